This design comes from an exercise in tuning for small area, a short achievable clock period and few clock cycles on the open sky130 flow, not from production work. At most, simulation tests tie the RTL to the original design; equivalence was not proved. Order is by start time. A run may have started before the one above it ended, and the first run may already hold edits. Not every run is shown, and edits may drop behaviour that the tests do not exercise. Function not checked in runs 2 and 3: the RTL went through the layout flow alone.

[design/flow/design.v]
module mwfc (
    input             clk,
    input             rst,         
    input             bus_valid,
    input             bus_write,
    input      [7:0]  bus_addr,    
    input      [1:0]  bus_size,    
    input      [31:0] bus_wdata,
    output            bus_ready,
    output reg [31:0] bus_rdata,
    output            bus_err
);
    localparam [7:0] OPC_SET_CLOCK       = 8'hE0;
    localparam [7:0] OPC_SET_VIBRATION   = 8'hE1;
    localparam [7:0] OPC_SET_FULLSCREEN  = 8'hE2;
    localparam [7:0] OPC_UPDATE_DISPLAY  = 8'hE3;
    localparam [7:0] OPC_SET_BACKLIGHT   = 8'hE4;
    localparam [7:0] OPC_SET_WIDGET_LIST = 8'hE5;
    localparam [7:0] OPC_CLEAR_SCREEN    = 8'hE6;
    localparam [7:0] OPC_GET_BATTERY     = 8'hE7;
    localparam [7:0] OPC_RESET_DEVICE    = 8'hE8;
    localparam [7:0] IDLE_MODE           = 8'h00;
    localparam [7:0] C_CRC_START   = 8'h01;
    localparam [7:0] C_CRC_FEED    = 8'h02;
    localparam [7:0] C_CRC_FINAL   = 8'h03;
    localparam [7:0] C_CRC_SPAN    = 8'h04;
    localparam [7:0] C_FINALIZE    = 8'h08;
    localparam [7:0] C_SET_CLOCK   = 8'h10;
    localparam [7:0] C_SET_VIB     = 8'h11;
    localparam [7:0] C_FULLSCREEN  = 8'h12;
    localparam [7:0] C_UPDATE      = 8'h13;
    localparam [7:0] C_UPDATE_DEF  = 8'h14;
    localparam [7:0] C_BACKLIGHT   = 8'h15;
    localparam [7:0] C_WIDGETS     = 8'h16;
    localparam [7:0] C_CLEAR       = 8'h17;
    localparam [7:0] C_GET_BATTERY = 8'h18;
    localparam [7:0] C_RESET_DEV   = 8'h19;
    localparam [7:0] C_PARSE_BATT  = 8'h20;
    localparam [3:0] E_OK        = 4'd0;
    localparam [3:0] E_ILLEGAL   = 4'd1;
    localparam [3:0] E_BAD_ARG   = 4'd2;
    localparam [3:0] E_BAD_LEN   = 4'd3;
    localparam [3:0] E_SHORT     = 4'd4;
    localparam [3:0] E_BAD_CFG   = 4'd5;
    localparam [2:0] S_IDLE  = 3'd0;   
    localparam [2:0] S_LOAD  = 3'd1;   
    localparam [2:0] S_CONV  = 3'd2;   
    localparam [2:0] S_SHIFT = 3'd3;   
    localparam [2:0] S_DONE  = 3'd4;   
    localparam [1:0] J_FEED = 2'd0;    
    localparam [1:0] J_SPAN = 2'd1;    
    localparam [1:0] J_FIN  = 2'd2;    
    reg [2:0]   state;
    reg [31:0]  cmd_q;
    reg [3:0]   err_q;
    reg [7:0]   frame_len_q;
    reg [7:0]   resp_count_q;
    reg [5:0]   order_q;
    reg [31:0]  poly_q;
    reg [31:0]  init_q;
    reg [31:0]  xorout_q;
    reg [2:0]   flags_q;           
    reg [31:0]  init_direct_q;
    reg [31:0]  crc_reg_q;
    reg [31:0]  crc_result_q;
    reg [31:0]  arg0_q, arg1_q, arg2_q, arg3_q, arg4_q;
    reg [24:0]  batt_status_q;
    reg [15:0]  batt_mv_q;
    reg [255:0] frame_q;           
    reg [95:0]  resp_q;            
    reg [31:0]  sr_q;              
    reg [5:0]   idx_q;             
    reg [5:0]   left_q;            
    reg [2:0]   bit_q;             
    reg [5:0]   steps_q;           
    reg [1:0]   job_q;
    reg [5:0]   tail_q;            
    wire refin  = flags_q[0];
    wire refout = flags_q[1];
    wire direct = flags_q[2];
    wire [5:0] widx = bus_addr[7:2];
    reg mapped;
    always @(*) begin
        mapped = 1'b0;
        if (widx <= 6'd13)                      mapped = 1'b1;   
        else if (widx >= 6'd16 && widx <= 6'd22) mapped = 1'b1;   
        else if (widx >= 6'd24 && widx <= 6'd34) mapped = 1'b1;   
    end
    wire legal  = (bus_size == 2'd2) && (bus_addr[1:0] == 2'b00) && mapped;
    wire wr_acc = (state == S_IDLE) && bus_valid && bus_write && legal;
    wire wr_seq = wr_acc && (widx == 6'd0 || widx == 6'd4 || widx == 6'd5 ||
                             widx == 6'd6 || widx == 6'd8);
    assign bus_ready = ((state == S_IDLE) && !wr_seq) || (state == S_DONE);
    assign bus_err   = !legal;
    wire [31:0] mask    = 32'hFFFFFFFF >> (6'd32 - order_q);
    wire [31:0] highbit = 32'h00000001 << (order_q - 6'd1);
    wire [31:0] poly_m  = poly_q & mask;
    function [31:0] rev32(input [31:0] v);
        integer i;
        begin
            for (i = 0; i < 32; i = i + 1)
                rev32[i] = v[31 - i];
        end
    endfunction
    function [31:0] crc_output(input [31:0] r, input [5:0] ord, input ro,
                               input [31:0] xo, input [31:0] m);
        reg [31:0] t;
        begin
            t = r & m;
            if (ro)
                t = rev32(t) >> (6'd32 - ord);
            crc_output = (t ^ xo) & m;
        end
    endfunction
    reg  [7:0] frame_byte;
    integer q;
    always @(*) begin
        frame_byte = 8'd0;
        for (q = 0; q < 32; q = q + 1)
            if (idx_q[4:0] == q)
                frame_byte = frame_q[8*q +: 8];
    end
    wire [7:0] cur_byte   = (job_q == J_FEED) ? arg0_q[7:0] : frame_byte;
    wire       data_bit   = refin ? cur_byte[bit_q] : cur_byte[3'd7 - bit_q];
    wire       step_in    = (state == S_CONV) ? 1'b0 : data_bit;
    wire        fb      = (|(sr_q & highbit)) ^ step_in;
    wire [31:0] sr_step = ((sr_q << 1) & mask) ^ (fb ? poly_m : 32'd0);
    wire [31:0] sr_out  = crc_output(sr_q,      order_q, refout, xorout_q, mask);
    wire [31:0] reg_out = crc_output(crc_reg_q, order_q, refout, xorout_q, mask);
    wire [7:0] code   = bus_wdata[7:0];
    wire       rsv_ok = (bus_wdata[31:8] == 24'd0);
    reg code_known;
    always @(*) begin
        case (code)
            C_CRC_START, C_CRC_FEED, C_CRC_FINAL, C_CRC_SPAN, C_FINALIZE,
            C_SET_CLOCK, C_SET_VIB, C_FULLSCREEN, C_UPDATE, C_UPDATE_DEF,
            C_BACKLIGHT, C_WIDGETS, C_CLEAR, C_GET_BATTERY, C_RESET_DEV,
            C_PARSE_BATT: code_known = 1'b1;
            default:      code_known = 1'b0;
        endcase
    end
    wire       cmd_go    = wr_acc && (widx == 6'd0) && rsv_ok && code_known;
    wire [2:0] pairs     = arg0_q[10:8];
    wire       is_enc    = (code >= C_SET_CLOCK) && (code <= C_RESET_DEV);
    wire       enc_start = cmd_go && is_enc && !(code == C_WIDGETS && pairs == 3'd0);
    reg [7:0] enc_len;
    reg [7:0] enc_opc;
    reg [7:0] enc_opt;
    reg [7:0] enc_pl [0:13];
    integer p;
    always @(*) begin
        enc_len = 8'd6;
        enc_opc = 8'h00;
        enc_opt = 8'h00;
        for (p = 0; p < 14; p = p + 1)
            enc_pl[p] = 8'h00;
        case (code)
            C_SET_CLOCK: begin
                enc_len = 8'd14;
                enc_opc = OPC_SET_CLOCK;
                enc_pl[0] = arg0_q[15:8];
                enc_pl[1] = arg0_q[7:0];
                enc_pl[2] = arg0_q[23:16];
                enc_pl[3] = arg0_q[31:24];
                enc_pl[4] = arg1_q[7:0];
                enc_pl[5] = arg1_q[15:8];
                enc_pl[6] = arg1_q[23:16];
                enc_pl[7] = arg1_q[31:24];
            end
            C_SET_VIB: begin
                enc_len = 8'd12;
                enc_opc = OPC_SET_VIBRATION;
                enc_pl[0] = 8'h01;
                enc_pl[1] = arg0_q[7:0];
                enc_pl[2] = arg0_q[15:8];
                enc_pl[3] = arg0_q[23:16];
                enc_pl[4] = arg0_q[31:24];
                enc_pl[5] = arg1_q[7:0];
            end
            C_FULLSCREEN: begin
                enc_opc = OPC_SET_FULLSCREEN;
                enc_opt = {7'd0, arg0_q[0]};
            end
            C_UPDATE: begin
                enc_len = 8'd8;
                enc_opc = OPC_UPDATE_DISPLAY;
                enc_opt = {arg0_q[20], 1'b0, arg0_q[21], 1'b0, arg0_q[17:16], arg0_q[19:18]};
                enc_pl[0] = arg0_q[7:0];
                enc_pl[1] = arg0_q[15:8];
            end
            C_UPDATE_DEF: begin
                enc_len = 8'd8;
                enc_opc = OPC_UPDATE_DISPLAY;
                enc_opt = 8'hA0;
                enc_pl[0] = 8'h00;
                enc_pl[1] = 8'h60;
            end
            C_BACKLIGHT: begin
                enc_opc = OPC_SET_BACKLIGHT;
                enc_opt = {7'd0, arg0_q[0]};
            end
            C_WIDGETS: begin
                enc_len = 8'd6 + {4'd0, pairs, 1'b0};
                enc_opc = OPC_SET_WIDGET_LIST;
                enc_opt = {4'd0, arg0_q[3:2], arg0_q[1:0]};
                for (p = 0; p < 4; p = p + 1) begin
                    enc_pl[p]     = arg1_q[8*p +: 8];
                    enc_pl[4 + p] = arg2_q[8*p +: 8];
                    enc_pl[8 + p] = arg3_q[8*p +: 8];
                end
                enc_pl[12] = arg4_q[7:0];
                enc_pl[13] = arg4_q[15:8];
            end
            C_CLEAR: begin
                enc_len = 8'd7;
                enc_opc = OPC_CLEAR_SCREEN;
                enc_opt = {7'd0, arg0_q[0]};
                enc_pl[0] = IDLE_MODE;
            end
            C_GET_BATTERY: enc_opc = OPC_GET_BATTERY;
            C_RESET_DEV:   enc_opc = OPC_RESET_DEVICE;
            default: ;
        endcase
    end
    wire [8:0] span_end = {1'b0, arg0_q[7:0]} + {1'b0, arg0_q[15:8]};
    always @(posedge clk) begin
        if (rst) begin
            state         <= S_IDLE;
            cmd_q         <= 32'd0;
            err_q         <= E_OK;
            frame_len_q   <= 8'd0;
            resp_count_q  <= 8'd0;
            order_q       <= 6'd16;
            poly_q        <= 32'h00001021;
            init_q        <= 32'h0000FFFF;
            xorout_q      <= 32'd0;
            flags_q       <= 3'b101;
            init_direct_q <= 32'h0000FFFF;
            crc_reg_q     <= 32'h0000FFFF;
            crc_result_q  <= 32'd0;
            arg0_q        <= 32'd0;
            arg1_q        <= 32'd0;
            arg2_q        <= 32'd0;
            arg3_q        <= 32'd0;
            arg4_q        <= 32'd0;
            batt_status_q <= 25'd0;
            batt_mv_q     <= 16'd0;
            sr_q          <= 32'd0;
            idx_q         <= 6'd0;
            left_q        <= 6'd0;
            bit_q         <= 3'd0;
            steps_q       <= 6'd0;
            job_q         <= J_FEED;
            tail_q        <= 6'd0;
        end else begin
            case (state)
            S_IDLE: if (wr_acc) begin
                case (widx)
                6'd0: begin
                    cmd_q <= bus_wdata;
                    state <= S_DONE;
                    bit_q <= 3'd0;
                    if (!rsv_ok || !code_known) begin
                        err_q <= E_ILLEGAL;
                    end else begin
                        case (code)
                        C_CRC_START: begin
                            crc_reg_q <= init_direct_q;
                            err_q     <= E_OK;
                        end
                        C_CRC_FEED: begin
                            sr_q   <= crc_reg_q & mask;
                            left_q <= 6'd1;
                            job_q  <= J_FEED;
                            state  <= S_SHIFT;
                        end
                        C_CRC_FINAL: begin
                            crc_result_q <= reg_out;
                            err_q        <= E_OK;
                        end
                        C_CRC_SPAN: begin
                            if (span_end > 9'd32) begin
                                err_q <= E_BAD_LEN;
                            end else begin
                                sr_q   <= init_direct_q;
                                idx_q  <= arg0_q[5:0];
                                left_q <= arg0_q[13:8];
                                job_q  <= J_SPAN;
                                state  <= S_SHIFT;
                            end
                        end
                        C_FINALIZE: begin
                            if (frame_len_q < 8'd2 || frame_len_q > 8'd32) begin
                                err_q <= E_BAD_LEN;
                            end else begin
                                sr_q   <= init_direct_q;
                                idx_q  <= 6'd0;
                                left_q <= frame_len_q[5:0] - 6'd2;
                                tail_q <= frame_len_q[5:0] - 6'd2;
                                job_q  <= J_FIN;
                                state  <= S_SHIFT;
                            end
                        end
                        C_PARSE_BATT: begin
                            if (resp_count_q < 8'd12) begin
                                err_q <= E_SHORT;
                            end else if (resp_count_q > 8'd12) begin
                                err_q <= E_BAD_LEN;
                            end else begin
                                batt_status_q <= {1'b1, resp_q[55:48], resp_q[47:40], resp_q[39:32]};
                                batt_mv_q     <= {resp_q[79:72], resp_q[71:64]};
                                err_q         <= E_OK;
                            end
                        end
                        default: begin   
                            if (code == C_WIDGETS && pairs == 3'd0) begin
                                err_q <= E_BAD_ARG;
                            end else begin
                                frame_len_q <= enc_len;
                                sr_q        <= init_direct_q;
                                idx_q       <= 6'd0;
                                left_q      <= enc_len[5:0] - 6'd2;
                                tail_q      <= enc_len[5:0] - 6'd2;
                                job_q       <= J_FIN;
                                state       <= S_SHIFT;
                            end
                        end
                        endcase
                    end
                end
                6'd2:  frame_len_q  <= bus_wdata[7:0];
                6'd3:  resp_count_q <= bus_wdata[7:0];
                6'd4: begin
                    if (bus_wdata[5:0] >= 6'd1 && bus_wdata[5:0] <= 6'd32) begin
                        order_q <= bus_wdata[5:0];
                        err_q   <= E_OK;
                    end else begin
                        err_q   <= E_BAD_CFG;
                    end
                    state <= S_LOAD;
                end
                6'd5: begin poly_q  <= bus_wdata;      state <= S_LOAD; end
                6'd6: begin init_q  <= bus_wdata;      state <= S_LOAD; end
                6'd7: xorout_q <= bus_wdata;
                6'd8: begin flags_q <= bus_wdata[2:0]; state <= S_LOAD; end
                6'd16: arg0_q <= bus_wdata;
                6'd17: arg1_q <= bus_wdata;
                6'd18: arg2_q <= bus_wdata;
                6'd19: arg3_q <= bus_wdata;
                6'd20: arg4_q <= bus_wdata;
                default: ;
                endcase
            end
            S_LOAD: begin
                if (direct) begin
                    init_direct_q <= init_q & mask;
                    state         <= S_DONE;
                end else begin
                    sr_q    <= init_q & mask;
                    steps_q <= order_q;
                    state   <= S_CONV;
                end
            end
            S_CONV: begin
                if (steps_q == 6'd0) begin
                    init_direct_q <= sr_q;
                    state         <= S_DONE;
                end else begin
                    sr_q    <= sr_step;
                    steps_q <= steps_q - 6'd1;
                end
            end
            S_SHIFT: begin
                if (left_q == 6'd0) begin
                    case (job_q)
                        J_FEED:  crc_reg_q    <= sr_q;
                        default: crc_result_q <= sr_out;
                    endcase
                    err_q <= E_OK;
                    state <= S_DONE;
                end else begin
                    sr_q  <= sr_step;
                    bit_q <= bit_q + 3'd1;
                    if (bit_q == 3'd7) begin
                        idx_q  <= idx_q + 6'd1;
                        left_q <= left_q - 6'd1;
                    end
                end
            end
            default: state <= S_IDLE;   
            endcase
        end
    end
    integer k;
    always @(posedge clk) begin
        if (!rst) begin
            for (k = 0; k < 8; k = k + 1)
                if (wr_acc && widx == 6'd24 + k)
                    frame_q[32*k +: 32] <= bus_wdata;
            if (enc_start) begin
                frame_q[7:0]   <= 8'h01;
                frame_q[15:8]  <= enc_len;
                frame_q[23:16] <= enc_opc;
                frame_q[31:24] <= enc_opt;
                for (k = 0; k < 14; k = k + 1)
                    if (k + 6 < enc_len)
                        frame_q[32 + 8*k +: 8] <= enc_pl[k];
            end
            if (state == S_SHIFT && left_q == 6'd0 && job_q == J_FIN) begin
                for (k = 0; k < 31; k = k + 1)
                    if (k == tail_q) begin
                        frame_q[8*k +: 8]     <= sr_out[7:0];
                        frame_q[8*k + 8 +: 8] <= sr_out[15:8];
                    end
            end
            for (k = 0; k < 3; k = k + 1)
                if (wr_acc && widx == 6'd32 + k)
                    resp_q[32*k +: 32] <= bus_wdata;
        end
    end
    always @(*) begin
        bus_rdata = 32'd0;
        case (widx)
            6'd0:  bus_rdata = cmd_q;
            6'd1:  bus_rdata = {28'd0, err_q};
            6'd2:  bus_rdata = {24'd0, frame_len_q};
            6'd3:  bus_rdata = {24'd0, resp_count_q};
            6'd4:  bus_rdata = {26'd0, order_q};
            6'd5:  bus_rdata = poly_q;
            6'd6:  bus_rdata = init_q;
            6'd7:  bus_rdata = xorout_q;
            6'd8:  bus_rdata = {29'd0, flags_q};
            6'd9:  bus_rdata = init_direct_q;
            6'd10: bus_rdata = mask;
            6'd11: bus_rdata = highbit;
            6'd12: bus_rdata = crc_reg_q;
            6'd13: bus_rdata = crc_result_q;
            6'd16: bus_rdata = arg0_q;
            6'd17: bus_rdata = arg1_q;
            6'd18: bus_rdata = arg2_q;
            6'd19: bus_rdata = arg3_q;
            6'd20: bus_rdata = arg4_q;
            6'd21: bus_rdata = {7'd0, batt_status_q};
            6'd22: bus_rdata = {16'd0, batt_mv_q};
            6'd24: bus_rdata = frame_q[31:0];
            6'd25: bus_rdata = frame_q[63:32];
            6'd26: bus_rdata = frame_q[95:64];
            6'd27: bus_rdata = frame_q[127:96];
            6'd28: bus_rdata = frame_q[159:128];
            6'd29: bus_rdata = frame_q[191:160];
            6'd30: bus_rdata = frame_q[223:192];
            6'd31: bus_rdata = frame_q[255:224];
            6'd32: bus_rdata = resp_q[31:0];
            6'd33: bus_rdata = resp_q[63:32];
            6'd34: bus_rdata = resp_q[95:64];
            default: bus_rdata = 32'd0;
        endcase
    end
endmodule
[design/flow/run.sh]
#!/bin/bash
# synth_recipe.tcl (not shown) runs the flow's synth.tcl, then flattens the netlist and writes it again
# the make line also repeats each setting of config.mk as NAME=value (left out here)
make -C /OpenROAD-flow-scripts/flow DESIGN_CONFIG=/design/flow/config.mk WORK_HOME=/design/flow/orfs CLKGATE_MAP_FILE= SYNTH_SCRIPT=/design/flow/synth_recipe.tcl finish
[design/flow/config.mk]
export PLATFORM = sky130hd
export DESIGN_NAME = mwfc
export DESIGN_NICKNAME = mwfc
export VERILOG_FILES = /design/flow/design.v
export SDC_FILE = /design/flow/constraint.sdc
export NUM_CORES = 4
export LEC_CHECK = 0
export CAP_MARGIN = 20
export CORE_MARGIN = 2
export CORE_UTILIZATION = 25
export PLACE_DENSITY = 0.4
export SLEW_MARGIN = 20
[design/flow/constraint.sdc]
create_clock -name core_clock -period 10.0 [get_ports {clk}]
set_input_delay 2.0000 -clock core_clock [delete_from_list [all_inputs] [get_ports {clk}]]
set_output_delay 2.0000 -clock core_clock [all_outputs]
set_load 0.01 [all_outputs]
==> flow_summary.json, run 1 <==
{
  "outcome": "complete, no violations",
  "clock_latency_ps": 850,
  "start_kind": "input pin",
  "cp-end-kind": "output port",
  "yosysMostFrequentCell": "nand2_1",
  "cts_sinks": 868,
  "yosys_most_used_dff": "dfxtp_1",
  "holdPathStages": 2,
  "worst_pin_slew_ps": 1280,
  "setup_viol": 0,
  "antenna_found_initial": 95,
  "critPathTopFamily": "compound AO/OA/AOI/OAI gates",
  "via_per_inst": 6.82,
  "die_w_um": 486,
  "grt_max_degree": 125,
  "criticalPathCategory": "input pin to output port",
  "max-slew-margin-rel_pct": 14.5,
  "min_period_over_period_pct": 87.1,
  "drt-total-wl_um": 498000,
  "yosys.area_share.simple_pct": 22.2,
  "drt_iter0_drc": 13132,
  "cts_buffer_depth": 3,
  "fin_skew_ps": 70.1,
  "rows": 176,
  "drc": 0,
  "crit_top_cell": "clkdlybuf4s50_1",
  "cts_tree": "done",
  "core-area_sq_mm": 0.230,
  "finalHoldViolCount": 0,
  "synth_compound_gate_area_share_pct": 30.4,
  "portBuffers": 79,
  "slowest_stage": "a211oi_1",
  "htree_levels": 3,
  "rr_worst_depth": 18,
  "ys_seq_area_share_pct": 36.0,
  "rrSetupSlack_ps": 2560,
  "worst-path-max-fanout": 23,
  "hold_buffers": 0,
  "grt_pass1_wl_um": 645000,
  "muxShareOfSynthArea_pct": 3.58,
  "yosysTopAreaCell": "edfxtp_1",
  "dieArea_sq_mm": 0.236,
  "critical_path_buf_inv_count": 2,
  "cp.arrival_ps": 6710,
  "drive_gt1_share_pct": 10.6,
  "regArea_sq_mm": 0.0209,
  "regToRegStartpoint": "order_q[1]",
  "post-cts-setup-buffers": 0,
  "grt_pass1_vias": 63658,
  "rsz0062_at_grt": "false",
  "slowest_delay_ps": 1010,
  "nets": 7292,
  "postSynthAreaPerCell_sq_um": 7.80,
  "ys_seq_elements": 868,
  "place_congestion": 1.09,
  "path_cells": "clkdlybuf4s50_1 > nor2_1 > nand3_1 > nor2_4 > a221o_1 > a221oi_1 > nand4_1 > a211oi_1 > o21ai_0 > clkdlybuf4s50_1",
  "yosys-top-cells-area": "edfxtp_1, dfxtp_1, nand2_1, a21oi_1, a221oi_1",
  "overflow": 0,
  "synth_warnings": 2,
  "io_pins": 80,
  "syn_area_sq_mm": 0.0580,
  "grt_usage_pct": 40.5,
  "synthCells": 7436,
  "fin_crit_ps": 8710,
  "synth_common_cells": "nand2_1, a21oi_1, clkbuf_1, nor2_1, dfxtp_1",
  "drv_cap": 0,
  "root_buffer": "clkbuf_16",
  "via_count": 70697,
  "hold_end": "batt_status_q[5]",
  "firstDrtPassIters": 9,
  "yosysTopAreaCellShare_pct": 18.2,
  "rr_endpoint": "frame_q[113]",
  "async_flop_share_pct": 0,
  "multiInputGateArea_sq_mm": 0.0343,
  "synth.net_count": 7517,
  "die_h_um": 486,
  "synth_adder_area_share_pct": 0.768,
  "area_growth_pct": 15.0,
  "initial_core_util_pct": 25.2,
  "synth.distinct_cells": 118,
  "maxSlewViolCount": 0,
  "hold_class": "flop to flop",
  "timing.fmax_mhz": 115,
  "cts_made_buffers": 112,
  "wl_per_cell_um": 48.0,
  "clk_pin_slew_worst_paths_ps": 60,
  "synth-xor-area-share_pct": 1.08,
  "ant_nets": 0,
  "fillers": 24739,
  "hp-start": "batt_status_q[5]",
  "dp_hpwl_um": 372000,
  "synth_edf_count": 352,
  "synth_comb_area_leader": "compound AO/OA/AOI/OAI gates",
  "finalSetupTns_ps": 0,
  "worstPathRequired_ps": 8000,
  "cts_resized": 0
}
layout make-up:
cell class	count	share of cell area (%)
diodes	29	0.109
clock buffers	162	4.95
clock inverters	51	0.876
inverters	92	0.529
multi-input cells	5725	51.5
flip-flops and latches	868	31.4
well taps	3026	5.68
repair buffers	412	4.98
cell families after synthesis:
group / Yosys count
and+or+nand+nor: 2876
AOI/OAI and AO/OA: 2554
DFF: 868
buffers and inverters: 843
muxes: 191
xor gates and xnor gates: 69
adders and majority gates: 35
through the flow:
step | util [%] | cells | hold WS (ps) | setup WS, ps | cell area (sq um)
after floorplan | - | 7436 | 431 | 3000 | 58000
after global placement | 27.2 | 10119 | 439 | 1240 | 62600
after detailed placement | 27.2 | 10122 | 445 | 1530 | 62700
after CTS | 28.9 | 10335 | 451 | 1530 | 66500
after global routing | 28.9 | 10340 | 464 | 1470 | 66600
final | 28.9 | 10365 | 453 | 1290 | 66700
placed cells by master (no fill, tap or decap), types with 100 or more instances in the layout:
cell and n:
nand2_1 1424, a21oi_1 765, nor2_1 528, dfxtp_1 511, edfxtp_1 352, buf_4 327, o21ai_0 287, a221oi_1 263
nand3_1 255, a22oi_1 174, mux2i_1 159, clkbuf_16 117, nor3_1 107, a22o_1 101, o211ai_1 100
worst max path at each step:
stage / end / depth (start not counted) / start
floorplan: bus_rdata[26] / 19 / order_q[0]
global placement: frame_q[62] / 14 / bus_wdata[14]
detailed placement: bus_rdata[14] / 10 / bus_addr[2]
CTS: bus_rdata[14] / 10 / bus_addr[2]
global route: bus_rdata[14] / 10 / bus_addr[2]
finish: bus_rdata[14] / 10 / bus_addr[2]
per-layer routing:
layer / vias up / part of all wire (%) / global-route usage, %
met5: - / 0.060 / 0.0204
met4: 38 / 8.2 / 26.7
met3: 1383 / 12 / 13.0
met2: 5707 / 41 / 58.7
met1: 35945 / 39 / 51.1
li1: 27624 / - / -
flip-flops by register name, summed over array words and instances, names as in the netlist, 8 cells and up:
register	flops
arg0_q	32
arg1_q	32
arg2_q	32
arg3_q	32
arg4_q	32
batt_mv_q	16
batt_status_q	25
cmd_q	32
crc_reg_q	32
crc_result_q	32
frame_len_q	8
frame_q	256
init_direct_q	32
init_q	32
poly_q	32
resp_count_q	8
resp_q	96
sr_q	32
xorout_q	32
worst min-delay path: cells and delay by family, from the launching register on:
kind	cells	cell delay, ps
simple gates	1	50
compound gates	1	50
flops	1	310
Testbench counts, summed over its fixed seeds: cycles 149,168.
Power of run 1 is not shown: the default activity estimate is doubtful for this run.
==> inputs of run 2 (changes only) <==
==> design/flow/design.v (replaced) <==
module mwfc (
    input             clk,
    input             rst,         
    input             bus_valid,
    input             bus_write,
    input      [7:0]  bus_addr,    
    input      [1:0]  bus_size,    
    input      [31:0] bus_wdata,
    output            bus_ready,
    output reg [31:0] bus_rdata,
    output            bus_err
);
    localparam [7:0] OPC_SET_CLOCK       = 8'hE0;
    localparam [7:0] OPC_SET_VIBRATION   = 8'hE1;
    localparam [7:0] OPC_SET_FULLSCREEN  = 8'hE2;
    localparam [7:0] OPC_UPDATE_DISPLAY  = 8'hE3;
    localparam [7:0] OPC_SET_BACKLIGHT   = 8'hE4;
    localparam [7:0] OPC_SET_WIDGET_LIST = 8'hE5;
    localparam [7:0] OPC_CLEAR_SCREEN    = 8'hE6;
    localparam [7:0] OPC_GET_BATTERY     = 8'hE7;
    localparam [7:0] OPC_RESET_DEVICE    = 8'hE8;
    localparam [7:0] IDLE_MODE           = 8'h00;
    localparam [7:0] C_CRC_START   = 8'h01;
    localparam [7:0] C_CRC_FEED    = 8'h02;
    localparam [7:0] C_CRC_FINAL   = 8'h03;
    localparam [7:0] C_CRC_SPAN    = 8'h04;
    localparam [7:0] C_FINALIZE    = 8'h08;
    localparam [7:0] C_PARSE_BATT  = 8'h20;
    localparam [3:0] E_OK        = 4'd0;
    localparam [3:0] E_ILLEGAL   = 4'd1;
    localparam [3:0] E_BAD_ARG   = 4'd2;
    localparam [3:0] E_BAD_LEN   = 4'd3;
    localparam [3:0] E_SHORT     = 4'd4;
    localparam [3:0] E_BAD_CFG   = 4'd5;
    reg [31:0]  cmd_q;
    reg [3:0]   err_q;
    reg [7:0]   frame_len_q;
    reg [7:0]   resp_count_q;
    reg [4:0]   om1_q;             
    reg [31:0]  poly_q;
    reg [31:0]  init_q;
    reg [31:0]  xorout_q;
    reg [2:0]   flags_q;           
    reg [31:0]  init_direct_q;     
    reg [31:0]  crc_reg_q;
    reg [31:0]  crc_result_q;
    reg [31:0]  arg0_q, arg1_q, arg2_q, arg3_q, arg4_q;
    reg [24:0]  batt_status_q;
    reg [15:0]  batt_mv_q;
    reg [255:0] frame_q;           
    reg [95:0]  resp_q;            
    reg         fj_q;              
    reg [4:0]   idx_q;             
    reg [5:0]   left_q;            
    reg [4:0]   tail_q;            
    reg         trl_q;             
    reg         enc_q;             
    reg [3:0]   ecode_q;           
    reg         fd_q;              
    reg [7:0]   pend_q;            
    reg         ib_q;              
    reg         if_q;              
    reg         ip_q;              
    reg [1:0]   bi_q;              
    wire refin  = flags_q[0];
    wire refout = flags_q[1];
    wire direct = flags_q[2];
    wire ij = ib_q & ~direct & ~ip_q;   
    wire [7:0] code = bus_wdata[7:0];   
    wire [5:0]  order   = {1'b0, om1_q} + 6'd1;
    wire [31:0] highbit = 32'h00000001 << om1_q;
    wire [31:0] mask    = ~(32'hFFFFFFFE << om1_q);
    wire [31:0] init_m  = init_q & mask;
    wire [31:0] init_direct = direct ? init_m : init_direct_q;
    function [31:0] rev32(input [31:0] v);
        integer i;
        begin
            for (i = 0; i < 32; i = i + 1)
                rev32[i] = v[31 - i];
        end
    endfunction
    function [7:0] rev8(input [7:0] v);
        integer i;
        begin
            for (i = 0; i < 8; i = i + 1)
                rev8[i] = v[7 - i];
        end
    endfunction
    wire        idle     = !fj_q && !ij && !fd_q;
    wire [31:0] eng_x    = fj_q ? crc_result_q : ij ? (if_q ? 32'd0 : init_direct_q) :
                           fd_q ? crc_reg_q : init_direct;
    wire [4:0]  bidx       = fj_q ? idx_q : arg0_q[4:0];
    wire [7:0]  frame_byte = frame_q[{bidx, 3'b000} +: 8];
    wire [7:0]  feed_src   = fd_q ? arg0_q[7:0] : frame_byte;
    wire [7:0]  feed_byte  = refin ? rev8(feed_src) : feed_src;
    wire [1:0]  init_bsel  = if_q ? om1_q[4:3] : bi_q;
    wire [7:0]  init_byte  = init_m[{init_bsel, 3'b000} +: 8];
    wire [7:0]  eng_d      = ij ? init_byte : feed_byte;
    wire [38:0] xe = {eng_x, 7'd0} >> om1_q;
    wire [38:0] pe = {poly_q, 7'd0} >> om1_q;
    wire [7:0]  eq = pe[7:0];
    reg [7:0]  linv [0:7];
    reg [63:0] linv_q;
    integer i, j, m;
    always @(*) begin
        for (i = 0; i < 8; i = i + 1) begin
            linv[i] = 8'd0;
            linv[i][i] = 1'b1;
            for (m = 0; m < i; m = m + 1)
                for (j = m; j < i; j = j + 1)
                    linv[i][m] = linv[i][m] ^ (eq[8 - i + j] & linv[j][m]);
        end
    end
    always @(posedge clk)
        for (i = 0; i < 8; i = i + 1)
            linv_q[8*i +: 8] <= linv[i];
    wire [7:0] d_sel = (idle && code[4]) ? (refin ? 8'h80 : 8'h01) : eng_d;
    wire [7:0] eu = xe[7:0] ^ d_sel;
    reg [7:0] fb;
    always @(*) begin
        for (i = 0; i < 8; i = i + 1) begin
            fb[i] = 1'b0;
            for (j = 0; j <= i; j = j + 1)
                fb[i] = fb[i] ^ (linv_q[8*i + j] & eu[7 - j]);
        end
    end
    reg [31:0] eng_acc;
    always @(*) begin
        eng_acc = eng_x << 8;
        for (i = 0; i < 8; i = i + 1)
            if (fb[i])
                eng_acc = eng_acc ^ (poly_q << (7 - i));
    end
    wire [31:0] eng_y = eng_acc & mask;
    wire [31:0] out_x   = fj_q ? crc_result_q : crc_reg_q;
    wire [4:0]  out_sh  = ~om1_q;                 
    wire [31:0] out_rev = rev32(out_x) >> out_sh;
    wire        merge   = fj_q && (left_q == 6'd1) && !refout;
    wire [31:0] out_y   = ((merge ? eng_acc : refout ? out_rev : out_x) ^ xorout_q) & mask;
    wire [5:0] widx = bus_addr[7:2];
    reg mapped;
    always @(*) begin
        mapped = 1'b0;
        if (widx <= 6'd13)                       mapped = 1'b1;   
        else if (widx >= 6'd16 && widx <= 6'd22) mapped = 1'b1;   
        else if (widx >= 6'd24 && widx <= 6'd34) mapped = 1'b1;   
    end
    wire legal = (bus_size == 2'd2) && (bus_addr[1:0] == 2'b00) && mapped;
    wire a_cmd   = (widx == 6'd0);
    wire a_cfg   = (widx >= 6'd4) && (widx <= 6'd8);
    wire a_arg   = (widx >= 6'd16) && (widx <= 6'd20);
    wire a_frame = (widx[5:3] == 3'b011);
    wire [2:0] fw = widx[2:0];
    wire wstall = (a_cmd && (fj_q || fd_q || ib_q)) || (a_cfg && (fj_q || fd_q)) ||
                  (a_frame && fj_q) || (a_arg && fj_q && enc_q);
    wire rstall = (widx == 6'd9 && ib_q && !direct) || (widx == 6'd12 && fd_q) ||
                  (widx == 6'd13 && fj_q) ||
                  (a_frame && pend_q[fw]);
    wire stall  = legal && (bus_write ? wstall : rstall);
    assign bus_ready = !stall;
    assign bus_err   = !legal;
    wire wr_acc = bus_valid && bus_write && legal && !stall;
    wire       rsv_ok = (bus_wdata[31:8] == 24'd0);
    wire       is_enc = (code[7:4] == 4'h1) && (code[3:0] <= 4'd9);
    reg code_known;
    always @(*) begin
        case (code)
            C_CRC_START, C_CRC_FEED, C_CRC_FINAL, C_CRC_SPAN, C_FINALIZE,
            C_PARSE_BATT: code_known = 1'b1;
            default:      code_known = is_enc;
        endcase
    end
    wire       cmd_wr  = wr_acc && a_cmd;
    wire       cmd_go  = cmd_wr && rsv_ok && code_known;
    wire [2:0] pairs   = arg0_q[10:8];
    wire       enc_go  = cmd_go && is_enc && !(code[3:0] == 4'h6 && pairs == 3'd0);
    wire [8:0] span_end = {1'b0, arg0_q[7:0]} + {1'b0, arg0_q[15:8]};
    reg [7:0] enc_len;
    reg [7:0] enc_opc;
    reg [7:0] enc_opt;
    always @(*) begin
        enc_len = 8'd6;
        enc_opc = OPC_GET_BATTERY;
        enc_opt = 8'h00;
        case (code[3:0])
            4'h0: begin enc_len = 8'd14; enc_opc = OPC_SET_CLOCK; end
            4'h1: begin enc_len = 8'd12; enc_opc = OPC_SET_VIBRATION; end
            4'h2: begin enc_opc = OPC_SET_FULLSCREEN; enc_opt = {7'd0, arg0_q[0]}; end
            4'h3: begin
                enc_len = 8'd8;
                enc_opc = OPC_UPDATE_DISPLAY;
                enc_opt = {arg0_q[20], 1'b0, arg0_q[21], 1'b0, arg0_q[17:16], arg0_q[19:18]};
            end
            4'h4: begin enc_len = 8'd8; enc_opc = OPC_UPDATE_DISPLAY; enc_opt = 8'hA0; end
            4'h5: begin enc_opc = OPC_SET_BACKLIGHT; enc_opt = {7'd0, arg0_q[0]}; end
            4'h6: begin
                enc_len = 8'd6 + {4'd0, pairs, 1'b0};
                enc_opc = OPC_SET_WIDGET_LIST;
                enc_opt = {4'd0, arg0_q[3:2], arg0_q[1:0]};
            end
            4'h7: begin enc_len = 8'd7; enc_opc = OPC_CLEAR_SCREEN; enc_opt = {7'd0, arg0_q[0]}; end
            4'h8: enc_opc = OPC_GET_BATTERY;
            default: enc_opc = OPC_RESET_DEVICE;
        endcase
    end
    wire [31:0] enc_hdr = {enc_opt, enc_opc, enc_len, 8'h01};
    reg [31:0] enc_word;
    always @(*) begin
        enc_word = 32'd0;
        case (ecode_q)
            4'h0: enc_word = (idx_q[1:0] == 2'd1) ?
                             {arg0_q[31:24], arg0_q[23:16], arg0_q[7:0], arg0_q[15:8]} : arg1_q;
            4'h1: enc_word = (idx_q[1:0] == 2'd1) ?
                             {arg0_q[23:0], 8'h01} : {16'd0, arg1_q[7:0], arg0_q[31:24]};
            4'h3: enc_word = {16'd0, arg0_q[15:8], arg0_q[7:0]};
            4'h4: enc_word = {16'd0, 8'h60, 8'h00};
            4'h6: case (idx_q[1:0])
                      2'd1: enc_word = arg1_q;
                      2'd2: enc_word = arg2_q;
                      2'd3: enc_word = arg3_q;
                      default: enc_word = arg4_q;
                  endcase
            4'h7: enc_word = {24'd0, IDLE_MODE};
            default: enc_word = 32'd0;
        endcase
    end
    wire        job_step  = fj_q && (left_q != 6'd0);
    wire        job_final = fj_q && (left_q == 6'd0 || merge);
    wire [31:0] out_tr    = {out_y[15:8], out_y[7:0], out_y[15:8], out_y[7:0]};
    wire [31:0] trl_word  = tail_q[0] ? {out_tr[23:0], out_tr[31:24]} : out_tr;
    wire [31:0] fw_data = fj_q ? (job_final ? trl_word : enc_word)
                               : (a_cmd ? enc_hdr : bus_wdata);
    reg [31:0] fw_en;
    integer b;
    always @(*) begin
        for (b = 0; b < 32; b = b + 1) begin
            fw_en[b] = 1'b0;
            if (wr_acc && a_frame && fw == b / 4)
                fw_en[b] = 1'b1;
            if (enc_go && b < 4)
                fw_en[b] = 1'b1;
            if (job_step && enc_q && idx_q <= 5'd4 && b / 4 == idx_q && b < tail_q)
                fw_en[b] = 1'b1;
            if (job_final && trl_q && (b == tail_q || b == tail_q + 1))
                fw_en[b] = 1'b1;
        end
    end
    integer k;
    always @(posedge clk) begin
        for (k = 0; k < 32; k = k + 1)
            if (fw_en[k])
                frame_q[8*k +: 8] <= fw_data[8*(k%4) +: 8];
        for (k = 0; k < 3; k = k + 1)
            if (wr_acc && widx == 6'd32 + k)
                resp_q[32*k +: 32] <= bus_wdata;
    end
    wire [31:0] wd0 = bus_wdata & {32{~rst}};    
    wire [31:0] wd1 = bus_wdata | {32{rst}};     
    wire a_wr = wr_acc;
    wire cfg_kick = a_wr && (widx == 6'd4 || widx == 6'd5 || widx == 6'd6 || widx == 6'd8);
    wire ord_ok   = (bus_wdata[5:0] >= 6'd1) && (bus_wdata[5:0] <= 6'd32);
    wire c_ok    = cmd_go;
    wire c_start = c_ok && code == C_CRC_START;
    wire c_feed  = c_ok && code == C_CRC_FEED;
    wire c_final = c_ok && code == C_CRC_FINAL;
    wire c_span  = c_ok && code == C_CRC_SPAN;
    wire c_fin   = c_ok && code == C_FINALIZE;
    wire c_parse = c_ok && code == C_PARSE_BATT;
    wire span_bad  = span_end > 9'd32;
    wire fin_bad   = frame_len_q < 8'd2 || frame_len_q > 8'd32;
    wire parse_ok  = resp_count_q == 8'd12;
    wire span_go   = c_span && !span_bad;
    wire fin_go    = c_fin && !fin_bad;
    wire job_go    = span_go || fin_go || enc_go;
    wire span_len0 = arg0_q[15:8] == 8'd0;
    wire [4:0] fin_tail = frame_len_q[4:0] - 5'd2;
    reg  [7:0] fin_pend;       
    integer t;
    always @(*)
        for (t = 0; t < 8; t = t + 1)
            fin_pend[t] = (t >= fin_tail[4:2]);
    reg [3:0] cmd_err;
    always @(*) begin
        if (!rsv_ok || !code_known)           cmd_err = E_ILLEGAL;
        else if (code == C_CRC_SPAN)          cmd_err = span_bad ? E_BAD_LEN : E_OK;
        else if (code == C_FINALIZE)          cmd_err = fin_bad ? E_BAD_LEN : E_OK;
        else if (code == C_PARSE_BATT)        cmd_err = (resp_count_q < 8'd12) ? E_SHORT :
                                                        (resp_count_q > 8'd12) ? E_BAD_LEN : E_OK;
        else if (is_enc && code[3:0] == 4'h6 && pairs == 3'd0) cmd_err = E_BAD_ARG;
        else                                  cmd_err = E_OK;
    end
    always @(posedge clk) begin
        if (rst || cmd_wr) cmd_q <= wd0;
        if (rst || (a_wr && widx == 6'd16)) arg0_q <= wd0;
        if (rst || (a_wr && widx == 6'd17)) arg1_q <= wd0;
        if (rst || (a_wr && widx == 6'd18)) arg2_q <= wd0;
        if (rst || (a_wr && widx == 6'd19)) arg3_q <= wd0;
        if (rst || (a_wr && widx == 6'd20)) arg4_q <= wd0;
        if (rst || (a_wr && widx == 6'd7))  xorout_q <= wd0;
        if (rst || (a_wr && widx == 6'd5))
            poly_q <= {wd0[31:13], wd1[12], wd0[11:6], wd1[5], wd0[4:1], wd1[0]};
        if (rst || (a_wr && widx == 6'd6))  init_q <= {wd0[31:16], wd1[15:0]};
        if (rst || (a_wr && widx == 6'd8))  flags_q <= {wd1[2], wd0[1], wd1[0]};
        if (rst || (a_wr && widx == 6'd4 && ord_ok))
            om1_q <= rst ? 5'd15 : bus_wdata[4:0] - 5'd1;
        if (rst || (a_wr && widx == 6'd3))  resp_count_q <= wd0[7:0];
        if (rst || (a_wr && widx == 6'd2) || enc_go)
            frame_len_q <= (a_cmd ? enc_len : bus_wdata[7:0]) & {8{~rst}};
        if (rst || (a_wr && widx == 6'd4) || cmd_wr)
            err_q <= (a_cmd ? cmd_err : (ord_ok ? E_OK : E_BAD_CFG)) & {4{~rst}};
        if (rst || (c_parse && parse_ok)) begin
            batt_status_q <= {1'b1, resp_q[55:48], resp_q[47:40], resp_q[39:32]} & {25{~rst}};
            batt_mv_q     <= {resp_q[79:72], resp_q[71:64]} & {16{~rst}};
        end
        if (rst || c_start || fd_q)
            crc_reg_q <= rst ? 32'h0000FFFF : (fd_q ? eng_y : init_direct);
        if (rst || c_final || job_go || fj_q)
            crc_result_q <= rst ? 32'd0 :
                            (c_final || job_final) ? out_y :
                            (fin_go || (span_go && span_len0)) ? init_direct : eng_y;
        if (rst || ij)
            init_direct_q <= rst ? 32'h0000FFFF : eng_y;
    end
    always @(posedge clk) begin
        if (rst) begin
            fj_q    <= 1'b0;
            fd_q    <= 1'b0;
            pend_q  <= 8'd0;
            ib_q    <= 1'b0;
            ip_q    <= 1'b0;
        end else begin
            fd_q <= c_feed;
            if (job_go)
                pend_q <= enc_go ? 8'hFE : fin_go ? fin_pend : 8'h00;
            else if (job_final)
                pend_q <= 8'h00;
            else if (job_step && enc_q && idx_q[4:2] == 3'd0 &&
                     (tail_q[4] || idx_q[1:0] < tail_q[3:2]))
                pend_q[idx_q[1:0]] <= 1'b0;
            if (job_go)
                fj_q <= 1'b1;
            else if (job_final)
                fj_q <= 1'b0;
            ip_q <= cfg_kick;
            if (cfg_kick)
                ib_q <= 1'b1;
            else if (ib_q && !ip_q && (direct || init_bsel == 2'd0))
                ib_q <= 1'b0;
        end
        if (rst) begin
            idx_q   <= 5'd0;
            left_q  <= 6'd0;
            tail_q  <= 5'd0;
            trl_q   <= 1'b0;
            enc_q   <= 1'b0;
            ecode_q <= 4'd0;
        end else if (job_go) begin
            idx_q   <= span_go ? arg0_q[4:0] + {4'd0, !span_len0} : {4'd0, enc_go};
            left_q  <= span_go ? arg0_q[13:8] - {5'd0, !span_len0} :
                       fin_go ? frame_len_q[5:0] - 6'd2 : enc_len[5:0] - 6'd3;
            tail_q  <= fin_go ? frame_len_q[4:0] - 5'd2 : enc_len[4:0] - 5'd2;
            trl_q   <= !span_go;
            enc_q   <= enc_go;
            ecode_q <= code[3:0];
        end else if (fj_q && left_q != 6'd0) begin
            idx_q  <= idx_q + 5'd1;
            left_q <= left_q - 6'd1;
        end
        if (rst) begin
            if_q <= 1'b0;
            bi_q <= 2'd0;
        end else if (cfg_kick)
            if_q <= 1'b1;
        else if (ij) begin
            if_q <= 1'b0;
            bi_q <= init_bsel - 2'd1;
        end
    end
    always @(*) begin
        bus_rdata = 32'd0;
        case (widx)
            6'd0:  bus_rdata = cmd_q;
            6'd1:  bus_rdata = {28'd0, err_q};
            6'd2:  bus_rdata = {24'd0, frame_len_q};
            6'd3:  bus_rdata = {24'd0, resp_count_q};
            6'd4:  bus_rdata = {26'd0, order};
            6'd5:  bus_rdata = poly_q;
            6'd6:  bus_rdata = init_q;
            6'd7:  bus_rdata = xorout_q;
            6'd8:  bus_rdata = {29'd0, flags_q};
            6'd9:  bus_rdata = init_direct;
            6'd10: bus_rdata = mask;
            6'd11: bus_rdata = highbit;
            6'd12: bus_rdata = crc_reg_q;
            6'd13: bus_rdata = crc_result_q;
            6'd16: bus_rdata = arg0_q;
            6'd17: bus_rdata = arg1_q;
            6'd18: bus_rdata = arg2_q;
            6'd19: bus_rdata = arg3_q;
            6'd20: bus_rdata = arg4_q;
            6'd21: bus_rdata = {7'd0, batt_status_q};
            6'd22: bus_rdata = {16'd0, batt_mv_q};
            6'd24: bus_rdata = frame_q[31:0];
            6'd25: bus_rdata = frame_q[63:32];
            6'd26: bus_rdata = frame_q[95:64];
            6'd27: bus_rdata = frame_q[127:96];
            6'd28: bus_rdata = frame_q[159:128];
            6'd29: bus_rdata = frame_q[191:160];
            6'd30: bus_rdata = frame_q[223:192];
            6'd31: bus_rdata = frame_q[255:224];
            6'd32: bus_rdata = resp_q[31:0];
            6'd33: bus_rdata = resp_q[63:32];
            6'd34: bus_rdata = resp_q[95:64];
            default: bus_rdata = 32'd0;
        endcase
    end
endmodule
--- a/design/flow/config.mk
+++ b/design/flow/config.mk
@@ -8,5 +8,6 @@
 export CAP_MARGIN = 20
 export CORE_MARGIN = 2
-export CORE_UTILIZATION = 25
-export PLACE_DENSITY = 0.4
+export CORE_UTILIZATION = 60
+export PLACE_DENSITY = 0.72
+export SETUP_SLACK_MARGIN = 4.0
 export SLEW_MARGIN = 20
==> run 2 against run 1 <==
Effect of this change:
- the flow now stops in global routing
- synthesized cell count is 23% lower
- synthesized area down 4.4%
==> flow_summary.json, run 2 <==
{
  "postSynthAreaPerCell_sq_um": 9.69,
  "cts_sinks": 848,
  "place_congestion": 1.38,
  "synthCells": 5721,
  "yosysTopAreaCell": "edfxtp_1",
  "yosys-top-cells-area": "edfxtp_1, nand2_1, nor2_1, xnor2_1, o21ai_0",
  "overflow": 73,
  "portBuffers": 79,
  "htree_levels": 3,
  "die_h_um": 308,
  "haltStage": "global routing",
  "grt_pass1_vias": 63478,
  "rows": 111,
  "synth.distinct_cells": 111,
  "synth_common_cells": "edfxtp_1, nand2_1, nor2_1, clkbuf_1, o21ai_0",
  "ys_seq_area_share_pct": 45.2,
  "grt_max_degree": 70,
  "hold_buffers": 0,
  "root_buffer": "clkbuf_16",
  "yosys_most_used_dff": "edfxtp_1",
  "synth_warnings": 2,
  "synth.net_count": 5817,
  "yosysTopAreaCellShare_pct": 43.6,
  "cts_buffer_depth": 3,
  "cts_made_buffers": 90,
  "ys_seq_elements": 848,
  "io_pins": 80,
  "syn_area_sq_mm": 0.0554,
  "stop_error": "[ERROR GRT-0116] Global routing finished with congestion. Check the congestion regions in the DRC Viewer.",
  "yosysMostFrequentCell": "edfxtp_1",
  "dp_hpwl_um": 256000,
  "grt_pass1_wl_um": 530000,
  "async_flop_share_pct": 0,
  "die_w_um": 308,
  "grt_usage_pct": 81.0,
  "initial_core_util_pct": 60.5,
  "place_inst": 6760,
  "outcome": "aborted with a tool error",
  "synth_edf_count": 804
}
## run 2: metrics by stage
stage	setup WS (ps)	util [%]	area (sq um)
3_3_place_gp	1370	63.4	58100
3_5_place_dp	1300	63.4	58100
4_1_cts	3600	74.4	68200
2_1_floorplan	3590	-	55700
## run 2: layer usage
metal,GRT overflow,global-route usage (%)
met3,0,71.6
met2,44,91.9
met1,0,83.1
met4,29,75.8
met5,0,45.2
## run 2: worst max-delay path by stage
| stage | to | cells after the start | startpoint |
|---|---|---|---|
| floorplan | frame_q[108] | 29 | om1_q[1] |
| detailed placement | bus_rdata[30] | 12 | bus_addr[3] |
| CTS | bus_rdata[30] | 12 | bus_addr[3] |
| global placement | bus_rdata[30] | 12 | bus_addr[3] |
## run 2: logic make-up after synthesis
family          after synthesis  share of synthesized area, %
buf+inv                     576                          4.33
mux                         236                          5.67
xor+xnor                    251                          4.57
simple gates               1916                          15.7
fa+ha+maj                    50                          1.14
flops                       848                          45.2
compound gates             1844                          23.4
## run 2: timing repair
item	CTS
hold endpoints to repair	0
pin swaps	292
setup buffers	328
gates resized for setup	1037
endpoints found under the setup margin	1105
cloned	18
==> inputs of run 3 (changes only) <==
--- a/design/flow/design.v
+++ b/design/flow/design.v
@@ -58,4 +58,5 @@
     reg [3:0]   ecode_q;           
     reg         fd_q;              
+    reg         fo_q;              
     reg [7:0]   pend_q;            
     reg         ib_q;              
@@ -87,7 +88,7 @@
         end
     endfunction
-    wire        idle     = !fj_q && !ij && !fd_q;
+    wire        idle     = !fj_q && !ij && !fd_q && !fo_q;
     wire [31:0] eng_x    = fj_q ? crc_result_q : ij ? (if_q ? 32'd0 : init_direct_q) :
-                           fd_q ? crc_reg_q : init_direct;
+                           (fd_q || fo_q) ? crc_reg_q : init_direct;
     wire [4:0]  bidx       = fj_q ? idx_q : arg0_q[4:0];
     wire [7:0]  frame_byte = frame_q[{bidx, 3'b000} +: 8];
@@ -97,5 +98,6 @@
     wire [7:0]  init_byte  = init_m[{init_bsel, 3'b000} +: 8];
     wire [7:0]  eng_d      = ij ? init_byte : feed_byte;
-    wire [38:0] xe = {eng_x, 7'd0} >> om1_q;
+    wire [31:0] eng_l = eng_x << ~om1_q;
+    wire [7:0]  xe    = eng_l[31:24];
     wire [38:0] pe = {poly_q, 7'd0} >> om1_q;
     wire [7:0]  eq = pe[7:0];
@@ -133,7 +135,6 @@
     end
     wire [31:0] eng_y = eng_acc & mask;
-    wire [31:0] out_x   = fj_q ? crc_result_q : crc_reg_q;
-    wire [4:0]  out_sh  = ~om1_q;                 
-    wire [31:0] out_rev = rev32(out_x) >> out_sh;
+    wire [31:0] out_x   = eng_x;
+    wire [31:0] out_rev = rev32(eng_l);
     wire        merge   = fj_q && (left_q == 6'd1) && !refout;
     wire [31:0] out_y   = ((merge ? eng_acc : refout ? out_rev : out_x) ^ xorout_q) & mask;
@@ -152,8 +153,8 @@
     wire a_frame = (widx[5:3] == 3'b011);
     wire [2:0] fw = widx[2:0];
-    wire wstall = (a_cmd && (fj_q || fd_q || ib_q)) || (a_cfg && (fj_q || fd_q)) ||
+    wire wstall = (a_cmd && (fj_q || fd_q || fo_q || ib_q)) || (a_cfg && (fj_q || fd_q || fo_q)) ||
                   (a_frame && fj_q) || (a_arg && fj_q && enc_q);
     wire rstall = (widx == 6'd9 && ib_q && !direct) || (widx == 6'd12 && fd_q) ||
-                  (widx == 6'd13 && fj_q) ||
+                  (widx == 6'd13 && (fj_q || fo_q)) ||
                   (a_frame && pend_q[fw]);
     wire stall  = legal && (bus_write ? wstall : rstall);
@@ -315,7 +316,7 @@
         if (rst || c_start || fd_q)
             crc_reg_q <= rst ? 32'h0000FFFF : (fd_q ? eng_y : init_direct);
-        if (rst || c_final || job_go || fj_q)
+        if (rst || fo_q || job_go || fj_q)
             crc_result_q <= rst ? 32'd0 :
-                            (c_final || job_final) ? out_y :
+                            (fo_q || job_final) ? out_y :
                             (fin_go || (span_go && span_len0)) ? init_direct : eng_y;
         if (rst || ij)
@@ -326,4 +327,5 @@
             fj_q    <= 1'b0;
             fd_q    <= 1'b0;
+            fo_q    <= 1'b0;
             pend_q  <= 8'd0;
             ib_q    <= 1'b0;
@@ -331,4 +333,5 @@
         end else begin
             fd_q <= c_feed;
+            fo_q <= c_final;
             if (job_go)
                 pend_q <= enc_go ? 8'hFE : fin_go ? fin_pend : 8'h00;
--- a/design/flow/config.mk
+++ b/design/flow/config.mk
@@ -10,4 +10,4 @@
 export CORE_UTILIZATION = 60
 export PLACE_DENSITY = 0.72
-export SETUP_SLACK_MARGIN = 4.0
+export SETUP_SLACK_MARGIN = 3.0
 export SLEW_MARGIN = 20
==> run 3 against run 2 <==
Effect of this change:
- synthesized area is 2.1% lower
- synthesized cell count is 2.7% lower
- the run again fails in global routing
==> flow_summary.json, run 3 <==
{
  "htree_levels": 3,
  "cts_made_buffers": 91,
  "syn_area_sq_mm": 0.0543,
  "io_pins": 80,
  "haltStage": "global routing",
  "die_w_um": 305,
  "yosysTopAreaCellShare_pct": 44.5,
  "async_flop_share_pct": 0,
  "cts_sinks": 849,
  "die_h_um": 305,
  "initial_core_util_pct": 60.4,
  "synthCells": 5565,
  "yosys_most_used_dff": "edfxtp_1",
  "postSynthAreaPerCell_sq_um": 9.75,
  "ys_seq_elements": 849,
  "synth.net_count": 5661,
  "ys_seq_area_share_pct": 46.1,
  "dp_slack_ps": 1100,
  "stop_error": "[ERROR GRT-0232] Routing congestion too high. Check the congestion heatmap in the GUI.",
  "yosysMostFrequentCell": "edfxtp_1",
  "synth.distinct_cells": 111,
  "post_dp_cell_area_sq_mm": 0.0573,
  "grt_usage_pct": 78.2,
  "synth_warnings": 2,
  "grt_max_degree": 105,
  "place_congestion": 1.22,
  "yosysTopAreaCell": "edfxtp_1",
  "cts_buffer_depth": 3,
  "outcome": "aborted with a tool error",
  "dp_hpwl_um": 241000,
  "synth_common_cells": "edfxtp_1, nand2_1, nor2_1, clkbuf_1, o21ai_0",
  "rows": 110,
  "portBuffers": 79,
  "root_buffer": "clkbuf_16",
  "hold_buffers": 0,
  "overflow": 7,
  "yosys-top-cells-area": "edfxtp_1, nand2_1, nor2_1, a22oi_1, xnor2_1",
  "synth_edf_count": 804
}
## run 3: metrics by stage
stage,hold slack [ps],cells
floorplan,433,5565
global placement,448,6637
detailed placement,449,6637
CTS,457,6894
## run 3: cell families after synthesis
| group | synth area share [%] |
|---|---|
| DFF | 46.1 |
| AOI/OAI and AO/OA | 23.3 |
| muxes | 3.61 |
| and+or+nand+nor | 16.3 |
| xor gates and xnor gates | 5.42 |
| buffers and inverters | 4.03 |
| adders and majority gates | 1.17 |
## run 3: timing repair
item,in CTS
pin swaps,52
cloned,4
gates resized for setup,229
setup buffers,85
setup endpoints to repair,383
## run 3: routing by layer
| metal | global-route usage [%] | GRT overflow |
|---|---|---|
| met1 | 80.5 | 0 |
| met3 | 66.1 | 0 |
| met5 | 37.8 | 0 |
| met4 | 74.8 | 5 |
| met2 | 90.4 | 2 |
## run 3: worst max path at each step
stage                            start            end  slack, ps  cells after the start
after detailed placement  bus_wdata[4]   frame_q[127]       1100                     18
after floorplan               om1_q[2]   frame_q[105]       3010                     27
after CTS                  bus_addr[3]  bus_rdata[15]       2950                      9
after global placement    bus_wdata[4]    frame_q[31]       1340                     18
==> inputs of run 4 (changes only) <==
--- a/design/flow/design.v
+++ b/design/flow/design.v
@@ -58,5 +58,4 @@
     reg [3:0]   ecode_q;           
     reg         fd_q;              
-    reg         fo_q;              
     reg [7:0]   pend_q;            
     reg         ib_q;              
@@ -88,9 +87,8 @@
         end
     endfunction
-    wire        idle     = !fj_q && !ij && !fd_q && !fo_q;
+    wire        idle     = !fj_q && !ij && !fd_q;
     wire [31:0] eng_x    = fj_q ? crc_result_q : ij ? (if_q ? 32'd0 : init_direct_q) :
-                           (fd_q || fo_q) ? crc_reg_q : init_direct;
-    wire [4:0]  bidx       = fj_q ? idx_q : arg0_q[4:0];
-    wire [7:0]  frame_byte = frame_q[{bidx, 3'b000} +: 8];
+                           fd_q ? crc_reg_q : init_direct;
+    wire [7:0]  frame_byte = frame_q[{idx_q, 3'b000} +: 8];
     wire [7:0]  feed_src   = fd_q ? arg0_q[7:0] : frame_byte;
     wire [7:0]  feed_byte  = refin ? rev8(feed_src) : feed_src;
@@ -98,11 +96,31 @@
     wire [7:0]  init_byte  = init_m[{init_bsel, 3'b000} +: 8];
     wire [7:0]  eng_d      = ij ? init_byte : feed_byte;
-    wire [31:0] eng_l = eng_x << ~om1_q;
-    wire [7:0]  xe    = eng_l[31:24];
+    integer i, j, m;
+    reg  [3:0]  ohl_q;         
+    reg  [7:0]  ohh_q;         
+    always @(posedge clk) begin
+        ohl_q <= 4'b0001 << om1_q[1:0];
+        ohh_q <= 8'b00000001 << om1_q[4:2];
+    end
+    reg  [35:0] fz;            
+    reg  [7:0]  xe;
+    integer h, l;
+    always @(*) begin
+        for (i = 0; i < 36; i = i + 1) begin
+            fz[i] = 1'b0;
+            for (l = 0; l < 4; l = l + 1)
+                if (i - 7 + l >= 0 && i - 7 + l < 32)
+                    fz[i] = fz[i] | (ohl_q[l] & eng_x[i - 7 + l]);
+        end
+        for (j = 0; j < 8; j = j + 1) begin
+            xe[7 - j] = 1'b0;
+            for (h = 0; h < 8; h = h + 1)
+                xe[7 - j] = xe[7 - j] | (ohh_q[h] & fz[4*h - j + 7]);
+        end
+    end
     wire [38:0] pe = {poly_q, 7'd0} >> om1_q;
     wire [7:0]  eq = pe[7:0];
     reg [7:0]  linv [0:7];
     reg [63:0] linv_q;
-    integer i, j, m;
     always @(*) begin
         for (i = 0; i < 8; i = i + 1) begin
@@ -117,5 +135,5 @@
         for (i = 0; i < 8; i = i + 1)
             linv_q[8*i +: 8] <= linv[i];
-    wire [7:0] d_sel = (idle && code[4]) ? (refin ? 8'h80 : 8'h01) : eng_d;
+    wire [7:0] d_sel = idle ? (refin ? 8'h80 : 8'h01) : eng_d;
     wire [7:0] eu = xe[7:0] ^ d_sel;
     reg [7:0] fb;
@@ -135,6 +153,7 @@
     end
     wire [31:0] eng_y = eng_acc & mask;
-    wire [31:0] out_x   = eng_x;
-    wire [31:0] out_rev = rev32(eng_l);
+    wire [31:0] out_x   = fj_q ? crc_result_q : crc_reg_q;
+    wire [4:0]  out_sh  = ~om1_q;                 
+    wire [31:0] out_rev = rev32(out_x) >> out_sh;
     wire        merge   = fj_q && (left_q == 6'd1) && !refout;
     wire [31:0] out_y   = ((merge ? eng_acc : refout ? out_rev : out_x) ^ xorout_q) & mask;
@@ -153,9 +172,9 @@
     wire a_frame = (widx[5:3] == 3'b011);
     wire [2:0] fw = widx[2:0];
-    wire wstall = (a_cmd && (fj_q || fd_q || fo_q || ib_q)) || (a_cfg && (fj_q || fd_q || fo_q)) ||
+    wire wstall = (a_cmd && (fj_q || fd_q || ib_q)) || (a_cfg && (fj_q || fd_q)) ||
                   (a_frame && fj_q) || (a_arg && fj_q && enc_q);
     wire rstall = (widx == 6'd9 && ib_q && !direct) || (widx == 6'd12 && fd_q) ||
-                  (widx == 6'd13 && (fj_q || fo_q)) ||
-                  (a_frame && pend_q[fw]);
+                  (widx == 6'd13 && fj_q) ||
+                  (a_frame && fj_q && pend_q[fw]);
     wire stall  = legal && (bus_write ? wstall : rstall);
     assign bus_ready = !stall;
@@ -206,24 +225,38 @@
     end
     wire [31:0] enc_hdr = {enc_opt, enc_opc, enc_len, 8'h01};
-    reg [31:0] enc_word;
+    wire       e_clk = (ecode_q == 4'h0);
+    wire       e_vib = (ecode_q == 4'h1);
+    wire       e_upd = (ecode_q == 4'h3);
+    wire       e_def = (ecode_q == 4'h4);
+    wire       e_wid = (ecode_q == 4'h6);
+    wire       e_w1  = (idx_q[1:0] == 2'd1);
+    reg  [2:0] e_asel;
+    always @(*) begin
+        if (e_wid)      e_asel = {1'b0, idx_q[1:0]} + {idx_q[1:0] == 2'd0, 2'b00};
+        else if (e_clk) e_asel = e_w1 ? 3'd0 : 3'd1;
+        else            e_asel = 3'd0;
+    end
+    reg [31:0] e_str;
     always @(*) begin
-        enc_word = 32'd0;
-        case (ecode_q)
-            4'h0: enc_word = (idx_q[1:0] == 2'd1) ?
-                             {arg0_q[31:24], arg0_q[23:16], arg0_q[7:0], arg0_q[15:8]} : arg1_q;
-            4'h1: enc_word = (idx_q[1:0] == 2'd1) ?
-                             {arg0_q[23:0], 8'h01} : {16'd0, arg1_q[7:0], arg0_q[31:24]};
-            4'h3: enc_word = {16'd0, arg0_q[15:8], arg0_q[7:0]};
-            4'h4: enc_word = {16'd0, 8'h60, 8'h00};
-            4'h6: case (idx_q[1:0])
-                      2'd1: enc_word = arg1_q;
-                      2'd2: enc_word = arg2_q;
-                      2'd3: enc_word = arg3_q;
-                      default: enc_word = arg4_q;
-                  endcase
-            4'h7: enc_word = {24'd0, IDLE_MODE};
-            default: enc_word = 32'd0;
+        case (e_asel)
+            3'd1:    e_str = arg1_q;
+            3'd2:    e_str = arg2_q;
+            3'd3:    e_str = arg3_q;
+            3'd4:    e_str = arg4_q;
+            default: e_str = arg0_q;
         endcase
     end
+    reg [31:0] enc_word;
+    always @(*) begin
+        enc_word = e_str;
+        if (e_clk && e_w1)
+            enc_word[15:0] = {arg0_q[7:0], arg0_q[15:8]};
+        if (e_vib)
+            enc_word = e_w1 ? {arg0_q[23:0], 8'h01} : {16'd0, arg1_q[7:0], arg0_q[31:24]};
+        if (e_def)
+            enc_word[15:0] = 16'h6000;
+        if (!(e_clk || e_vib || e_upd || e_def || e_wid))
+            enc_word[7:0] = IDLE_MODE;
+    end
     wire        job_step  = fj_q && (left_q != 6'd0);
     wire        job_final = fj_q && (left_q == 6'd0 || merge);
@@ -274,5 +307,6 @@
     wire fin_go    = c_fin && !fin_bad;
     wire job_go    = span_go || fin_go || enc_go;
-    wire span_len0 = arg0_q[15:8] == 8'd0;
+    wire k_enc     = code[4];                  
+    wire k_span    = !code[4] && code[2];      
     wire [4:0] fin_tail = frame_len_q[4:0] - 5'd2;
     reg  [7:0] fin_pend;       
@@ -316,8 +350,8 @@
         if (rst || c_start || fd_q)
             crc_reg_q <= rst ? 32'h0000FFFF : (fd_q ? eng_y : init_direct);
-        if (rst || fo_q || job_go || fj_q)
+        if (rst || c_final || job_go || fj_q)
             crc_result_q <= rst ? 32'd0 :
-                            (fo_q || job_final) ? out_y :
-                            (fin_go || (span_go && span_len0)) ? init_direct : eng_y;
+                            (c_final || job_final) ? out_y :
+                            (fin_go || span_go) ? init_direct : eng_acc;
         if (rst || ij)
             init_direct_q <= rst ? 32'h0000FFFF : eng_y;
@@ -327,5 +361,4 @@
             fj_q    <= 1'b0;
             fd_q    <= 1'b0;
-            fo_q    <= 1'b0;
             pend_q  <= 8'd0;
             ib_q    <= 1'b0;
@@ -333,7 +366,6 @@
         end else begin
             fd_q <= c_feed;
-            fo_q <= c_final;
-            if (job_go)
-                pend_q <= enc_go ? 8'hFE : fin_go ? fin_pend : 8'h00;
+            if (!fj_q)
+                pend_q <= k_enc ? 8'hFE : k_span ? 8'h00 : fin_pend;
             else if (job_final)
                 pend_q <= 8'h00;
@@ -358,13 +390,13 @@
             enc_q   <= 1'b0;
             ecode_q <= 4'd0;
-        end else if (job_go) begin
-            idx_q   <= span_go ? arg0_q[4:0] + {4'd0, !span_len0} : {4'd0, enc_go};
-            left_q  <= span_go ? arg0_q[13:8] - {5'd0, !span_len0} :
-                       fin_go ? frame_len_q[5:0] - 6'd2 : enc_len[5:0] - 6'd3;
-            tail_q  <= fin_go ? frame_len_q[4:0] - 5'd2 : enc_len[4:0] - 5'd2;
-            trl_q   <= !span_go;
-            enc_q   <= enc_go;
+        end else if (!fj_q) begin
+            idx_q   <= k_span ? arg0_q[4:0] : {4'd0, k_enc};
+            left_q  <= k_span ? arg0_q[13:8] :
+                       k_enc ? enc_len[5:0] - 6'd3 : frame_len_q[5:0] - 6'd2;
+            tail_q  <= k_enc ? enc_len[4:0] - 5'd2 : frame_len_q[4:0] - 5'd2;
+            trl_q   <= !k_span;
+            enc_q   <= k_enc;
             ecode_q <= code[3:0];
-        end else if (fj_q && left_q != 6'd0) begin
+        end else if (left_q != 6'd0) begin
             idx_q  <= idx_q + 5'd1;
             left_q <= left_q - 6'd1;
--- a/design/flow/config.mk
+++ b/design/flow/config.mk
@@ -8,6 +8,8 @@
 export CAP_MARGIN = 20
 export CORE_MARGIN = 2
-export CORE_UTILIZATION = 60
-export PLACE_DENSITY = 0.72
-export SETUP_SLACK_MARGIN = 3.0
+export CORE_UTILIZATION = 40
+export CTS_CLUSTER_DIAMETER = 80
+export CTS_CLUSTER_SIZE = 20
+export PLACE_DENSITY = 0.55
+export SETUP_SLACK_MARGIN = 3.5
 export SLEW_MARGIN = 20
==> run 4 against run 3 <==
Effect of this change:
- the run now finishes clean
- synthesized cell count down 6.6%
- synthesized area down 1.3%
==> flow_summary.json, run 4 <==
{
  "outcome": "complete, no violations",
  "area_growth_pct": 23.0,
  "antenna_found_initial": 39,
  "via_count": 56466,
  "slowest_delay_ps": 1070,
  "htree_levels": 3,
  "postSynthAreaPerCell_sq_um": 10.3,
  "drc": 0,
  "rsz0062_at_grt": "true",
  "path_cells": "buf_6 > buf_12 > nand3b_1 > buf_12 > buf_6 > nor2_4 > buf_12 > a222oi_1 > nand4_1 > a211o_4 > buf_6",
  "via_per_inst": 7.71,
  "grt_pass1_vias": 49991,
  "async_flop_share_pct": 0,
  "setup_viol": 0,
  "nets": 5567,
  "cts_tree": "done",
  "grt_max_degree": 71,
  "dp_hpwl_um": 274000,
  "worst_pin_slew_ps": 1430,
  "hold_buffers": 0,
  "rows": 134,
  "dieArea_sq_mm": 0.137,
  "drt_iter0_drc": 11776,
  "start_kind": "input pin",
  "cp-startpoint": "bus_addr[4]",
  "top_register": "frame_q",
  "yosys_most_used_dff": "edfxtp_1",
  "ant_nets": 0,
  "reg_top3": "frame_q (256), resp_q (96)",
  "synthCells": 5195,
  "cts_made_buffers": 71,
  "drv_cap": 0,
  "hold_class": "flop to flop",
  "overflow": 0,
  "wl_per_cell_um": 51.8,
  "core-area_sq_mm": 0.133,
  "synth_edf_count": 804,
  "synth_common_cells": "edfxtp_1, nand2_1, clkbuf_1, nor2_1, o21ai_0",
  "final_common_cell": "edfxtp_1",
  "worstPathRequired_ps": 8000,
  "yosysMostFrequentCell": "edfxtp_1",
  "slowest_stage": "a222oi_1",
  "regArea_sq_mm": 0.0253,
  "rrSetupSlack_ps": 3380,
  "regToRegStartpoint": "idx_q[2]",
  "io_pins": 80,
  "holdPathStages": 2,
  "synth.distinct_cells": 105,
  "ys_seq_area_share_pct": 47.2,
  "rr_worst_depth": 26,
  "fin_skew_ps": 69.3,
  "rr_endpoint": "frame_q[35]",
  "final_cell_mix": "edfxtp_1, nand2_1, buf_4",
  "root_buffer": "clkbuf_16",
  "drive_gt1_share_pct": 23.8,
  "clk_pin_slew_worst_paths_ps": 80,
  "initial_core_util_pct": 40.2,
  "cts_sinks": 860,
  "die_h_um": 370,
  "hold_end": "bi_q[0]",
  "timing.fmax_mhz": 147,
  "maxSlewViolCount": 0,
  "max-slew-margin-rel_pct": 4.45,
  "cp.arrival_ps": 4810,
  "die_w_um": 370,
  "grt_usage_pct": 53.4,
  "fin_crit_ps": 6810,
  "worst_slack_ps": 3190,
  "firstDrtPassIters": 9,
  "grt_pass1_wl_um": 486000,
  "finalSetupTns_ps": 0,
  "syn_area_sq_mm": 0.0536,
  "cp-end-kind": "output port",
  "finalHoldViolCount": 0,
  "clock_latency_ps": 750,
  "portBuffers": 79,
  "criticalPathCategory": "input pin to output port",
  "yosysTopAreaCellShare_pct": 45.1,
  "dp_slack_ps": 1550,
  "largest_register_ffs": 256,
  "yosysTopAreaCell": "edfxtp_1",
  "yosys-top-cells-area": "edfxtp_1, nand2_1, mux4_2, a22oi_1, mux2i_1",
  "worst-path-max-fanout": 7,
  "hp-start": "bi_q[0]",
  "fillers": 12230,
  "place_congestion": 1.14,
  "min_period_over_period_pct": 68.1,
  "multiInputGateArea_sq_mm": 0.0290,
  "ys_seq_elements": 860,
  "synth_warnings": 2,
  "drt-total-wl_um": 379000,
  "synth.net_count": 5284,
  "cts_buffer_depth": 3
}
==> run 4: timing repair <==
item | in CTS | in global routing
endpoints found under the setup margin | 407 | 340
resized for setup | 423 | 321
gates cloned | 10 | 9
pin swaps | 101 | 146
setup buffers | 158 | 91
==> run 4: critical path: cells and delay by family <==
| kind | cells | cell delay [ps] |
|---|---|---|
| AO/OA/AOI/OAI | 2 | 1520 |
| buffers and inverters | 6 | 790 |
| AND/OR/NAND/NOR | 3 | 470 |
==> run 4: worst max path at each step <==
stage	cells after the start	end	slack [ps]
floorplan	12	resp_q[0]	3520
global placement	10	bus_rdata[5]	1510
detailed placement	9	bus_rdata[5]	1550
CTS	11	bus_rdata[6]	3360
global route	26	frame_q[3]	3280
finish	11	bus_rdata[10]	3190
==> run 4: area by class of cell <==
type / instances / area share [%]
Multi-Input combinational cell: 3820 / 43.9
Sequential cell: 860 / 38.4
Timing Repair Buffer: 650 / 10.1
Tap cell: 1768 / 3.36
Clock buffer: 78 / 2.75
Clock inverter: 43 / 0.930
Inverter: 75 / 0.446
Antenna cell: 29 / 0.110
==> run 4: cells by family after synthesis <==
| kind of cell | Yosys count | share of synthesized area [%] |
|---|---|---|
| and+or+nand+nor | 1663 | 14.3 |
| AOI/OAI and AO/OA | 1596 | 21.6 |
| DFF | 860 | 47.2 |
| buffers and inverters | 518 | 3.91 |
| xor gates and xnor gates | 264 | 5.11 |
| muxes | 249 | 6.82 |
| adders and majority gates | 45 | 1.06 |
==> run 4: per-stage QoR <==
step                      area [sq um]  utilization (%)  hold WS [ps]  instances
after floorplan                  53600                -           441       5195
after global placement           57600             43.3           496       6903
after detailed placement         57700             43.3           507       6905
after CTS                        63300             47.5           529       7194
after global routing             65800             49.5           553       7298
final                            65900             49.5           522       7323
==> run 4: routing by layer <==
layer / global-route usage [%] / vias to the layer above / routed length [um]
met5: 1.64 / - / 540
met4: 44.3 / 22 / 44300
met3: 23.6 / 1859 / 58300
met2: 74.8 / 5962 / 150000
met1: 62.6 / 27806 / 126000
li1: - / 20817 / -
Testbench counts for the RTL of run 4, summed over its fixed seeds: cycles 27,654.
Power of run 4 is not shown: the default activity estimate is doubtful for this run.
==> inputs of run 5 (changes only) <==
--- a/design/flow/design.v
+++ b/design/flow/design.v
@@ -156,5 +156,5 @@
     wire [4:0]  out_sh  = ~om1_q;                 
     wire [31:0] out_rev = rev32(out_x) >> out_sh;
-    wire        merge   = fj_q && (left_q == 6'd1) && !refout;
+    wire        merge   = 1'b0;
     wire [31:0] out_y   = ((merge ? eng_acc : refout ? out_rev : out_x) ^ xorout_q) & mask;
     wire [5:0] widx = bus_addr[7:2];
--- a/design/flow/config.mk
+++ b/design/flow/config.mk
@@ -6,5 +6,5 @@
 export NUM_CORES = 4
 export LEC_CHECK = 0
-export CAP_MARGIN = 20
+export CAP_MARGIN = 40
 export CORE_MARGIN = 2
 export CORE_UTILIZATION = 40
@@ -12,4 +12,4 @@
 export CTS_CLUSTER_SIZE = 20
 export PLACE_DENSITY = 0.55
-export SETUP_SLACK_MARGIN = 3.5
-export SLEW_MARGIN = 20
+export SETUP_SLACK_MARGIN = 4.0
+export SLEW_MARGIN = 40
==> run 5 against run 4 <==
Effect of this change:
- maximum frequency is 5.3% higher
- worst hold slack improved by 34 ps
- final area about the same
- still clean
- core utilization is 0.46 points higher
- global-route usage rose by 0.77 points
- highest routed layer unchanged
- setup slack better by 340 ps
- clock skew is 10 ps lower
- flip-flop and latch count stayed put
- synthesized area decreased by 0.67%
- register-to-register slack gained 340 ps
- first-iteration DRC count increased by 2.3%
- critical path depth increased by 1
==> flow_summary.json, run 5 <==
{
  "outcome": "complete, no violations",
  "crit_top_cell": "buf_6",
  "yosysTopAreaCellShare_pct": 45.4,
  "rows": 133,
  "slowest_stage": "a222oi_1",
  "min_period_over_period_pct": 64.7,
  "drv_cap": 0,
  "synth_common_cells": "edfxtp_1, nand2_1, nor2_1, clkbuf_1, a22oi_1",
  "fin_skew_ps": 59.0,
  "worst-path-max-fanout": 8,
  "die_h_um": 369,
  "largest_register_ffs": 256,
  "path_cells": "buf_12 > or3b_4 > buf_12 > buf_4 > buf_6 > buf_6 > nor2_4 > buf_6 > a222oi_1 > nand4_1 > or3_4 > buf_6",
  "regToRegStartpoint": "fj_q",
  "maxSlewViolCount": 0,
  "hp-start": "trl_q",
  "htree_levels": 3,
  "grt_pass1_wl_um": 489000,
  "dp_slack_ps": 1890,
  "start_kind": "input pin",
  "portBuffers": 79,
  "yosysMostFrequentCell": "edfxtp_1",
  "grt_usage_pct": 54.2,
  "via_per_inst": 7.81,
  "worstPathRequired_ps": 8000,
  "final_common_cell": "edfxtp_1",
  "drive_gt1_share_pct": 23.7,
  "critical_path_buf_inv_count": 7,
  "dieArea_sq_mm": 0.136,
  "fin_crit_ps": 6470,
  "hold_end": "trl_q",
  "dp_hpwl_um": 271000,
  "ys_seq_elements": 860,
  "top_register": "frame_q",
  "wl_per_cell_um": 52.9,
  "yosysTopAreaCell": "edfxtp_1",
  "finalSetupTns_ps": 0,
  "rr_endpoint": "frame_q[11]",
  "clk_pin_slew_worst_paths_ps": 80,
  "io_pins": 80,
  "cts_buffer_depth": 3,
  "ys_seq_area_share_pct": 47.5,
  "syn_area_sq_mm": 0.0532,
  "ant_nets": 0,
  "drt-total-wl_um": 385000,
  "setup_viol": 0,
  "antenna_found_initial": 44,
  "timing.fmax_mhz": 155,
  "overflow": 0,
  "postLayoutCoreUtil_pct": 50.0,
  "nets": 5547,
  "firstDrtPassIters": 12,
  "cp-end-kind": "output port",
  "synth.distinct_cells": 108,
  "cts_made_buffers": 68,
  "synthCells": 5139,
  "grt_max_degree": 83,
  "synth.net_count": 5228,
  "cts_tree": "done",
  "root_buffer": "clkbuf_16",
  "hold_class": "flop to flop",
  "yosys_most_used_dff": "edfxtp_1",
  "holdPathStages": 2,
  "worst_pin_slew_ps": 1150,
  "async_flop_share_pct": 0,
  "grt_pass1_vias": 50332,
  "slowest_delay_ps": 810,
  "synth_warnings": 2,
  "cp.depth": 12,
  "clock_latency_ps": 750,
  "die_w_um": 369,
  "max-slew-margin-rel_pct": 23.6,
  "synth_edf_count": 804,
  "postSynthAreaPerCell_sq_um": 10.4,
  "criticalPathCategory": "input pin to output port",
  "final_cell_mix": "edfxtp_1, nand2_1, buf_4",
  "yosys-top-cells-area": "edfxtp_1, nand2_1, a22oi_1, xnor2_1, mux4_2",
  "critPathTopFamily": "simple AND/OR/NAND/NOR gates",
  "via_count": 56843,
  "rsz0062_at_grt": "true",
  "worst_slack_ps": 3530,
  "core-area_sq_mm": 0.132,
  "cp.arrival_ps": 4470,
  "rr_worst_depth": 17,
  "finalHoldViolCount": 0,
  "reg_top3": "frame_q (256), resp_q (96)",
  "rrSetupSlack_ps": 3720,
  "initial_core_util_pct": 40.4,
  "cts_sinks": 860,
  "area_growth_pct": 23.8,
  "drc": 0,
  "place_congestion": 1.07,
  "drt_iter0_drc": 12044
}
## run 5: cell count changes in the layout (fill, tap and decap cells not counted), sizes merged, moves of 23 or more
cell,previous run,this run
nand2,736,629
nor2b,103,126
mux2,18,46
nand2b,34,57
a22o,135,95
a22oi,197,282
mux4,91,68
buf,572,619
a221oi,139,105
## run 5: kinds of logic after synthesis
family                   count (synthesis)  share of synthesized area (%)
XOR/XNOR                               272                           5.15
AND/OR/NAND/NOR                       1604                           14.2
buffers and inverters                  508                           3.91
multiplexers                           254                           6.49
flip-flops                             860                           47.5
AO/OA/AOI/OAI                         1597                           21.7
adder cells (fa/ha/maj)                 44                           1.04
## run 5: cell type report
type	instances	area, sq um
diodes	25	62.6
flip-flops and latches	860	25300
multi-input cells	3774	28500
repair buffers	676	7160
clock buffers	73	1730
fillers	11940	65900
well taps	1755	2200
clock inverters	41	607
inverters	78	314
## run 5: worst max-delay path by stage
| stage | startpoint | slack (ps) | end |
|---|---|---|---|
| after detailed placement | bus_addr[5] | 1890 | bus_rdata[5] |
| after global routing | bus_addr[6] | 3590 | bus_rdata[5] |
| after CTS | bus_addr[6] | 3730 | bus_rdata[5] |
| after floorplan | bus_addr[6] | 3850 | resp_q[0] |
| final | bus_addr[6] | 3530 | bus_rdata[8] |
| after global placement | bus_addr[5] | 1890 | bus_rdata[5] |
## run 5: metrics by stage
step | area [sq um] | hold slack (ps) | cells
after detailed placement | 57300 | 543 | 6824
after global routing | 65800 | 589 | 7262
after global placement | 56900 | 532 | 6805
final | 65900 | 556 | 7282
after CTS | 63700 | 554 | 7152
after floorplan | 53300 | 444 | 5139
## run 5: repair_timing
| item | CTS | global route |
|---|---|---|
| endpoints found under the hold margin | 0 | 0 |
| pin swaps | 122 | 118 |
| setup buffers | 195 | 88 |
| gates resized for setup | 579 | 199 |
| hold buffers | 0 | 0 |
| cloned | 19 | 9 |
| endpoints found under the setup margin | 268 | 156 |
## run 5: routing by layer
metal	part of all wire (%)	vias to the layer above	wire (um)	global-route usage (%)
li1	-	20732	-	-
met2	38	6198	148000	74.4
met3	17	1821	64500	26.3
met4	11	28	41200	40.9
met5	0.088	-	338	2.03
met1	34	28064	131000	64.8
## run 5: worst register-to-register path: cells and delay by family (launching register included)
kind            cells  cell delay (ps)
buf+inv             3             1420
mux                 2              620
simple gates        3              910
flops               1              370
xor+xnor            1              180
compound gates      8             2530
Testbench counts for the RTL of run 5, summed over its fixed seeds: cycles 28,737.
Power of run 5 is not shown: the default activity estimate is doubtful for this run.
==> inputs of run 6 (changes only) <==
--- a/design/flow/design.v
+++ b/design/flow/design.v
@@ -156,5 +156,5 @@
     wire [4:0]  out_sh  = ~om1_q;                 
     wire [31:0] out_rev = rev32(out_x) >> out_sh;
-    wire        merge   = 1'b0;
+    wire        merge   = fj_q && (left_q == 6'd1) && !refout;
     wire [31:0] out_y   = ((merge ? eng_acc : refout ? out_rev : out_x) ^ xorout_q) & mask;
     wire [5:0] widx = bus_addr[7:2];
==> design/flow/config.mk (replaced) <==
export PLATFORM = sky130hd
export DESIGN_NAME = mwfc
export DESIGN_NICKNAME = mwfc
export VERILOG_FILES = /design/flow/design.v
export SDC_FILE = /design/flow/constraint.sdc
export NUM_CORES = 4
export LEC_CHECK = 0
export CAP_MARGIN = 30
export CORE_MARGIN = 2
export CORE_UTILIZATION = 40
export CTS_CLUSTER_DIAMETER = 90
export CTS_CLUSTER_SIZE = 22
export PLACE_DENSITY = 0.6
export SETUP_SLACK_MARGIN = 4.0
export SLEW_MARGIN = 30
==> run 6 against run 5 <==
Effect of this change:
- critical path depth grew 1
- the layout now fails its checks (capacitance limit, slew limit)
- wire length increased by 2.4%
- die area increased by 0.66%
- flip-flop and latch count unchanged
- synthesized area grew 0.67%
- setup slack got worse by 190 ps
- final area increased by 5.3%
- largest cell class unchanged
- register-to-register slack lost 200 ps
==> flow_summary.json, run 6 <==
{
  "outcome": "finished with violations",
  "checkFailReasons": "capacitance limit, slew limit",
  "area_growth_pct": 29.4,
  "worstPathRequired_ps": 8000,
  "synth.distinct_cells": 105,
  "dieArea_sq_mm": 0.137,
  "finalSetupTns_ps": 0,
  "place_congestion": 1.13,
  "drt_iter0_drc": 11839,
  "synth_common_cells": "edfxtp_1, nand2_1, clkbuf_1, nor2_1, o21ai_0",
  "holdPathStages": 2,
  "rows": 134,
  "grt_usage_pct": 55.5,
  "criticalPathCategory": "input pin to output port",
  "worst-path-max-fanout": 8,
  "grt_max_degree": 67,
  "final_cell_mix": "edfxtp_1, nand2_1, buf_4",
  "antenna_found_initial": 32,
  "yosys-top-cells-area": "edfxtp_1, nand2_1, mux4_2, a22oi_1, mux2i_1",
  "postSynthAreaPerCell_sq_um": 10.3,
  "cp-end-kind": "output port",
  "min_period_over_period_pct": 66.5,
  "ys_seq_area_share_pct": 47.2,
  "hold_buffers": 0,
  "regArea_sq_mm": 0.0253,
  "clk_pin_slew_worst_paths_ps": 90,
  "top_register": "frame_q",
  "drive_gt1_share_pct": 30.5,
  "cts_made_buffers": 52,
  "grtUsageMet2_pct": 76.0,
  "yosys_most_used_dff": "edfxtp_1",
  "final_common_cell": "edfxtp_1",
  "rsz0062_at_grt": "true",
  "cp.arrival_ps": 4650,
  "drc": 0,
  "grt_pass1_vias": 51915,
  "root_buffer": "clkbuf_16",
  "finalHoldViolCount": 0,
  "start_kind": "input pin",
  "nets": 5721,
  "overflow": 0,
  "cts_tree": "done",
  "cts_buffer_depth": 3,
  "largest_register_ffs": 256,
  "io_pins": 80,
  "rr_worst_depth": 22,
  "use_met3_pct": 27.9,
  "yosysTopAreaCell": "edfxtp_1",
  "async_flop_share_pct": 0,
  "synth_edf_count": 804,
  "fillers": 11735,
  "grt-busiest-layer": "met2",
  "syn_area_sq_mm": 0.0536,
  "drt-total-wl_um": 394000,
  "wl_per_cell_um": 52.9,
  "yosysMostFrequentCell": "edfxtp_1",
  "cts_sinks": 860,
  "ys_seq_elements": 860,
  "htree_levels": 2,
  "portBuffers": 79,
  "die_h_um": 370,
  "synthCells": 5195,
  "reg_top3": "frame_q (256), resp_q (96)",
  "hold_class": "flop to flop",
  "dp_hpwl_um": 279000,
  "via_count": 58775,
  "timing.fmax_mhz": 150,
  "max-slew-margin-rel_pct": -7.45,
  "maxSlewViolCount": 6,
  "core-area_sq_mm": 0.133,
  "drv_cap": 1,
  "grt_pass1_wl_um": 504000,
  "grtUsageMet1_pct": 63.6,
  "worst_pin_slew_ps": 1610,
  "via_per_inst": 7.88,
  "clock_latency_ps": 800,
  "fin_skew_ps": 61.9,
  "multiInputGateArea_sq_mm": 0.0311,
  "synth_warnings": 2,
  "die_w_um": 370,
  "yosysTopAreaCellShare_pct": 45.1,
  "fin_crit_ps": 6650,
  "initial_core_util_pct": 40.2,
  "synth.net_count": 5284,
  "ant_nets": 0,
  "setup_viol": 0,
  "firstDrtPassIters": 10
}
## run 6: cell count changes after synthesis, moves of 27 or more
cell / delta
a221oi_1: +31
clkbuf_1: +27
nand2_1: +108
mux2_2: -29
a22o_1: +40
a22oi_1: -86
## run 6: timing repair
| action | 4_1_cts | 5_1_grt |
|---|---|---|
| gates resized for setup | 916 | 418 |
| cloned | 19 | 6 |
| endpoints found under the setup margin | 889 | 378 |
| setup buffers | 289 | 143 |
| pin swaps | 259 | 267 |
## run 6: cell families (layout without fill, tap and decap cells)
logic type	count (synthesis)	after routing	share of synthesized area, %
adder cells (fa/ha/maj)	45	45	1.06
multiplexers	249	249	6.82
flip-flops	860	860	47.2
AND/OR/NAND/NOR	1663	1666	14.3
AO/OA/AOI/OAI	1596	1596	21.6
buffers and inverters	518	985	3.91
other	0	27	0
XOR/XNOR	264	264	5.11
## run 6: final cells by class
class	instances	share of cell area [%]
flip-flops and latches	860	36.5
clock inverters	22	0.442
repair inverters	1	0.0126
clock buffers	65	1.99
well taps	1768	3.19
multi-input cells	3820	44.9
repair buffers	822	12.4
inverters	75	0.473
diodes	27	0.0975
## run 6: routing by layer
layer / part of all wire, % / routed length, um / vias to the layer above
met1: 32 / 128000 / 28915
met3: 17 / 66200 / 2115
met4: 12 / 46300 / 28
met2: 39 / 154000 / 6603
li1: - / - / 21114
met5: 0.20 / 771 / -
## run 6: final timing paths
kind,end,from,slack [ps]
setup / recovery,bus_rdata[21],bus_addr[7],3350
hold / removal,bi_q[1],bi_q[1],540
hold reg to reg,bi_q[1],bi_q[1],540
setup reg to reg,frame_q[141],flags_q[2],3520
## run 6: critical path: stages
cell      delay, ps
buf_12           90
nand3b_1        200
buf_12          170
buf_12          110
nor2_4          100
buf_12          170
buf_16          130
a22o_4          220
a221oi_4        420
nand4_1         450
nor2_1          250
o21ai_2         110
buf_2           190
## run 6: per-stage QoR
step | std cells | setup WS [ps] | hold WS [ps] | cell area, sq um | utilization [%]
finish | 7460 | 3350 | 540 | 69300 | 52.1
floorplan | 5195 | 3520 | 441 | 53700 | -
global route | 7440 | 3440 | 553 | 69300 | 52.0
detailed placement | 6883 | 1520 | 520 | 57500 | 43.2
CTS | 7278 | 3600 | 538 | 65700 | 49.3
global placement | 6879 | 1560 | 496 | 57400 | 43.1
Testbench counts for the RTL of run 6, summed over its fixed seeds: cycles 27,654.
Power of run 6 is not shown: the default activity estimate is doubtful for this run.
==> inputs of run 7 (changes only) <==
--- a/design/flow/design.v
+++ b/design/flow/design.v
@@ -156,5 +156,5 @@
     wire [4:0]  out_sh  = ~om1_q;                 
     wire [31:0] out_rev = rev32(out_x) >> out_sh;
-    wire        merge   = fj_q && (left_q == 6'd1) && !refout;
+    wire        merge   = 1'b0;
     wire [31:0] out_y   = ((merge ? eng_acc : refout ? out_rev : out_x) ^ xorout_q) & mask;
     wire [5:0] widx = bus_addr[7:2];
--- a/design/flow/config.mk
+++ b/design/flow/config.mk
@@ -9,6 +9,6 @@
 export CORE_MARGIN = 2
 export CORE_UTILIZATION = 40
-export CTS_CLUSTER_DIAMETER = 90
-export CTS_CLUSTER_SIZE = 22
+export CTS_CLUSTER_DIAMETER = 100
+export CTS_CLUSTER_SIZE = 25
 export PLACE_DENSITY = 0.6
 export SETUP_SLACK_MARGIN = 4.0
==> run 7 against run 6 <==
Effect of this change:
- the run now finishes clean
- first-iteration DRC count down 0.31%
- synthesized area down 0.67%
- core utilization down 3.6 points
- worst hold slack worse by 36 ps
- maximum frequency up 1.6%
- critical endpoint is now bus_rdata[7]
- highest routed layer unchanged
==> flow_summary.json, run 7 <==
{
  "criticalPathCategory": "input pin to output port",
  "worstPathRequired_ps": 8000,
  "async_flop_share_pct": 0,
  "dp_hpwl_um": 270000,
  "htree_levels": 2,
  "die_w_um": 369,
  "cts_sinks": 860,
  "reg_top3": "frame_q (256), resp_q (96)",
  "cp.arrival_ps": 4550,
  "place_congestion": 1.10,
  "hp-start": "pend_q[0]",
  "final_common_cell": "edfxtp_1",
  "ys_seq_elements": 860,
  "yosys.area_share.simple_pct": 14.2,
  "clk_pin_slew_worst_paths_ps": 90,
  "rrSetupSlack_ps": 3660,
  "via_count": 55933,
  "regToRegStartpoint": "fj_q",
  "hold_class": "flop to flop",
  "yosysTopAreaCell": "edfxtp_1",
  "die_h_um": 369,
  "hold_buffers": 0,
  "firstDrtPassIters": 9,
  "syn_area_sq_mm": 0.0532,
  "rr_worst_depth": 16,
  "hold_end": "pend_q[0]",
  "setup_viol": 0,
  "start_kind": "input pin",
  "ant_nets": 0,
  "top_register": "frame_q",
  "rsz0062_at_grt": "true",
  "overflow": 0,
  "muxShareOfSynthArea_pct": 6.49,
  "largest_register_ffs": 256,
  "portBuffers": 79,
  "yosysMostFrequentCell": "edfxtp_1",
  "drc": 0,
  "antenna_found_initial": 45,
  "synth-xor-area-share_pct": 5.15,
  "worst_pin_slew_ps": 1280,
  "maxSlewViolCount": 0,
  "cts_tree": "done",
  "yosys-top-cells-area": "edfxtp_1, nand2_1, a22oi_1, xnor2_1, mux4_2",
  "cts_buffer_depth": 3,
  "synth_compound_gate_area_share_pct": 21.7,
  "ys_seq_area_share_pct": 47.5,
  "synth.net_count": 5228,
  "synth_adder_area_share_pct": 1.04,
  "postSynthAreaPerCell_sq_um": 10.4,
  "grt_max_degree": 96,
  "via_per_inst": 7.81,
  "core-area_sq_mm": 0.132,
  "max-slew-margin-rel_pct": 14.6,
  "cts_made_buffers": 48,
  "grt_usage_pct": 54.0,
  "fin_crit_ps": 6550,
  "synthCells": 5139,
  "initial_core_util_pct": 40.4,
  "fin_skew_ps": 69.3,
  "dieArea_sq_mm": 0.136,
  "synth_comb_area_leader": "compound AO/OA/AOI/OAI gates",
  "worst-path-max-fanout": 7,
  "yosys_most_used_dff": "edfxtp_1",
  "synth_edf_count": 804,
  "drt-total-wl_um": 380000,
  "drt_iter0_drc": 11802,
  "min_period_over_period_pct": 65.5,
  "cp-end-kind": "output port",
  "io_pins": 80,
  "synth.distinct_cells": 108,
  "finalSetupTns_ps": 0,
  "synth_warnings": 2,
  "final_cell_mix": "edfxtp_1, nand2_1, buf_4",
  "synth_common_cells": "edfxtp_1, nand2_1, nor2_1, clkbuf_1, a22oi_1",
  "wl_per_cell_um": 53.0,
  "rr_endpoint": "frame_q[43]",
  "area_growth_pct": 20.1,
  "holdPathStages": 2,
  "root_buffer": "clkbuf_16",
  "clock_latency_ps": 750,
  "drv_cap": 0,
  "grt_pass1_vias": 49433,
  "grt_pass1_wl_um": 486000,
  "finalHoldViolCount": 0,
  "timing.fmax_mhz": 153,
  "yosysTopAreaCellShare_pct": 45.4,
  "drive_gt1_share_pct": 21.4,
  "nets": 5427,
  "rows": 133,
  "outcome": "complete, no violations"
}
==> run 7: worst max-delay path by stage <==
stage / from / end / depth (start not counted)
finish: bus_addr[6] / bus_rdata[7] / 10
global route: bus_addr[6] / bus_rdata[7] / 10
CTS: bus_addr[6] / bus_rdata[7] / 10
detailed placement: bus_addr[3] / crc_result_q[27] / 14
global placement: bus_addr[3] / bus_rdata[22] / 10
floorplan: bus_addr[6] / resp_q[0] / 10
==> run 7: cell families (layout without fill, tap and decap cells) <==
family          Yosys count  count (layout)
simple gates           1604            1606
mux                     254             254
other cells               0              41
compound gates         1597            1597
buf+inv                 508             736
xor+xnor                272             273
flops                   860             860
fa+ha+maj                44              44
==> run 7: timing repair <==
action | in CTS | in global routing
endpoints found under the setup margin | 361 | 192
cloned | 18 | 3
gates resized for setup | 542 | 180
setup buffers | 154 | 63
pin swaps | 106 | 109
==> run 7: critical path, stage by stage <==
cell	delay [ps]
buf_12	110
or3b_4	290
buf_6	120
nor3_4	30
buf_12	140
buf_6	120
buf_12	130
a222oi_1	890
nand4_1	440
buf_2	270
==> run 7: layout make-up <==
type                       count  area [sq um]
multi-input combinational   3774         28300
tap                         1755          2200
sequential                   860         25300
clock buffer                  59          1260
antenna                       41           103
clock inverter                23           318
timing repair buffer         576          6100
fill                       12065         67900
inverter                      78           305
==> run 7: metrics by stage <==
| step | setup WS, ps | instance area [sq um] | instances | hold WS, ps | utilization (%) |
|---|---|---|---|---|---|
| 2_1_floorplan | 3850 | 53300 | 5139 | 444 | - |
| 4_1_cts | 3770 | 62300 | 7056 | 497 | 47.3 |
| 3_5_place_dp | 1820 | 57100 | 6802 | 483 | 43.3 |
| 3_3_place_gp | 1680 | 56900 | 6798 | 473 | 43.2 |
| 6_report | 3450 | 63900 | 7166 | 503 | 48.5 |
| 5_1_grt | 3630 | 63800 | 7131 | 528 | 48.4 |
==> run 7: routing by layer <==
metal / GRT usage [%] / wire, um / vias to the layer above
li1: - / - / 20470
met1: 63.9 / 130000 / 27673
met2: 73.6 / 147000 / 6084
met3: 27.5 / 62700 / 1676
met4: 41.1 / 39500 / 30
met5: 3.06 / 560 / -
Testbench counts for the RTL of run 7, summed over its fixed seeds: cycles 28,737.
Power of run 7 is not shown: the default activity estimate is doubtful for this run.
==> inputs of run 8 (changes only) <==
--- a/design/flow/config.mk
+++ b/design/flow/config.mk
@@ -6,5 +6,5 @@
 export NUM_CORES = 4
 export LEC_CHECK = 0
-export CAP_MARGIN = 30
+export CAP_MARGIN = 40
 export CORE_MARGIN = 2
 export CORE_UTILIZATION = 40
@@ -13,3 +13,3 @@
 export PLACE_DENSITY = 0.6
 export SETUP_SLACK_MARGIN = 4.0
-export SLEW_MARGIN = 30
+export SLEW_MARGIN = 40
==> run 8 against run 7 <==
Effect of this change:
- still clean
- core utilization grew 0.68 points
- non-clock buffer count grew 37
- wire length about the same
- setup slack improved by 46 ps
- critical path type unchanged
- critical endpoint unchanged
==> flow_summary.json, run 8 <==
{
  "slowest_stage": "a222oi_1",
  "synth_warnings": 2,
  "hold_class": "flop to flop",
  "drt-total-wl_um": 380000,
  "timing.fmax_mhz": 154,
  "antenna_found_initial": 53,
  "rr_endpoint": "frame_q[24]",
  "clock_latency_ps": 750,
  "ant_nets": 0,
  "worst_pin_slew_ps": 1120,
  "holdPathStages": 2,
  "yosysTopAreaCellShare_pct": 45.4,
  "die_w_um": 369,
  "grt_max_degree": 96,
  "slowest_delay_ps": 850,
  "grt_usage_pct": 53.6,
  "ys_seq_area_share_pct": 47.5,
  "finalSetupTns_ps": 0,
  "ys_seq_elements": 860,
  "drive_gt1_share_pct": 22.7,
  "portBuffers": 79,
  "cts_buffer_depth": 3,
  "outcome": "complete, no violations",
  "setup_viol": 0,
  "reg_top3": "frame_q (256), resp_q (96)",
  "rsz0062_at_grt": "true",
  "yosys-top-cells-area": "edfxtp_1, nand2_1, a22oi_1, xnor2_1, mux4_2",
  "start_kind": "input pin",
  "async_flop_share_pct": 0,
  "initial_core_util_pct": 40.4,
  "regToRegStartpoint": "fj_q",
  "path_cells": "buf_12 > or3b_4 > buf_6 > nor3_4 > buf_12 > buf_8 > buf_12 > a222oi_1 > nand4_1 > buf_2",
  "clk_pin_slew_worst_paths_ps": 110,
  "cts_tree": "done",
  "hold_end": "pend_q[0]",
  "root_buffer": "clkbuf_16",
  "critPathTopFamily": "buffers and inverters",
  "critical_path_buf_inv_count": 6,
  "cts_sinks": 860,
  "cts_made_buffers": 48,
  "final_cell_mix": "edfxtp_1, nand2_1, buf_4",
  "criticalPathCategory": "input pin to output port",
  "yosysMostFrequentCell": "edfxtp_1",
  "min_period_over_period_pct": 65.0,
  "drc": 0,
  "hp-start": "pend_q[0]",
  "top_register": "frame_q",
  "crit_top_cell": "buf_12",
  "worstPathRequired_ps": 8000,
  "synth_common_cells": "edfxtp_1, nand2_1, nor2_1, clkbuf_1, a22oi_1",
  "dp_hpwl_um": 271000,
  "core-area_sq_mm": 0.132,
  "synth_edf_count": 804,
  "worst-path-max-fanout": 5,
  "max-slew-margin-rel_pct": 25.0,
  "drt_iter0_drc": 12143,
  "htree_levels": 2,
  "rows": 133,
  "finalHoldViolCount": 0,
  "place_congestion": 1.10,
  "final_common_cell": "edfxtp_1",
  "rrSetupSlack_ps": 3810,
  "cp.arrival_ps": 4500,
  "overflow": 0,
  "largest_register_ffs": 256,
  "io_pins": 80,
  "rr_worst_depth": 18,
  "nets": 5464,
  "drv_cap": 0,
  "grt_pass1_vias": 49173,
  "wl_per_cell_um": 52.7,
  "synthCells": 5139,
  "die_h_um": 369,
  "yosys_most_used_dff": "edfxtp_1",
  "synth.net_count": 5228,
  "maxSlewViolCount": 0,
  "cp-end-kind": "output port",
  "synth.distinct_cells": 108,
  "dieArea_sq_mm": 0.136,
  "yosysTopAreaCell": "edfxtp_1",
  "hold_buffers": 0,
  "fin_crit_ps": 6500,
  "via_per_inst": 7.84,
  "syn_area_sq_mm": 0.0532,
  "cp.depth": 10,
  "firstDrtPassIters": 14,
  "grt_pass1_wl_um": 483000,
  "postSynthAreaPerCell_sq_um": 10.4,
  "via_count": 56467,
  "area_growth_pct": 21.8,
  "fin_skew_ps": 56.1
}
## run 8: cell counts after synthesis
Identical to the previous run, type by type.
## run 8: worst max-delay path by stage
stage                      from       endpoint
floorplan           bus_addr[6]      resp_q[0]
global placement    bus_addr[3]  bus_rdata[22]
detailed placement  bus_addr[3]  bus_rdata[12]
CTS                 bus_addr[3]  bus_rdata[10]
global route        bus_addr[6]   bus_rdata[5]
finish              bus_addr[6]   bus_rdata[7]
## run 8: cell families (layout without fill, tap and decap cells)
family,after synthesis,in the layout,share of synthesized area [%]
AND/OR/NAND/NOR,1604,1606,14.2
multiplexers,254,254,6.49
flip-flops,860,860,47.5
adder cells (fa/ha/maj),44,44,1.04
buffers and inverters,508,773,3.91
other,0,41,0
XOR/XNOR,272,273,5.15
AO/OA/AOI/OAI,1597,1597,21.7
## run 8: per-layer routing
metal  wire length (um)  GRT usage (%)  share of wire, %
met5                603           2.10              0.16
met4              40000           39.8                11
met3              62700           26.1                16
met2             148000           73.9                39
met1             129000           63.8                34
## run 8: metrics by stage
stage / cells / utilization, % / area [sq um] / hold slack (ps) / worst slack [ps]
2_1_floorplan: 5139 / - / 53300 / 444 / 3850
3_3_place_gp: 6798 / 43.2 / 56900 / 473 / 1680
3_5_place_dp: 6815 / 43.7 / 57600 / 483 / 1960
4_1_cts: 7060 / 47.4 / 62500 / 502 / 3730
5_1_grt: 7176 / 49.1 / 64700 / 519 / 3680
6_report: 7203 / 49.2 / 64800 / 501 / 3500
## run 8: area by class of cell
class                           count  area [sq um]
Clock buffer                       58          1240
Multi-Input combinational cell   3774         28600
Inverter                           78           304
Antenna cell                       41           103
Tap cell                         1755          2200
Sequential cell                   860         25300
Timing Repair Buffer              613          6650
Clock inverter                     24           379
Fill cell                       11939         67000
## run 8: worst reg2reg max path: stages, from the launching register on
cell and delay [ps]:
dfxtp_4 610, inv_2 350, buf_4 400, a21boi_1 490, nand2_1 100, nand2_1 160, nor2_1 70, a21oi_2 460
nand2_1 100, o21ai_0 90, buf_4 180, mux2i_1 90, o21ai_0 680, nand2_1 200, o21ai_0 190, xor2_1 290
nor2_1 90, o21ai_2 650, o221ai_1 600
## run 8: what timing repair did
action,in CTS,in global routing
gates resized for setup,559,234
setup buffers,148,91
pin swaps,121,148
cloned,15,8
setup endpoints to repair,280,179
Power of run 8 is not shown: the default activity estimate is doubtful for this run.
==> inputs of run 9 (changes only) <==
==> design/flow/config.mk (replaced) <==
export PLATFORM = sky130hd
export DESIGN_NAME = mwfc
export DESIGN_NICKNAME = mwfc
export VERILOG_FILES = /design/flow/design.v
export SDC_FILE = /design/flow/constraint.sdc
export NUM_CORES = 4
export LEC_CHECK = 0
export CAP_MARGIN = 35
export CORE_MARGIN = 2
export CORE_UTILIZATION = 40
export CTS_CLUSTER_DIAMETER = 90
export CTS_CLUSTER_SIZE = 22
export PLACE_DENSITY = 0.6
export SETUP_SLACK_MARGIN = 4.0
export SLEW_MARGIN = 35
==> run 9 against run 8 <==
Effect of this change:
- still clean on timing, DRC and antenna
- global-route usage grew 0.40 points
- final cell count shrank 0.24%
- register-to-register slack lost 100 ps
- core utilization shrank 0.25 points
- synthesized area is the same
- first-iteration DRC count grew 0.42%
- critical endpoint unchanged
- highest routed layer unchanged
==> flow_summary.json, run 9 <==
{
  "hold_class": "flop to flop",
  "synth.net_count": 5228,
  "cp-end-kind": "output port",
  "io_pins": 80,
  "setup_viol": 0,
  "maxSlewViolCount": 0,
  "core-area_sq_mm": 0.132,
  "ys_seq_area_share_pct": 47.5,
  "via_per_inst": 7.84,
  "worst_pin_slew_ps": 1160,
  "critPathTopFamily": "buffers and inverters",
  "initial_core_util_pct": 40.4,
  "cts_made_buffers": 52,
  "yosysTopAreaCell": "edfxtp_1",
  "start_kind": "input pin",
  "rows": 133,
  "portBuffers": 79,
  "rsz0062_at_grt": "true",
  "final_cell_mix": "edfxtp_1, nand2_1, buf_4",
  "drt-total-wl_um": 380000,
  "top_register": "frame_q",
  "async_flop_share_pct": 0,
  "grt_usage_pct": 53.9,
  "yosysMostFrequentCell": "edfxtp_1",
  "slowest_stage": "a222oi_1",
  "synth_compound_gate_area_share_pct": 21.7,
  "overflow": 0,
  "muxShareOfSynthArea_pct": 6.49,
  "yosys-top-cells-area": "edfxtp_1, nand2_1, a22oi_1, xnor2_1, mux4_2",
  "crit_top_cell": "buf_12",
  "cts_tree": "done",
  "final_common_cell": "edfxtp_1",
  "yosys_most_used_dff": "edfxtp_1",
  "finalSetupTns_ps": 0,
  "synth.distinct_cells": 108,
  "htree_levels": 2,
  "place_congestion": 1.10,
  "dp_hpwl_um": 271000,
  "drt_iter0_drc": 12194,
  "grt_max_degree": 96,
  "hold_buffers": 0,
  "wl_per_cell_um": 52.8,
  "stdcell_count": 7186,
  "dieArea_sq_mm": 0.136,
  "finalHoldViolCount": 0,
  "synth_adder_area_share_pct": 1.04,
  "ys_seq_elements": 860,
  "synthCells": 5139,
  "via_count": 56347,
  "synth_warnings": 2,
  "ant_nets": 0,
  "synth_comb_area_leader": "compound AO/OA/AOI/OAI gates",
  "fin_skew_ps": 49.6,
  "synth-xor-area-share_pct": 5.15,
  "hold_ws_ps": 500,
  "worstPathRequired_ps": 8000,
  "drive_gt1_share_pct": 22.1,
  "synth_common_cells": "edfxtp_1, nand2_1, nor2_1, clkbuf_1, a22oi_1",
  "criticalPathCategory": "input pin to output port",
  "cts_buffer_depth": 3,
  "reg_top3": "frame_q (256), resp_q (96)",
  "firstDrtPassIters": 11,
  "grt_pass1_vias": 49358,
  "synth_edf_count": 804,
  "critical_path_buf_inv_count": 6,
  "min_period_over_period_pct": 65.2,
  "max-slew-margin-rel_pct": 22.1,
  "die_w_um": 369,
  "area_growth_pct": 21.2,
  "largest_register_ffs": 256,
  "nets": 5449,
  "fin_crit_ps": 6520,
  "clock_latency_ps": 750,
  "place_inst": 6811,
  "cp.arrival_ps": 4520,
  "yosys.area_share.simple_pct": 14.2,
  "yosysTopAreaCellShare_pct": 45.4,
  "timing.fmax_mhz": 153,
  "postSynthAreaPerCell_sq_um": 10.4,
  "die_h_um": 369,
  "antenna_found_initial": 48,
  "path_cells": "buf_12 > or3b_4 > buf_12 > nor3_4 > buf_12 > buf_8 > buf_12 > a222oi_1 > nand4_1 > buf_2",
  "cts_sinks": 860,
  "slowest_delay_ps": 850,
  "drv_cap": 0,
  "grt_pass1_wl_um": 486000,
  "syn_area_sq_mm": 0.0532,
  "root_buffer": "clkbuf_16",
  "worst-path-max-fanout": 6,
  "outcome": "complete, no violations",
  "drc": 0,
  "clk_pin_slew_worst_paths_ps": 90
}
run 9: cell counts after synthesis:
No cell type changed its count.
run 9: logic make-up after synthesis:
family                     count (synthesis)
AOI/OAI and AO/OA                       1597
xor gates and xnor gates                 272
adders and majority gates                 44
buffers and inverters                    508
DFF                                      860
muxes                                    254
and+or+nand+nor                         1604
run 9: metal layers:
metal,vias to the layer above,global-route usage (%),share of wire [%]
li1,20526,-,-
met1,27875,64.6,34
met2,6180,74.6,39
met3,1736,26.6,16
met4,30,38.6,10
met5,-,1.03,0.21
run 9: repair_timing:
| action | 4_1_cts | 5_1_grt |
|---|---|---|
| pin swaps | 128 | 117 |
| setup endpoints to repair | 288 | 169 |
| resized for setup | 597 | 178 |
| cloned | 19 | 5 |
| setup buffers | 143 | 79 |
run 9: worst paths after layout:
kind / from / to / slack (ps) / cells past startpoint
worst max register to register: fj_q / frame_q[114] / 3710 / 17
worst min-delay path: pend_q[3] / pend_q[3] / 500 / 2
worst min register to register: pend_q[3] / pend_q[3] / 500 / 2
worst max-delay path: bus_addr[6] / bus_rdata[7] / 3480 / 10
run 9: through the flow:
step	utilization (%)	worst slack (ps)	cell area (sq um)
after CTS	47.5	3750	62600
after global routing	48.9	3640	64400
after floorplan	-	3850	53300
after detailed placement	43.5	1810	57400
after global placement	43.2	1680	56900
final	48.9	3480	64500
run 9: final cells by class:
class	count	area (sq um)
Clock buffer	68	1370
Inverter	78	303
Fill cell	11970	67300
Tap cell	1755	2200
Timing Repair Buffer	594	6490
Clock inverter	19	303
Multi-Input combinational cell	3774	28400
Antenna cell	38	95.1
Sequential cell	860	25300
run 9: worst register-to-register path, cell delays in order (launching register included):
cell,delay [ps]
dfxtp_4,620
inv_2,340
buf_4,400
a21boi_0,650
nand2_1,110
nand2_1,180
o21ai_0,230
nand2_1,130
o21ai_0,330
nor2_1,200
a21oi_1,100
o211ai_1,660
o21ai_0,310
xnor2_1,330
nor3_1,100
a21oi_2,440
nor2_1,140
a221o_1,630
Power of run 9 is not shown: the default activity estimate is doubtful for this run.

port drivers added, routing unchanged:
The flow's constraints put no driver on any port. The routed layouts listed below were extracted and timed again, unchanged, in two steps.
Step 1 sets driving cells, clkbuf_16 on the clock port and buf_2 on the other inputs (assumed; they add their load-dependent delay and slew).
Step 2 moves the port delays by t, midway between the first and last clock arrival at a register: inputs arrive t later, outputs are due t later. That takes back most of the time a late clock gives input paths.
a / b / c = no drivers / after step 1 / after step 2; a / b = the first two.
run	shift t [ns]	setup slack, ns	latest minus earliest clock arrival (ns)	pins driven straight from the clock port
run 1	0.901	1.292 / 1.256 / 1.256	0.076 / 0.076	1
run 4	0.799	3.193 / 3.159 / 2.993	0.069 / 0.069	1
run 5	0.799	3.535 / 3.484 / 3.195	0.059 / 0.059	1
run 6	0.856	3.349 / 3.277 / 3.130	0.062 / 0.062	1
run 7	0.795	3.450 / 3.397 / 3.228	0.072 / 0.072	1
run 8	0.802	3.496 / 3.428 / 3.209	0.056 / 0.056	1
run 9	0.812	3.478 / 3.420 / 3.153	0.055 / 0.054	1
For run 5, which loses most, drivers alone change the setup slack by -0.051 ns; drivers and shift together by -0.340 ns.
